Source: an optimization exercise on an open RTL-to-GDS flow (aim: small area and few clock cycles). Production flows keep margins and buffers that such runs may drop. Only simulation tests tie the RTL to the original design; equivalence was not proved. Runs are listed by start time; runs that overlapped did not see each other's results, and the first one shown may already differ from the original design. Not every run is shown, and edits may drop behaviour that the tests do not exercise. Power is estimated from default activity; no workload was simulated.

--- design/flow/run.sh ---
#!/bin/bash
# synth_recipe.tcl (not shown) runs the flow's synth.tcl, then flattens the netlist and writes it again
# the make line also repeats each setting of config.mk as NAME=value (left out here)
make -C /OpenROAD-flow-scripts/flow DESIGN_CONFIG=/design/flow/config.mk WORK_HOME=/design/flow/orfs CLKGATE_MAP_FILE= SYNTH_SCRIPT=/design/flow/synth_recipe.tcl finish
--- design/flow/config.mk ---
export PLATFORM = sky130hd
export DESIGN_NAME = amg_core
export DESIGN_NICKNAME = amg_core
export VERILOG_FILES = /design/flow/design.v
export SDC_FILE = /design/flow/constraint.sdc
export NUM_CORES = 4
export LEC_CHECK = 0
export CAP_MARGIN = 20
export CORE_MARGIN = 2
export CORE_UTILIZATION = 40
export PLACE_DENSITY = 0.6
export SLEW_MARGIN = 20
--- design/flow/design.v ---
module amg_tickconv (
    input  wire        clk,
    input  wire        rst,
    input  wire        start,    
    input  wire [9:0]  ns,
    input  wire [31:0] rate,
    output reg         done,     
    output wire [41:0] q
);
    localparam [30:0] BILLION = 31'd1000000000;
    reg [41:0] dvd;      
    reg [30:0] rem;
    reg [5:0]  cnt;
    reg        run;
    wire [30:0] rem_sh  = {rem[29:0], dvd[41]};
    wire        sub_ok  = (rem_sh >= BILLION);
    assign q = dvd;
    always @(posedge clk) begin
        if (rst) begin
            run  <= 1'b0;
            done <= 1'b0;
        end else begin
            done <= 1'b0;
            if (start) begin
                dvd <= ns * rate;
                rem <= 31'd0;
                cnt <= 6'd42;
                run <= 1'b1;
            end else if (run) begin
                rem <= sub_ok ? (rem_sh - BILLION) : rem_sh;
                dvd <= {dvd[40:0], sub_ok};
                cnt <= cnt - 6'd1;
                if (cnt == 6'd1) begin
                    run  <= 1'b0;
                    done <= 1'b1;
                end
            end
        end
    end
endmodule
module amg_encoder #(
    parameter integer N        = 64,
    parameter integer DUR_BITS = 15,
    parameter integer T0H_NS   = 350,
    parameter integer T0L_NS   = 800,
    parameter integer T1H_NS   = 700,
    parameter integer T1L_NS   = 600
) (
    input  wire                  clk,
    input  wire                  rst,
    input  wire                  start,       
    input  wire [31:0]           tick_rate,
    output wire                  busy,
    output wire                  fail,        
    output wire [3:0]            fail_code,
    output wire [$clog2(N)-1:0]  pix_idx,
    input  wire [23:0]           pix,
    output wire                  edge_valid,
    input  wire                  edge_ready,
    output wire [DUR_BITS:0]     edge_data,
    output wire                  edge_last,
    input  wire                  resp_valid,
    input  wire                  resp_err
);
    localparam integer PW      = $clog2(N);
    localparam [41:0]  DUR_MAX = (42'd1 << DUR_BITS) - 42'd1;
    localparam [2:0] S_IDLE  = 3'd0,
                     S_CONV  = 3'd1,
                     S_CHECK = 3'd2,
                     S_EMIT  = 3'd3,
                     S_WAIT  = 3'd4;
    reg [2:0]  state;
    reg [31:0] rate;
    reg [1:0]  cidx;                  
    reg        conv_start;
    reg        bad;                   
    reg [DUR_BITS-1:0] t0h, t0l, t1h, t1l;
    reg [PW-1:0] p;
    reg [4:0]    b;
    reg          ph;                  
    wire        conv_done;
    wire [41:0] conv_q;
    reg  [9:0]  conv_ns;
    always @(*) begin
        case (cidx)
            2'd0:    conv_ns = T0H_NS[9:0];
            2'd1:    conv_ns = T0L_NS[9:0];
            2'd2:    conv_ns = T1H_NS[9:0];
            default: conv_ns = T1L_NS[9:0];
        endcase
    end
    amg_tickconv u_conv (
        .clk   (clk),
        .rst   (rst),
        .start (conv_start),
        .ns    (conv_ns),
        .rate  (rate),
        .done  (conv_done),
        .q     (conv_q)
    );
    wire conv_bad = (conv_q == 42'd0) || (conv_q > DUR_MAX);
    wire [23:0] grb = {pix[15:8], pix[23:16], pix[7:0]};
    wire        bitv = grb[b];
    wire [DUR_BITS-1:0] dur = ph ? (bitv ? t1l : t0l) : (bitv ? t1h : t0h);
    wire fail_rate  = (state == S_IDLE)  && start && (tick_rate == 32'd0);
    wire fail_range = (state == S_CHECK) && bad;
    wire fail_tx    = (state == S_WAIT)  && resp_valid && resp_err;
    assign fail      = fail_rate || fail_range || fail_tx;
    assign fail_code = fail_rate  ? 4'd1 :       
                       fail_range ? 4'd2 :       
                                    4'd3;        
    assign pix_idx    = p;
    assign busy       = (state != S_IDLE);
    assign edge_valid = (state == S_EMIT);
    assign edge_data  = {~ph, dur};
    assign edge_last  = (p == N - 1) && (b == 5'd0) && ph;
    always @(posedge clk) begin
        if (rst) begin
            state      <= S_IDLE;
            conv_start <= 1'b0;
        end else begin
            conv_start <= 1'b0;
            case (state)
                S_IDLE: begin
                    if (start) begin
                        rate <= tick_rate;
                        if (tick_rate != 32'd0) begin
                            state      <= S_CONV;
                            cidx       <= 2'd0;
                            bad        <= 1'b0;
                            conv_start <= 1'b1;
                        end
                    end
                end
                S_CONV: begin
                    if (conv_done) begin
                        case (cidx)
                            2'd0: t0h <= conv_q[DUR_BITS-1:0];
                            2'd1: t0l <= conv_q[DUR_BITS-1:0];
                            2'd2: t1h <= conv_q[DUR_BITS-1:0];
                            default: t1l <= conv_q[DUR_BITS-1:0];
                        endcase
                        if (conv_bad)
                            bad <= 1'b1;
                        if (cidx == 2'd3) begin
                            state <= S_CHECK;
                        end else begin
                            cidx       <= cidx + 2'd1;
                            conv_start <= 1'b1;
                        end
                    end
                end
                S_CHECK: begin
                    if (bad) begin
                        state <= S_IDLE;
                    end else begin
                        state <= S_EMIT;
                        p     <= {PW{1'b0}};
                        b     <= 5'd23;
                        ph    <= 1'b0;
                    end
                end
                S_EMIT: begin
                    if (edge_ready) begin
                        if (!ph) begin
                            ph <= 1'b1;
                        end else begin
                            ph <= 1'b0;
                            if (b != 5'd0) begin
                                b <= b - 5'd1;
                            end else begin
                                b <= 5'd23;
                                p <= p + 1'b1;
                                if (p == N - 1)
                                    state <= S_WAIT;
                            end
                        end
                    end
                end
                S_WAIT: begin
                    if (resp_valid)
                        state <= S_IDLE;
                end
                default: state <= S_IDLE;
            endcase
        end
    end
endmodule
module amg_core (
    input  wire        clk,
    input  wire        rst,           
    input  wire        bus_req,
    input  wire        bus_we,
    input  wire [18:0] bus_addr,      
    input  wire [31:0] bus_wdata,
    output wire        bus_ack,
    output reg  [31:0] bus_rdata,
    input  wire [31:0] tick_rate,
    output wire        edge_valid,
    input  wire        edge_ready,
    output wire [15:0] edge_data,
    output wire        edge_last,
    input  wire        resp_valid,
    input  wire        resp_err
);
    localparam integer WIDTH  = 5;
    localparam integer HEIGHT = 5;
    localparam integer N      = WIDTH * HEIGHT;
    localparam integer PW     = $clog2(N);
    localparam [7:0]   XC     = WIDTH / 2;
    localparam [7:0]   YC     = HEIGHT / 2;
    localparam [3:0] A_STATUS = 4'h0, A_CMD  = 4'h1, A_CFG   = 4'h2, A_DIR = 4'h3,
                     A_PITCH  = 4'h4, A_ROLL = 4'h5, A_DT    = 4'h6, A_MULT = 4'h7,
                     A_COLOR  = 4'h8, A_XY   = 4'h9, A_POS   = 4'hA, A_FX  = 4'hB,
                     A_FY     = 4'hC;
    localparam [3:0] OP_CLEAR = 4'h1, OP_SETPIX = 4'h2, OP_RENDER = 4'h3, OP_ENCODE = 4'h8;
    localparam [31:0] CFG_VAL = {7'd0, HEIGHT[8:0], 7'd0, WIDTH[8:0]};
    localparam [31:0] DIR_VAL = 32'd8;                        
    localparam [15:0] POS_VAL = {YC, XC};
    localparam [31:0] FX_VAL  = 32'h40000000;                 
    localparam [31:0] FY_VAL  = 32'h40000000;                 
    localparam integer POS_IDX = YC * WIDTH + XC;
    reg        halted;
    reg [3:0]  errcode;
    reg        badcmd, drop;
    reg [31:0] pitch, roll, dt, mult;
    reg [23:0] color;
    reg [15:0] xy;
    reg [23:0] fb [0:N-1];
    wire       busy;
    wire       enc_fail;
    wire [3:0] enc_fail_code;
    wire [PW-1:0] enc_idx;
    assign bus_ack = bus_req;
    wire        wr       = bus_req && bus_we && !halted;
    wire        reg_sel  = (bus_addr[18:6] == 13'd0);
    wire [3:0]  reg_idx  = bus_addr[5:2];
    wire        fb_sel   = bus_addr[18] && (bus_addr[17:2] < N);
    wire [PW-1:0] fb_ridx = bus_addr[PW+1:2];
    wire        cmd_wr   = wr && reg_sel && (reg_idx == A_CMD);
    wire        cmd_rsv  = (bus_wdata[31:4] != 28'd0) || (bus_wdata[3:0] > OP_ENCODE);
    wire        cmd_go   = cmd_wr && !busy && !cmd_rsv;
    wire [3:0]  op       = bus_wdata[3:0];
    wire        do_clear  = cmd_go && (op == OP_CLEAR);
    wire        do_setpix = cmd_go && (op == OP_SETPIX);
    wire        do_render = cmd_go && (op == OP_RENDER);
    wire        do_encode = cmd_go && (op == OP_ENCODE);
    wire        set_in_bounds = (xy[7:0] < WIDTH) && (xy[15:8] < HEIGHT);
    wire [15:0] set_idx = xy[15:8] * WIDTH + xy[7:0];
    wire [31:0] status = {24'd0, errcode, drop, badcmd, halted, busy};
    always @(*) begin
        bus_rdata = 32'd0;
        if (reg_sel) begin
            case (reg_idx)
                A_STATUS: bus_rdata = status;
                A_CFG:    bus_rdata = CFG_VAL;
                A_DIR:    bus_rdata = DIR_VAL;
                A_PITCH:  bus_rdata = pitch;
                A_ROLL:   bus_rdata = roll;
                A_DT:     bus_rdata = dt;
                A_MULT:   bus_rdata = mult;
                A_COLOR:  bus_rdata = {8'd0, color};
                A_XY:     bus_rdata = {16'd0, xy};
                A_POS:    bus_rdata = {16'd0, POS_VAL};
                A_FX:     bus_rdata = FX_VAL;
                A_FY:     bus_rdata = FY_VAL;
                default:  bus_rdata = 32'd0;
            endcase
        end else if (fb_sel) begin
            bus_rdata = {8'd0, fb[fb_ridx]};
        end
    end
    always @(posedge clk) begin
        if (rst) begin
            halted  <= 1'b0;
            errcode <= 4'd0;
            badcmd  <= 1'b0;
            drop    <= 1'b0;
            pitch   <= 32'h00000000;
            roll    <= 32'h00000000;
            dt      <= 32'h00000000;
            mult    <= 32'h3F800000;
            color   <= 24'd0;
            xy      <= 16'd0;
        end else begin
            if (enc_fail) begin
                halted  <= 1'b1;
                errcode <= enc_fail_code;
            end
            if (wr && reg_sel) begin
                case (reg_idx)
                    A_STATUS: begin
                        if (bus_wdata[2]) badcmd <= 1'b0;
                        if (bus_wdata[3]) drop   <= 1'b0;
                    end
                    A_CMD: begin
                        if (busy)         drop   <= 1'b1;
                        else if (cmd_rsv) badcmd <= 1'b1;
                    end
                    A_PITCH: pitch <= bus_wdata;
                    A_ROLL:  roll  <= bus_wdata;
                    A_DT:    dt    <= bus_wdata;
                    A_MULT:  mult  <= bus_wdata;
                    A_COLOR: color <= bus_wdata[23:0];
                    A_XY:    xy    <= bus_wdata[15:0];
                    default: ;
                endcase
            end
        end
    end
    integer i;
    always @(posedge clk) begin
        if (rst) begin
            for (i = 0; i < N; i = i + 1)
                fb[i] <= 24'd0;
        end else begin
            for (i = 0; i < N; i = i + 1) begin
                if (do_clear || do_render)
                    fb[i] <= 24'd0;
                if (do_render && i == POS_IDX)
                    fb[i] <= color;
                if (do_setpix && set_in_bounds && i == set_idx)
                    fb[i] <= color;
            end
        end
    end
    amg_encoder #(.N(N)) u_enc (
        .clk        (clk),
        .rst        (rst),
        .start      (do_encode),
        .tick_rate  (tick_rate),
        .busy       (busy),
        .fail       (enc_fail),
        .fail_code  (enc_fail_code),
        .pix_idx    (enc_idx),
        .pix        (fb[enc_idx]),
        .edge_valid (edge_valid),
        .edge_ready (edge_ready),
        .edge_data  (edge_data),
        .edge_last  (edge_last),
        .resp_valid (resp_valid),
        .resp_err   (resp_err)
    );
endmodule
--- design/flow/constraint.sdc ---
create_clock -name core_clock -period 10.0 [get_ports {clk}]
set_input_delay 2.0000 -clock core_clock [delete_from_list [all_inputs] [get_ports {clk}]]
set_output_delay 2.0000 -clock core_clock [all_outputs]
set_load 0.01 [all_outputs]
==> results.cfg, run 1 <==
[critical_path]
cpPeakStageDelay_ns = 1.16
path_cells = inv_1, ha_1, nor4bb_4, buf_12, a22o_1, a221oi_1, nand4_1, o32ai_1, o21ai_1, nor3_1, or4_1, a221oi_1, clkdlybuf4s50_1
cp_num_buf_inv = 3
crit_top_cell = a221oi_1
cp-end-kind = output port
path_class = flop to output port
worstPathArrival_ns = 7.24
cpMaxStageDelayCell = nor4bb_4
critPathLaunchType = flop
cp_data_required_time_ns = 8.00
crit_family = simple AND/OR/NAND/NOR gates
path_max_fanout = 16

[cts]
ctsResizeCount = 0
clock_latency_ns = 0.77
cts_sinks = 963
htreeDepth = 3
cts_tree = built
ctsHoldBuffers = 0
clkSlewWorstSetupHoldPaths_ns = 0.06
postCtsSetupBuffers = 0
cts_made_buffers = 105
cts_root_buffer = clkbuf_16
clk_path_buf_depth = 3

[route]
via_count = 52000
ant_nets = 0
dr.pass1.iters = 11
drt_iter0_markers = 8840
drc = 0
viasPerCell = 6.65
wl_per_cell_um = 30.8
wl_mm = 241

[layout]
final_common_cell = nand2_1
layout-drive-gt1-share_pct = 8.93
fin_nets = 6397
layout_common_cells = nand2_1 (794), dfxtp_1 (778), nand3_1 (654), a21oi_1 (569), o21ai_0 (350)
syn_to_final_growth_pct = 12.4
stdcell_count = 7825

[timing]
finalHoldViolCount = 0
setup_viol = 0
worst_hold_slack_ns = 0.450
max_freq_ghz = 0.108
finalCritPeriodShare_pct = 92.4
grt_setup_unrepaired = no
fin_skew_ns = 0.0502
tightestPinTransition_ns = 1.36
fin_crit_ns = 9.24
setup-tns-final_ns = 0
relSlewSlack_pct = 9.15
finalMaxSlewViolations = 0

[floorplanning]
rows = 134
die_h_um = 371
die_area_sq_mm = 0.137
start_util_pct = 40.3
die_w_um = 371
boundaryPins = 141
core_sq_mm = 0.133

[yosys]
syn-cell-area_sq_mm = 0.0538
synth-adder-area-share_pct = 11.1
synth_mux_area_share_pct = 2.32
synth-simple-area-share_pct = 20.4
ys_types = 83
synth_compound_area_share_pct = 20.5
synth-seq-cells = 963
seq_area_frac_synth_pct = 39.2
synth-xor-area-share_pct = 0.944
synth_edf_count = 184
postSynthCellCount = 6097
synth_comb_area_leader = compound AO/OA/AOI/OAI gates
synth_ff_type = dfxtp_1
postSynth.asyncResetShare_pct = 0
avgSynthCellArea_sq_um = 8.83
ys.warnings.count = 5

[pwr]
vdd_drop_max_mv = 0.127
p_leak_uw = 0.0205
power_density_mw_per_mm2 = 152

[global_routing]
grt_antenna_before_repair = 19
grt.overflow.total = 0
grt_max_degree = 206
grt.total_usage_pct = 34.0
first_global_vias = 48100
grt_pass1_wl_mm = 342

[placed_design]
port_buffers = 138
gp_congestion = 0.993
hpwl_mm = 145
place_inst = 7619

[run_status]
status = finished clean

[run]
cap_violations = 0

[worst_hold_path]
worstHoldPathType = flop to flop
-- routing by layer --
| metal | vias up | wire, um | part of all wire [%] | global-route usage (%) |
|---|---|---|---|---|
| met5 | - | 163 | 0.068 | 0.140 |
| met4 | 24 | 18800 | 7.8 | 20.1 |
| met3 | 1247 | 35400 | 15 | 13.5 |
| met2 | 4039 | 95300 | 40 | 47.4 |
| met1 | 24900 | 91400 | 38 | 44.0 |
| li1 | 21800 | - | - | - |
-- cell type report --
class,instances,area (sq um)
antenna,12,30.0
clock buffer,146,3060
clock inverter,47,673
fill,12800,73000
inverter,134,503
multi-input combinational,4445,30100
sequential,963,21100
tap,1768,2210
timing repair buffer,310,2770
-- sequential cells by signal, summed over array words and instances, names as in the netlist, 24 cells and up --
| name | count |
|---|---|
| u_enc.u_conv.rem | 30 |
| roll | 32 |
| fb | 600 |
| color | 24 |
| mult | 32 |
| u_enc.u_conv.dvd | 42 |
| pitch | 32 |
| u_enc.rate | 32 |
| dt | 32 |
-- final timing paths --
check                                   start              endpoint  slack [ns]  cells past startpoint
worst min-delay path                pitch[12]             pitch[12]        0.45                      2
worst min register to register      pitch[12]             pitch[12]        0.45                      2
worst max-delay path               u_enc.p[0]         edge_data[13]        0.76                     13
worst max register to register  u_enc.cidx[0]  u_enc.u_conv.dvd[40]        2.33                     27
-- cell families after synthesis --
logic type / count (synthesis)
simple gates: 2232
compound gates: 1697
flops: 963
buf+inv: 689
fa+ha+maj: 348
mux: 110
xor+xnor: 58
-- worst reg2reg max path: stages, from the launching register on --
cell and delay, ns:
edfxtp_1 0.46, inv_1 0.17, ha_1 0.20, buf_4 0.42
nor2_1 0.13, nor2_2 0.10, buf_4 0.33, nand2_1 0.14
fa_1 0.52, inv_1 0.05, fa_1 0.46, ha_1 0.29
inv_1 0.05, fa_1 0.47, inv_1 0.04, ha_1 0.27
ha_1 0.23, fa_1 0.49, a211oi_1 0.28, o21bai_1 0.26
a311o_1 0.40, nor3_1 0.30, o21ai_0 0.27, a211oi_1 0.37
nor2_1 0.16, a41oi_1 0.27, xor2_1 0.16, a21oi_1 0.08
-- power breakdown --
group          switching [uW]  internal, uW  total, uW
clock network            1760          2470       4230
registers                9.03          3960       3970
logic                     599           401       1000
-- Yosys cell counts, types with 7 or more instances --
cell type  instances  area (sq um)
a2111oi_0         14           123
a211oi_1          31           233
a21o_1             8          60.1
a21oi_1          571          2860
a221o_1           13           130
a221oi_1         165          1450
a221oi_2          10           150
a222oi_1          34           340
a22o_1           126          1100
a22oi_1          242          1820
and2_1           160          1000
and3_1            23           144
and4b_1            8          80.1
and4bb_2           8           100
buf_1             54           203
buf_2            121           606
buf_4             18           135
buf_6             18           203
clkbuf_1         343          1290
dfxtp_1          779         15600
edfxtp_1         184          5530
fa_1             217          4340
ha_1             131          1640
inv_1            133           499
mux2_2            65           732
mux2i_1           39           390
nand2_1          819          3070
nand2b_1          53           332
nand3_1          654          3270
nand3b_1          12          90.1
nand4_1           71           444
nor2_1           132           495
nor2b_1          130           813
nor3_1            51           255
nor3b_1           22           165
nor4_1            38           238
nor4b_1            7          61.3
o2111ai_1         12           105
o21ai_0          351          1760
o21bai_1          13          97.6
o22ai_1           39           244
or3_1             13          81.3
xnor2_1           36           315
xor2_1            22           193
-- per-stage QoR --
stage / setup slack, ns / instance area [sq um] / utilization (%) / total power, uW
2_1_floorplan: 3.47 / 53800 / - / 4750
3_3_place_gp: 1.45 / 56700 / 42.5 / 5030
3_5_place_dp: 1.40 / 56700 / 42.5 / 5040
4_1_cts: 0.893 / 60400 / 45.3 / 9200
5_1_grt: 0.899 / 60500 / 45.3 / 9470
6_report: 0.758 / 60500 / 45.3 / 9200
Testbench counts, summed over its fixed seeds: cycles 88,998.
==> run 2, diff against run 1 <==
==> design/flow/design.v (replaced) <==
module amg_encoder (
    input  wire        clk,
    input  wire        rst,
    input  wire        start,       
    input  wire [31:0] tick_rate,
    output wire        busy,
    output wire        fail,        
    output wire [1:0]  fail_code,
    input  wire [4:0]  hidx,
    input  wire [23:0] pix,
    output wire        edge_valid,
    input  wire        edge_ready,
    output wire [15:0] edge_data,
    output wire        edge_last,
    input  wire        resp_valid,
    input  wire        resp_err
);
    localparam [1:0] S_IDLE = 2'd0, S_CONV = 2'd1, S_EMIT = 2'd2, S_WAIT = 2'd3;
    localparam [31:0] RATE_MIN = 32'd2857143;
    reg [1:0]  state;
    reg [4:0]  p;                     
    reg [4:0]  b;                     
    reg        ph;                    
    reg [23:0] cur;                   
    wire conv = (state == S_CONV);
    wire emit = (state == S_EMIT);
    reg [20:0] rem;
    reg [11:0] t0l;
    reg        d7, l7, d3, l3;
    wire [5:0]  step = {ph, p};
    wire        qstep = (step < 6'd12);
    wire [21:0] rsh = {rem, qstep ? t0l[11] : 1'b0};
    wire [22:0] dif = {1'b0, rsh} - 23'd1250000;
    wire        ge  = !dif[22];
    reg [1:0] m3;
    always @(*) begin
        case (step)
            6'd12, 6'd15, 6'd18, 6'd21, 6'd24, 6'd27, 6'd30, 6'd33: m3 = 2'd0;
            6'd13, 6'd16, 6'd19, 6'd22, 6'd25, 6'd28, 6'd31, 6'd34: m3 = 2'd1;
            default: m3 = 2'd2;
        endcase
    end
    wire pb7 = (m3 == 2'd0) ? t0l[2] : (m3 == 2'd1) ? t0l[1] : t0l[0];
    wire pb3 = step[0] ? t0l[0] : t0l[1];
    always @(posedge clk) begin
        if (start) begin
            rem <= {1'b0, tick_rate[31:12]};
            t0l <= tick_rate[11:0];
            d7  <= 1'b0;
            l7  <= 1'b0;
            d3  <= 1'b0;
            l3  <= 1'b0;
        end else begin
            rem <= ge ? dif[20:0] : rsh[20:0];
            if (conv && qstep)
                t0l <= {t0l[10:0], ge};
            if (conv && !qstep && !d7 && (ge != pb7)) begin
                d7 <= 1'b1;
                l7 <= !ge;
            end
            if (conv && !qstep && !d3 && (ge != pb3)) begin
                d3 <= 1'b1;
                l3 <= !ge;
            end
        end
    end
    wire [11:0] t1h = t0l - {3'd0, t0l[11:3]} - {11'd0, l7};
    wire [11:0] t1l = t0l - {2'd0, t0l[11:2]} - {11'd0, l3};
    wire [11:0] t0h = {1'b0, t1h[11:1]};
    wire [23:0] grb = {pix[15:8], pix[23:16], pix[7:0]};
    wire        ld_p  = conv ? (hidx == 5'd0) : (hidx == p);
    wire        ld_p1 = !conv && (hidx == p + 5'd1);
    integer j;
    always @(posedge clk) begin
        for (j = 0; j < 24; j = j + 1)
            if ((j <= b) ? ld_p : ld_p1)
                cur[j] <= grb[j];
    end
    wire        bitv = cur[b];
    wire [11:0] dur  = ph ? (bitv ? t1l : t0l) : (bitv ? t1h : t0h);
    wire rate_zero = (tick_rate == 32'd0);
    wire   fail_tx   = (state == S_WAIT) && resp_valid && resp_err;
    assign fail      = (start && (tick_rate < RATE_MIN)) || fail_tx;
    assign fail_code = (state == S_WAIT) ? 2'd3 : rate_zero ? 2'd1 : 2'd2;
    assign busy       = (state != S_IDLE);
    assign edge_valid = emit;
    assign edge_data  = {~ph, 3'd0, dur};
    assign edge_last  = (p == 5'd24) && (b == 5'd0) && ph;
    always @(posedge clk) begin
        if (rst) begin
            state <= S_IDLE;
        end else begin
            case (state)
                S_IDLE: begin
                    if (start && !(tick_rate < RATE_MIN)) begin
                        state <= S_CONV;
                        p     <= 5'd0;
                        ph    <= 1'b0;
                        b     <= 5'd23;
                    end
                end
                S_CONV: begin
                    {ph, p} <= step + 6'd1;
                    if (step == 6'd35) begin
                        state <= S_EMIT;
                        p     <= 5'd0;
                        ph    <= 1'b0;
                    end
                end
                S_EMIT: begin
                    if (edge_ready) begin
                        if (!ph) begin
                            ph <= 1'b1;
                        end else begin
                            ph <= 1'b0;
                            if (b != 5'd0) begin
                                b <= b - 5'd1;
                            end else begin
                                b <= 5'd23;
                                p <= p + 5'd1;
                                if (p == 5'd24)
                                    state <= S_WAIT;
                            end
                        end
                    end
                end
                default: begin
                    if (resp_valid)
                        state <= S_IDLE;
                end
            endcase
        end
    end
endmodule
module amg_core (
    input  wire        clk,
    input  wire        rst,           
    input  wire        bus_req,
    input  wire        bus_we,
    input  wire [18:0] bus_addr,      
    input  wire [31:0] bus_wdata,
    output wire        bus_ack,
    output reg  [31:0] bus_rdata,
    input  wire [31:0] tick_rate,
    output wire        edge_valid,
    input  wire        edge_ready,
    output wire [15:0] edge_data,
    output wire        edge_last,
    input  wire        resp_valid,
    input  wire        resp_err
);
    localparam integer N = 25;
    localparam [3:0] A_STATUS = 4'h0, A_CMD  = 4'h1, A_CFG   = 4'h2, A_DIR = 4'h3,
                     A_COLOR  = 4'h8, A_XY   = 4'h9, A_POS   = 4'hA, A_FX  = 4'hB,
                     A_FY     = 4'hC;
    reg [1:0]  errcode;               
    reg        badcmd, drop;
    reg [23:0] color;
    reg [15:0] xy;
    wire       halted = |errcode;
    wire       busy;
    reg [599:0] ring;
    reg [4:0]   hidx;
    reg         pend;                 
    reg [4:0]   swp_cnt;              
    reg         render;               
    wire        swp = |swp_cnt;
    reg [127:0] gring;
    reg [1:0]   gptr;                 
    reg         rsw;                  
    wire        reg_sel = (bus_addr[18:6] == 13'd0);
    wire [3:0]  ridx    = bus_addr[5:2];
    wire        g_sel   = reg_sel && (ridx[3:2] == 2'b01);
    wire        fb_sel  = bus_addr[18] && (bus_addr[17:7] == 11'd0) && (bus_addr[6:2] < N);
    wire [7:0]  sx = xy[7:0];
    wire [7:0]  sy = xy[15:8];
    wire        set_inb = (sx < 8'd5) && (sy < 8'd5);
    wire [4:0]  set_idx = {sy[2:0], 2'b00} + sy[2:0] + sx[2:0];
    wire        set_hit = (hidx == set_idx);
    wire        wr_cmd  = bus_we && reg_sel && (ridx == A_CMD);
    wire        is_setpix = (bus_wdata == 32'd2);
    wire stall = (g_sel && (rsw || (gptr != ridx[1:0])))
              || (!bus_we && fb_sel && (hidx != bus_addr[6:2]))
              || (bus_we && reg_sel && (ridx == A_COLOR) && (pend || (swp && render)))
              || (bus_we && reg_sel && (ridx == A_XY) && pend)
              || (wr_cmd && is_setpix && pend);
    assign bus_ack = bus_req && !stall;
    wire        wr      = bus_ack && bus_we && !halted;
    wire        cmd_wr  = wr && wr_cmd;
    wire        cmd_rsv = (bus_wdata[31:4] != 28'd0) || (bus_wdata[3] && (bus_wdata[2:0] != 3'd0));
    wire        cmd_go  = cmd_wr && !busy && !cmd_rsv;
    wire [3:0]  op      = bus_wdata[3:0];
    wire        do_clear  = cmd_go && (op == 4'd1);
    wire        do_setpix = cmd_go && (op == 4'd2);
    wire        do_render = cmd_go && (op == 4'd3);
    wire        do_encode = cmd_go && (op == 4'd8);
    wire        sp_req = pend || (do_setpix && set_inb);
    wire        put_color = (sp_req && set_hit) || (swp && render && (hidx == 5'd12));
    wire [23:0] fin = put_color ? color : (swp ? 24'd0 : ring[599:576]);
    always @(posedge clk) begin
        ring <= {ring[575:0], fin};
        if (rst) begin
            hidx    <= 5'd0;
            pend    <= 1'b0;
            swp_cnt <= N;
            render  <= 1'b0;
        end else begin
            hidx <= (hidx == N - 1) ? 5'd0 : hidx + 5'd1;
            pend <= sp_req && !set_hit;
            if (swp)
                swp_cnt <= swp_cnt - 5'd1;
            if (do_clear || do_render) begin
                pend    <= 1'b0;
                swp_cnt <= N;
                render  <= do_render;
            end
        end
    end
    wire [31:0] ghead = gring[127:96];
    wire        g_wr  = wr && g_sel;
    wire [31:0] gin   = rsw  ? ((gptr == 2'd3) ? 32'h3F800000 : 32'd0) :
                        g_wr ? bus_wdata : ghead;
    always @(posedge clk) begin
        gring <= {gring[95:0], gin};
        if (rst) begin
            gptr <= 2'd0;
            rsw  <= 1'b1;
        end else begin
            gptr <= gptr + 2'd1;
            if (gptr == 2'd3)
                rsw <= 1'b0;
        end
    end
    always @(*) begin
        bus_rdata = 32'd0;
        if (reg_sel) begin
            case (ridx)
                A_STATUS: bus_rdata = {26'd0, errcode, drop, badcmd, halted, busy};
                A_CFG:    bus_rdata = 32'h00050005;
                A_DIR:    bus_rdata = 32'd8;
                4'h4, 4'h5, 4'h6, 4'h7: bus_rdata = ghead;
                A_COLOR:  bus_rdata = {8'd0, color};
                A_XY:     bus_rdata = {16'd0, xy};
                A_POS:    bus_rdata = 32'h00000202;
                A_FX:     bus_rdata = 32'h40000000;
                A_FY:     bus_rdata = 32'h40000000;
                default:  bus_rdata = 32'd0;
            endcase
        end else if (fb_sel) begin
            bus_rdata = {8'd0, fin};
        end
    end
    wire enc_fail;
    wire [1:0] enc_fail_code;
    always @(posedge clk) begin
        if (rst) begin
            errcode <= 2'd0;
            badcmd  <= 1'b0;
            drop    <= 1'b0;
            color   <= 24'd0;
            xy      <= 16'd0;
        end else begin
            if (enc_fail)
                errcode <= enc_fail_code;
            if (wr && reg_sel) begin
                case (ridx)
                    A_STATUS: begin
                        if (bus_wdata[2]) badcmd <= 1'b0;
                        if (bus_wdata[3]) drop   <= 1'b0;
                    end
                    A_CMD: begin
                        if (busy)         drop   <= 1'b1;
                        else if (cmd_rsv) badcmd <= 1'b1;
                    end
                    A_COLOR: color <= bus_wdata[23:0];
                    A_XY:    xy    <= bus_wdata[15:0];
                    default: ;
                endcase
            end
        end
    end
    amg_encoder u_enc (
        .clk        (clk),
        .rst        (rst),
        .start      (do_encode),
        .tick_rate  (tick_rate),
        .busy       (busy),
        .fail       (enc_fail),
        .fail_code  (enc_fail_code),
        .hidx       (hidx),
        .pix        (fin),
        .edge_valid (edge_valid),
        .edge_ready (edge_ready),
        .edge_data  (edge_data),
        .edge_last  (edge_last),
        .resp_valid (resp_valid),
        .resp_err   (resp_err)
    );
endmodule
==> run 2 against run 1 <==
Area after synthesis decreased by 53%. Hold slack got worse by 0.16 ns. Synthesized cell count decreased by 67%. Global-route usage decreased by 18 points. Total power down 20%.
==> results.cfg, run 2 <==
[yosys]
postSynth.asyncResetShare_pct = 0
synth_comb_area_leader = simple AND/OR/NAND/NOR gates
yosysMostFrequentCell = dfxtp_1
synth_mux_area_share_pct = 6.34
synth-seq-cells = 861
synth_top_area_share_pct = 64.2
synth_ff_type = dfxtp_1
avgSynthCellArea_sq_um = 12.5
synth-xor-area-share_pct = 2.33
synth-simple-area-share_pct = 8.41
synth_compound_area_share_pct = 6.69
ys.warnings.count = 2
ys_types = 76
seq_area_frac_synth_pct = 69.8
synth_area_leaders = dfxtp_1 (64%), edfxtp_1 (5.6%), mux2i_1 (3.6%)
syn-cell-area_sq_mm = 0.0254
synth_edf_count = 47
synth-adder-area-share_pct = 3.48
postSynthCellCount = 2028
synth_top_area_cell = dfxtp_1
synth_commonest_cells = dfxtp_1 (814), nand2_1 (169), inv_1 (109)

[critical_path]
path_max_fanout = 21
path_class = input pin to output port
cp_data_required_time_ns = 8.00
critPathLaunchType = input pin
worstRegToRegCells = 10
cp-end-kind = output port
r2r-start = swp_cnt[0]
r2r_slack_ns = 6.05
rr_endpoint = u_enc.p[0]
worstPathArrival_ns = 6.52

[run_status]
status = finished clean

[cts]
cts_sinks = 861
clk_path_buf_depth = 3
clock_latency_ns = 0.65
cts_tree = built
clkSlewWorstSetupHoldPaths_ns = 0.06
cts_made_buffers = 83
postCtsSetupBuffers = 0
ctsResizeCount = 0
cts_root_buffer = clkbuf_16
htreeDepth = 3
ctsHoldBuffers = 0

[layout]
syn_to_final_growth_pct = 20.7
largest_reg_flops = 600
reg_top3 = ring (600), gring (128)
fin_nets = 2342
layout_common_cells = dfxtp_1 (814), nand2_1 (168), clkdlybuf4s50_1 (134), inv_1 (109), nor2_1 (95)
regMostFlops = ring
final_common_cell = dfxtp_1
layout-drive-gt1-share_pct = 9.88
n_fill_cell = 5440

[floorplanning]
die_h_um = 256
die_w_um = 256
rows = 92
core_sq_mm = 0.0629
start_util_pct = 40.4
boundaryPins = 141
die_area_sq_mm = 0.0655

[timing]
finalCritPeriodShare_pct = 85.2
fin_skew_ns = 0.0436
tightestPinTransition_ns = 1.11
max_freq_ghz = 0.117
worst_hold_slack_ns = 0.293
relSlewSlack_pct = 26.0
setup_viol = 0
grt_setup_unrepaired = no
finalHoldViolCount = 0
setup-tns-final_ns = 0
finalMaxSlewViolations = 0
fin_crit_ns = 8.52

[route]
via_count = 14500
drc = 0
viasPerCell = 4.68
wl_per_cell_um = 16.4
dr.pass1.iters = 5
wl_mm = 51.0
ant_nets = 0
drt_iter0_markers = 898

[pwr]
power_density_mw_per_mm2 = 241
vdd_drop_max_mv = 0.141
p_leak_uw = 0.0121

[placed_design]
gp_congestion = 0.840
port_buffers = 135
hpwl_mm = 35.6

[global_routing]
grt_use_met1_pct = 22.3
use_met2_pct = 23.1
grt_pass1_wl_mm = 80.3
grt.total_usage_pct = 15.5
grt.overflow.total = 0
busiest_layer = met2
grt_antenna_before_repair = 1
grt_max_degree = 57
first_global_vias = 14500
grtUsageMet3_pct = 3.24

[run]
cap_violations = 0

[worst_hold_path]
worstHoldPathType = flop to flop
worstHoldPathCells = 0
holdPathEnd = ring[224]
min_from = ring[200]
==> run 2: cell count changes after synthesis, sizes merged, moves of 235 or more <==
cell | before | now
clkbuf | 344 | 56
nand2 | 819 | 169
nand3 | 654 | 29
a22oi | 242 | 7
a21oi | 571 | 86
o21ai | 356 | 55
==> run 2: per-stage QoR <==
step                      power, uW  util (%)  cell area [sq um]  std cells  setup slack, ns
after floorplan                4000         -              25400       2030             3.74
after CTS                      7470      48.7              30600       3102             1.47
after detailed placement       4170      43.9              27600       2946             1.50
after global placement         4150      43.9              27600       2946             1.54
after global routing           7680      48.7              30600       3103             1.27
final                          7390      48.7              30600       3103             1.48
==> run 2: power by group <==
| group | total, uW | internal, uW | switching [uW] |
|---|---|---|---|
| Combinational | 498 | 244 | 254 |
| Sequential | 3600 | 3540 | 60.9 |
| Clock | 3290 | 1950 | 1340 |
==> run 2: layer usage <==
metal | up-vias | share of wire (%)
met5 | - | 0
met4 | 0 | 2.5
met1 | 6896 | 50
li1 | 7187 | -
met3 | 80 | 5.3
met2 | 362 | 42
==> run 2: cell families (layout without fill, tap and decap cells) <==
family	Yosys count	in the layout
other cells	1	4
buf+inv	191	417
mux	138	138
compound gates	266	266
fa+ha+maj	67	67
simple gates	438	438
flops	861	861
xor+xnor	66	66
==> run 2: worst max-delay path by stage <==
stage	from	endpoint	slack, ns
2_1_floorplan	bus_addr[2]	bus_rdata[17]	3.74
3_3_place_gp	bus_addr[5]	bus_rdata[16]	1.54
3_5_place_dp	bus_addr[5]	bus_rdata[16]	1.50
4_1_cts	bus_addr[5]	bus_rdata[16]	1.47
5_1_grt	bus_addr[5]	bus_rdata[17]	1.27
6_report	bus_addr[5]	bus_rdata[16]	1.48
==> run 2: worst max-delay path: stages <==
cell and delay (ns):
clkdlybuf4s50_1 0.46, buf_4 0.27, nor4b_4 0.80, a31oi_1 0.25
nor3_2 0.36, a21oi_1 0.11, buf_4 0.21, a21oi_4 0.53
buf_4 0.32, mux2_2 0.37, o22ai_1 0.21, clkdlybuf4s50_1 0.60
==> run 2: area by class of cell <==
type / instances / area (sq um) / area share, %
clock inverter: 35 / 547 / 1.78
sequential: 861 / 17700 / 57.8
clock buffer: 121 / 2490 / 8.13
antenna: 1 / 2.50 / 0.00817
tap: 846 / 1060 / 3.46
inverter: 111 / 417 / 1.36
timing repair buffer: 150 / 1460 / 4.76
multi-input combinational: 978 / 6950 / 22.7
Testbench counts for the RTL of run 2, summed over its fixed seeds: cycles 81,631.
==> run 3, diff against run 2 <==
--- a/design/flow/design.v
+++ b/design/flow/design.v
@@ -26,2 +26,4 @@
     wire emit = (state == S_EMIT);
+    wire ld_p  = conv ? (hidx == 5'd0) : (hidx == p);
+    wire ld_p1 = !conv && (hidx == p + 5'd1);
     reg [20:0] rem;
@@ -29,2 +31,3 @@
     reg        d7, l7, d3, l3;
+    reg        p0ok;                  
     wire [5:0]  step = {ph, p};
@@ -34,2 +37,3 @@
     wire        ge  = !dif[22];
+    wire        rz  = (rem == 21'd0);
     reg [1:0] m3;
@@ -52,2 +56,3 @@
             l3  <= 1'b0;
+            p0ok <= 1'b0;
         end else begin
@@ -56,18 +61,18 @@
                 t0l <= {t0l[10:0], ge};
-            if (conv && !qstep && !d7 && (ge != pb7)) begin
+            if (conv && !qstep && !d7 && (rz || (ge != pb7))) begin
                 d7 <= 1'b1;
-                l7 <= !ge;
+                l7 <= rz ? (t0l[2:0] != 3'd0) : !ge;
             end
-            if (conv && !qstep && !d3 && (ge != pb3)) begin
+            if (conv && !qstep && !d3 && (rz || (ge != pb3))) begin
                 d3 <= 1'b1;
-                l3 <= !ge;
+                l3 <= rz ? (t0l[1:0] != 2'd0) : !ge;
             end
+            if (ld_p)
+                p0ok <= 1'b1;
         end
     end
-    wire [11:0] t1h = t0l - {3'd0, t0l[11:3]} - {11'd0, l7};
-    wire [11:0] t1l = t0l - {2'd0, t0l[11:2]} - {11'd0, l3};
-    wire [11:0] t0h = {1'b0, t1h[11:1]};
+    wire [11:0] tsub = t0l - (ph ? {2'd0, t0l[11:2]} : {3'd0, t0l[11:3]}) - {11'd0, ph ? l3 : l7};
+    wire conv_end = (step == 6'd35) ||
+                    (!qstep && (d7 || rz || (ge != pb7)) && (d3 || rz || (ge != pb3)) && (p0ok || ld_p));
     wire [23:0] grb = {pix[15:8], pix[23:16], pix[7:0]};
-    wire        ld_p  = conv ? (hidx == 5'd0) : (hidx == p);
-    wire        ld_p1 = !conv && (hidx == p + 5'd1);
     integer j;
@@ -79,3 +84,3 @@
     wire        bitv = cur[b];
-    wire [11:0] dur  = ph ? (bitv ? t1l : t0l) : (bitv ? t1h : t0h);
+    wire [11:0] dur  = bitv ? tsub : ph ? t0l : {1'b0, tsub[11:1]};
     wire rate_zero = (tick_rate == 32'd0);
@@ -103,3 +108,3 @@
                     {ph, p} <= step + 6'd1;
-                    if (step == 6'd35) begin
+                    if (conv_end) begin
                         state <= S_EMIT;
--- a/design/flow/config.mk
+++ b/design/flow/config.mk
@@ -7,2 +7,3 @@
 export LEC_CHECK = 0
+export ABC_AREA = 1
 export CAP_MARGIN = 20
@@ -10,2 +11,3 @@
 export CORE_UTILIZATION = 40
+export CTS_BUF_LIST = sky130_fd_sc_hd__clkbuf_8
 export PLACE_DENSITY = 0.6
==> run 3 against run 2 <==
Largest cell class unchanged. Sequential share of layout area grew 0.79 points. Fmax grew 3.0%. Non-clock buffer count shrank 5. Still clean. Flip-flop and latch count grew 1.
==> results.cfg, run 3 <==
[yosys]
syn-cell-area_sq_mm = 0.0252
synth_commonest_cells = dfxtp_1 (815), nand2_1 (377), nor2_1 (227)
avgSynthCellArea_sq_um = 10.5
postSynthCellCount = 2395
synth_area_leaders = dfxtp_1 (65%), nand2_1 (5.6%), edfxtp_1 (5.6%)
ys_types = 52
synth_ff_type = dfxtp_1
synth_top_area_share_pct = 64.9
ys.warnings.count = 2
synth-seq-cells = 862
synth_top_area_cell = dfxtp_1
seq_area_frac_synth_pct = 70.5
postSynth.asyncResetShare_pct = 0
synth_edf_count = 47
yosysMostFrequentCell = dfxtp_1

[layout]
multi_input_area_sq_mm = 0.00636
design_area_sq_mm = 0.0303
layout_common_cells = dfxtp_1 (815), nand2_1 (377), nor2_1 (227), inv_1 (222), clkbuf_8 (161)
stdcell_count = 3539
largest_reg_flops = 600
layout-drive-gt1-share_pct = 8.74
n_fill_cell = 5660
final_common_cell = dfxtp_1
fin_util_pct = 48.8
ff_latch_area_sq_mm = 0.0177
fin_nets = 2733
syn_to_final_growth_pct = 20.3
regMostFlops = ring
reg_top3 = ring (600), gring (128)

[timing]
max_freq_ghz = 0.121
finalHoldViolCount = 0
tightestPinTransition_ns = 0.978
setup-tns-final_ns = 0
relSlewSlack_pct = 34.6
finalMaxSlewViolations = 0
setup_viol = 0
grt_setup_unrepaired = no
fin_skew_ns = 0.0484
fin_ws_ns = 1.73
fin_crit_ns = 8.27
finalCritPeriodShare_pct = 82.7

[route]
ant_nets = 0
via_count = 16100
viasPerCell = 4.56
wl_mm = 52.5
drt_iter0_markers = 1165
dr.pass1.iters = 6
drc = 0
wl_per_cell_um = 14.8
wl_met2_mm = 23.2
drt-met1-wl_mm = 25.0
top_layer_used = met4
met3_length_mm = 2.92

[global_routing]
grt_pass1_wl_mm = 83.0
grt_max_degree = 51
grt_antenna_before_repair = 2
grt.overflow.total = 0
first_global_vias = 15700
grt.total_usage_pct = 16.3

[floorplanning]
start_util_pct = 40.6
core_sq_mm = 0.0619
rows = 91
boundaryPins = 141
die_h_um = 255
die_w_um = 255
die_area_sq_mm = 0.0649

[critical_path]
cp_data_required_time_ns = 8.00
cp_num_buf_inv = 4
path_cells = clkdlybuf4s50_1, nor2_1, nand2_1, o21ai_1, nand2_1, clkinv_1, nand2_1, nand3_2, nor2_2, nand2_1, nand2_1, nand2_2, buf_4, nand2_2, nand2_1, nand3_1, nand2_1, clkdlybuf4s50_1
critPathLaunchType = input pin
cp-end-kind = output port
cpMaxStageDelayCell = clkdlybuf4s50_1
r2r-start = xy[10]
cpPeakStageDelay_ns = 0.59
worstRegToRegCells = 10
r2r_slack_ns = 6.49
path_max_fanout = 25
crit_top_cell = nand2_1
crit_family = simple AND/OR/NAND/NOR gates
rr_endpoint = u_enc.cur[11]
path_class = input pin to output port
worstPathArrival_ns = 6.27

[cts]
clock_latency_ns = 0.75
clk_path_buf_depth = 3
cts_tree = built
htreeDepth = 3
postCtsSetupBuffers = 0
ctsResizeCount = 0
cts_made_buffers = 121
clkSlewWorstSetupHoldPaths_ns = 0.07
cts_sinks = 862
cts_root_buffer = clkbuf_8
ctsHoldBuffers = 0

[placed_design]
gp_congestion = 0.886
place_inst = 3308
placed_cell_area_sq_mm = 0.0273
port_buffers = 135
dp_slack_ns = 1.75
hpwl_mm = 36.6

[worst_hold_path]
holdPathEnd = ring[251]
worstHoldPathType = flop to flop
worstHoldPathCells = 0
min_from = ring[227]

[run]
cap_violations = 0

[run_status]
status = finished clean

[pwr]
power_density_mw_per_mm2 = 251
p_leak_uw = 0.0126
vdd_drop_max_mv = 0.134
## run 3: cell count changes in the layout (fill, tap and decap cells not counted), sizes merged, moves of 26 or more
cell / delta
mux2i: -91
o21ai: +120
xnor2: -26
nand3: +90
nor2: +137
inv: +120
mux2: -31
clkbuf: +40
nand2: +210
## run 3: worst max-delay path by stage
stage	from	endpoint	slack, ns	depth (start not counted)
2_1_floorplan	bus_addr[2]	bus_rdata[15]	4.38	17
3_3_place_gp	bus_addr[2]	bus_rdata[5]	1.82	18
3_5_place_dp	bus_addr[2]	bus_rdata[0]	1.75	18
4_1_cts	bus_addr[2]	bus_rdata[0]	1.72	18
5_1_grt	bus_addr[2]	bus_rdata[3]	1.37	18
6_report	bus_addr[2]	bus_rdata[3]	1.73	18
## run 3: per-stage QoR
stage | power [uW] | hold WS [ns]
3_5_place_dp | 4610 | 0.312
2_1_floorplan | 4310 | 0.310
4_1_cts | 7660 | 0.281
5_1_grt | 7950 | 0.292
6_report | 7590 | 0.288
3_3_place_gp | 4590 | 0.310
## run 3: per-layer routing
metal	track usage [%]	up-vias
met5	0	-
met4	5.70	0
met3	3.43	98
met2	25.1	450
met1	22.6	7450
li1	-	8149
## run 3: final cells by class
| type | count | share of cell area, % |
|---|---|---|
| flip-flops and latches | 862 | 58.6 |
| well taps | 837 | 3.46 |
| clock buffers | 161 | 7.32 |
| multi-input cells | 1260 | 21.0 |
| clock inverters | 67 | 2.25 |
| repair buffers | 145 | 4.78 |
| inverters | 205 | 2.54 |
| diodes | 2 | 0.0165 |
## run 3: kinds of logic after synthesis
logic type	count (synthesis)	synth area share (%)
AO/OA/AOI/OAI	340	7.28
XOR/XNOR	44	1.53
adder cells (fa/ha/maj)	48	2.51
buffers and inverters	275	4.30
flip-flops	862	70.5
multiplexers	1	0.0448
other	1	0.0149
AND/OR/NAND/NOR	824	13.9
## run 3: power breakdown
part / switching (uW) / internal (uW) / leakage [uW]
combinational: 546 / 367 / 0.00400
sequential: 78.6 / 3560 / 0.00700
clock: 1310 / 1730 / 0.00160
## run 3: worst register-to-register path, cell delays in order (launching register included)
cell	delay [ns]
dfxtp_1	0.47
fa_1	0.52
fa_1	0.58
xnor2_1	0.12
nand3_1	0.10
nor3b_1	0.31
nand2_2	0.08
buf_4	0.25
nand2_2	0.44
nand2_1	0.15
and2_1	0.22
Testbench counts for the RTL of run 3, summed over its fixed seeds: cycles 80,653.
==> run 4, diff against run 3 <==
--- a/design/flow/config.mk
+++ b/design/flow/config.mk
@@ -11,3 +11,4 @@
 export CORE_UTILIZATION = 40
-export CTS_BUF_LIST = sky130_fd_sc_hd__clkbuf_8
+export CTS_BUF_LIST = sky130_fd_sc_hd__clkbuf_4
+export CTS_CLUSTER_SIZE = 10
 export PLACE_DENSITY = 0.6
==> run 4 against run 3 <==
Largest cell class unchanged. Sequential power hardly changed. Count of clock-buffer cells in the layout is 144 higher. Largest power group unchanged. Via count is 3.4% higher. Still clean. Area after synthesis stayed put. Combinational power hardly changed. Critical endpoint unchanged. Synthesized cell count stayed put. Sequential share of layout area is 0.51 points higher. Flip-flop and latch count stayed put.
==> results.cfg, run 4 <==
[route]
viasPerCell = 4.55
wl_mm = 52.8
wl_per_cell_um = 14.4
ant_nets = 0
via_count = 16700
drt_iter0_markers = 1108
drc = 0
dr.pass1.iters = 5

[yosys]
synth_commonest_cells = dfxtp_1 (815), nand2_1 (377), nor2_1 (227)
synth_compound_area_share_pct = 7.28
synth_edf_count = 47
synth-seq-cells = 862
synth_comb_area_leader = simple AND/OR/NAND/NOR gates
synth_ff_type = dfxtp_1
ys.warnings.count = 2
synth_area_leaders = dfxtp_1 (65%), nand2_1 (5.6%), edfxtp_1 (5.6%)
synth_mux_area_share_pct = 0.0448
syn-cell-area_sq_mm = 0.0252
synth_top_area_share_pct = 64.9
synth-xor-area-share_pct = 1.53
yosysMostFrequentCell = dfxtp_1
postSynth.asyncResetShare_pct = 0
ys_types = 52
synth-simple-area-share_pct = 13.9
avgSynthCellArea_sq_um = 10.5
synth-adder-area-share_pct = 2.51
synth_top_area_cell = dfxtp_1
postSynthCellCount = 2395
seq_area_frac_synth_pct = 70.5

[critical_path]
crit_top_cell = nand2_1
critPathLaunchType = input pin
path_cells = clkdlybuf4s50_1, nor2_1, nand2_1, o21ai_1, nand2_1, clkinv_1, nand2_1, nand3_2, nor2_2, nand2_1, nand2_1, nand2_2, buf_4, nand2_2, nand2_1, nand3_1, nand2_1, clkdlybuf4s50_1
cp_data_required_time_ns = 8.00
cp-end-kind = output port
crit_family = simple AND/OR/NAND/NOR gates
worstPathArrival_ns = 6.30
path_max_fanout = 25
cp_num_buf_inv = 4
cpMaxStageDelayCell = nand2_1
path_class = input pin to output port
cpPeakStageDelay_ns = 0.70

[timing]
relSlewSlack_pct = 34.0
tightestPinTransition_ns = 0.987
fin_ws_ns = 1.70
fin_skew_ns = 0.0800
finalHoldViolCount = 0
finalCritPeriodShare_pct = 83.0
fin_crit_ns = 8.30
setup_viol = 0
setup-tns-final_ns = 0
finalMaxSlewViolations = 0
max_freq_ghz = 0.121
grt_setup_unrepaired = no

[floorplanning]
rows = 91
die_h_um = 255
die_area_sq_mm = 0.0649
core_sq_mm = 0.0619
boundaryPins = 141
die_w_um = 255
start_util_pct = 40.6

[placed_design]
dp_slack_ns = 1.75
placed_cell_area_sq_mm = 0.0273
port_buffers = 135
gp_congestion = 0.886
hpwl_mm = 36.6

[cts]
ctsResizeCount = 0
cts_root_buffer = clkbuf_4
clock_latency_ns = 0.98
htreeDepth = 4
cts_tree = built
postCtsSetupBuffers = 0
clk_path_buf_depth = 3
ctsHoldBuffers = 0
cts_made_buffers = 198
clkSlewWorstSetupHoldPaths_ns = 0.06
cts_sinks = 862

[run]
cap_violations = 0

[layout]
fin_util_pct = 48.4
multi_input_area_sq_mm = 0.00636
syn_to_final_growth_pct = 19.2
reg_top3 = ring (600), gring (128)
n_fill_cell = 5734
layout_common_cells = dfxtp_1 (815), nand2_1 (377), clkbuf_4 (305), nor2_1 (227), inv_1 (191)
ff_latch_area_sq_mm = 0.0177
regMostFlops = ring
design_area_sq_mm = 0.0300
fin_nets = 2810
final_common_cell = dfxtp_1
largest_reg_flops = 600
layout-drive-gt1-share_pct = 12.8

[global_routing]
grt.total_usage_pct = 16.5
grt_max_degree = 51
grt_pass1_wl_mm = 83.9
first_global_vias = 16400
grt.overflow.total = 0
grt_antenna_before_repair = 2

[pwr]
vdd_drop_max_mv = 0.101
power_density_mw_per_mm2 = 243
netSwitchingFraction_pct = 26.4
p_int_uw = 5360
pwr-share-clk_pct = 37.5
p_comb_share_pct = 12.5
p_leak_uw = 0.0126
pwr-share-seq_pct = 49.9
switchingPower_uw = 1920

[worst_hold_path]
worstHoldPathType = flop to flop

[run_status]
status = finished clean
-- run 4: cell types whose count changed in the layout (fill, tap and decap cells not counted), moves of 9 or more --
cell       previous run  this run
bufinv_16            10         1
clkbuf_4              0       305
clkbuf_8            161         0
clkinv_1              4        40
clkinv_2             16         3
inv_1               222       191
-- run 4: per-layer routing --
layer / global-route usage, % / routed length [um] / vias up
li1: - / - / 8431
met3: 4.13 / 3200 / 74
met2: 25.3 / 23600 / 501
met5: 0 / 0 / -
met4: 7.18 / 1100 / 0
met1: 22.2 / 24900 / 7683
-- run 4: path summary, 6_finish.rpt --
check	slack [ns]	endpoint	from	cells past startpoint
worst max-delay path	1.70	bus_rdata[3]	bus_addr[2]	18
worst min-delay path	0.29	ring[321]	ring[297]	0
worst max register to register	6.43	u_enc.cur[3]	xy[8]	10
worst min register to register	0.29	ring[321]	ring[297]	0
-- run 4: logic make-up after synthesis --
group,Yosys count
flops,862
simple gates,824
compound gates,340
buf+inv,275
fa+ha+maj,48
xor+xnor,44
other cells,1
mux,1
-- run 4: area by class of cell --
type	count	area share, %
diodes	2	0.0167
clock inverters	53	1.15
multi-input cells	1260	21.2
clock buffers	305	7.63
repair buffers	145	4.82
inverters	205	2.57
flip-flops and latches	862	59.1
well taps	837	3.49
-- run 4: through the flow --
step	hold WS, ns	total power (uW)	cells
2_1_floorplan	0.310	4310	2397
3_3_place_gp	0.310	4590	3308
3_5_place_dp	0.312	4610	3308
4_1_cts	0.268	7390	3666
5_1_grt	0.278	7710	3669
6_report	0.287	7290	3669
-- run 4: power groups by stage --
stage          logic, uW  clock network (uW)  registers, uW
2_1_floorplan        631                   0           3680
3_3_place_gp         877                   0           3720
3_5_place_dp         890                   0           3720
4_1_cts              898                2850           3640
5_1_grt             1040                3020           3650
6_report             913                2740           3640
==> run 5, diff against run 4 <==
--- a/design/flow/design.v
+++ b/design/flow/design.v
@@ -19,2 +19,3 @@
     localparam [31:0] RATE_MIN = 32'd2857143;
+    localparam [21:0] DIV      = 22'd1250000;
     reg [1:0]  state;
@@ -24,2 +25,3 @@
     reg [23:0] cur;                   
+    reg        ld_p_q;                
     wire conv = (state == S_CONV);
@@ -27,3 +29,3 @@
     wire ld_p  = conv ? (hidx == 5'd0) : (hidx == p);
-    wire ld_p1 = !conv && (hidx == p + 5'd1);
+    wire ld_p1 = ld_p_q;
     reg [20:0] rem;
@@ -32,8 +34,18 @@
     reg        p0ok;                  
-    wire [5:0]  step = {ph, p};
-    wire        qstep = (step < 6'd12);
-    wire [21:0] rsh = {rem, qstep ? t0l[11] : 1'b0};
-    wire [22:0] dif = {1'b0, rsh} - 23'd1250000;
-    wire        ge  = !dif[22];
-    wire        rz  = (rem == 21'd0);
+    wire [5:0]  step  = {ph, p};
+    wire        qstep = !ph && !p[4] && !(p[3] && p[2]);       
+    wire [21:0] rsh   = {rem, qstep ? t0l[11] : 1'b0};
+    reg  [21:0] dif;                  
+    reg         ge;                   
+    reg         bo;
+    integer     k;
+    always @(*) begin
+        bo = 1'b0;
+        for (k = 0; k < 22; k = k + 1) begin
+            dif[k] = rsh[k] ^ DIV[k] ^ bo;
+            bo     = DIV[k] ? (!rsh[k] || bo) : (!rsh[k] && bo);
+        end
+        ge = !bo;
+    end
+    wire rz = (rem == 21'd0);
     reg [1:0] m3;
@@ -50,8 +62,8 @@
         if (start) begin
-            rem <= {1'b0, tick_rate[31:12]};
-            t0l <= tick_rate[11:0];
-            d7  <= 1'b0;
-            l7  <= 1'b0;
-            d3  <= 1'b0;
-            l3  <= 1'b0;
+            rem  <= {1'b0, tick_rate[31:12]};
+            t0l  <= tick_rate[11:0];
+            d7   <= 1'b0;
+            l7   <= 1'b0;
+            d3   <= 1'b0;
+            l3   <= 1'b0;
             p0ok <= 1'b0;
@@ -73,11 +85,25 @@
     end
-    wire [11:0] tsub = t0l - (ph ? {2'd0, t0l[11:2]} : {3'd0, t0l[11:3]}) - {11'd0, ph ? l3 : l7};
     wire conv_end = (step == 6'd35) ||
                     (!qstep && (d7 || rz || (ge != pb7)) && (d3 || rz || (ge != pb3)) && (p0ok || ld_p));
+    wire [11:0] tsub_m = ph ? {2'd0, t0l[11:2]} : {3'd0, t0l[11:3]};
+    reg  [11:0] tsub;
+    reg         sb;
+    always @(*) begin
+        sb = ph ? l3 : l7;
+        for (k = 0; k < 12; k = k + 1) begin
+            tsub[k] = t0l[k] ^ tsub_m[k] ^ sb;
+            sb      = (!t0l[k] && (tsub_m[k] || sb)) || (tsub_m[k] && sb);
+        end
+    end
     wire [23:0] grb = {pix[15:8], pix[23:16], pix[7:0]};
-    integer j;
+    reg  [23:0] upto;                 
+    always @(*) begin
+        for (k = 0; k < 24; k = k + 1)
+            upto[k] = (b >= k);
+    end
     always @(posedge clk) begin
-        for (j = 0; j < 24; j = j + 1)
-            if ((j <= b) ? ld_p : ld_p1)
-                cur[j] <= grb[j];
+        ld_p_q <= ld_p;
+        for (k = 0; k < 24; k = k + 1)
+            if (upto[k] ? ld_p : ld_p1)
+                cur[k] <= grb[k];
     end
@@ -85,5 +111,11 @@
     wire [11:0] dur  = bitv ? tsub : ph ? t0l : {1'b0, tsub[11:1]};
+    reg rate_lt;
+    always @(*) begin
+        rate_lt = 1'b0;
+        for (k = 0; k < 32; k = k + 1)
+            rate_lt = RATE_MIN[k] ? (!tick_rate[k] || rate_lt) : (!tick_rate[k] && rate_lt);
+    end
     wire rate_zero = (tick_rate == 32'd0);
-    wire   fail_tx   = (state == S_WAIT) && resp_valid && resp_err;
-    assign fail      = (start && (tick_rate < RATE_MIN)) || fail_tx;
+    wire fail_tx   = (state == S_WAIT) && resp_valid && resp_err;
+    assign fail      = (start && rate_lt) || fail_tx;
     assign fail_code = (state == S_WAIT) ? 2'd3 : rate_zero ? 2'd1 : 2'd2;
@@ -93,2 +125,17 @@
     assign edge_last  = (p == 5'd24) && (b == 5'd0) && ph;
+    reg [5:0] step_inc;
+    reg [4:0] b_dec;
+    reg       cy, bw;
+    always @(*) begin
+        cy = 1'b1;
+        bw = 1'b1;
+        for (k = 0; k < 6; k = k + 1) begin
+            step_inc[k] = step[k] ^ cy;
+            cy          = cy & step[k];
+        end
+        for (k = 0; k < 5; k = k + 1) begin
+            b_dec[k] = b[k] ^ bw;
+            bw       = bw & !b[k];
+        end
+    end
     always @(posedge clk) begin
@@ -99,3 +146,3 @@
                 S_IDLE: begin
-                    if (start && !(tick_rate < RATE_MIN)) begin
+                    if (start && !rate_lt) begin
                         state <= S_CONV;
@@ -107,3 +154,3 @@
                 S_CONV: begin
-                    {ph, p} <= step + 6'd1;
+                    {ph, p} <= step_inc;
                     if (conv_end) begin
@@ -121,6 +168,6 @@
                             if (b != 5'd0) begin
-                                b <= b - 5'd1;
+                                b <= b_dec;
                             end else begin
                                 b <= 5'd23;
-                                p <= p + 5'd1;
+                                p <= step_inc[4:0];
                                 if (p == 5'd24)
@@ -178,7 +225,19 @@
     wire        g_sel   = reg_sel && (ridx[3:2] == 2'b01);
-    wire        fb_sel  = bus_addr[18] && (bus_addr[17:7] == 11'd0) && (bus_addr[6:2] < N);
+    wire        fb_lt25 = !(bus_addr[6] && bus_addr[5] && (bus_addr[4] || bus_addr[3] || bus_addr[2]));
+    wire        fb_sel  = bus_addr[18] && (bus_addr[17:7] == 11'd0) && fb_lt25;
     wire [7:0]  sx = xy[7:0];
     wire [7:0]  sy = xy[15:8];
-    wire        set_inb = (sx < 8'd5) && (sy < 8'd5);
-    wire [4:0]  set_idx = {sy[2:0], 2'b00} + sy[2:0] + sx[2:0];
+    wire        set_inb = (sx[7:3] == 5'd0) && !(sx[2] && (sx[1] || sx[0])) &&
+                          (sy[7:3] == 5'd0) && !(sy[2] && (sy[1] || sy[0]));
+    reg  [4:0]  set_idx;              
+    always @(*) begin
+        case ({sy[2:0], sx[2:0]})
+            6'o00: set_idx = 5'd0; 6'o01: set_idx = 5'd1; 6'o02: set_idx = 5'd2; 6'o03: set_idx = 5'd3; 6'o04: set_idx = 5'd4;
+            6'o10: set_idx = 5'd5; 6'o11: set_idx = 5'd6; 6'o12: set_idx = 5'd7; 6'o13: set_idx = 5'd8; 6'o14: set_idx = 5'd9;
+            6'o20: set_idx = 5'd10; 6'o21: set_idx = 5'd11; 6'o22: set_idx = 5'd12; 6'o23: set_idx = 5'd13; 6'o24: set_idx = 5'd14;
+            6'o30: set_idx = 5'd15; 6'o31: set_idx = 5'd16; 6'o32: set_idx = 5'd17; 6'o33: set_idx = 5'd18; 6'o34: set_idx = 5'd19;
+            6'o40: set_idx = 5'd20; 6'o41: set_idx = 5'd21; 6'o42: set_idx = 5'd22; 6'o43: set_idx = 5'd23; 6'o44: set_idx = 5'd24;
+            default: set_idx = 5'd0;
+        endcase
+    end
     wire        set_hit = (hidx == set_idx);
@@ -204,2 +263,15 @@
     wire [23:0] fin = put_color ? color : (swp ? 24'd0 : ring[599:576]);
+    reg [4:0] hidx_inc, swp_dec;
+    reg       cy, bw;
+    integer   k;
+    always @(*) begin
+        cy = 1'b1;
+        bw = 1'b1;
+        for (k = 0; k < 5; k = k + 1) begin
+            hidx_inc[k] = hidx[k] ^ cy;
+            cy          = cy & hidx[k];
+            swp_dec[k]  = swp_cnt[k] ^ bw;
+            bw          = bw & !swp_cnt[k];
+        end
+    end
     always @(posedge clk) begin
@@ -212,6 +284,6 @@
         end else begin
-            hidx <= (hidx == N - 1) ? 5'd0 : hidx + 5'd1;
+            hidx <= (hidx == N - 1) ? 5'd0 : hidx_inc;
             pend <= sp_req && !set_hit;
             if (swp)
-                swp_cnt <= swp_cnt - 5'd1;
+                swp_cnt <= swp_dec;
             if (do_clear || do_render) begin
@@ -233,3 +305,3 @@
         end else begin
-            gptr <= gptr + 2'd1;
+            gptr <= {gptr[1] ^ gptr[0], !gptr[0]};
             if (gptr == 2'd3)
==> design/flow/flow/run.sh (new file) <==
#!/bin/bash
# Own layout flow: the standard flow (standard.sh, unchanged synthesis,
# floorplan, power grid and routing) with two changes:
#  - port buffers are sky130_fd_sc_hd__buf_1 cells (every input and output
#    port still gets its own buffer);
#  - clock tree synthesis clusters up to 30 flip-flops per clkbuf_16 leaf
#    buffer and inserts no dummy loads.
# Each tool's full output stays in this folder: make's in standard.log, the
# ORFS steps' in orfs/logs/.
set -euo pipefail
export BUFFER_PORTS_ARGS="-buffer_cell sky130_fd_sc_hd__buf_1"
export CTS_ARGS="-sink_clustering_enable -repair_clock_nets -dont_use_dummy_load -buf_list sky130_fd_sc_hd__clkbuf_16 -sink_clustering_size 30 -sink_clustering_max_diameter 80"
bash standard.sh finish > standard.log 2>&1
==> design/flow/standard.sh (new file) <==
#!/bin/bash
# synth_recipe.tcl (not shown) runs the flow's synth.tcl, then flattens the netlist and writes it again
# the make line also repeats each setting of config.mk as NAME=value (left out here)
make -C /OpenROAD-flow-scripts/flow DESIGN_CONFIG=/design/flow/config.mk WORK_HOME=/design/flow/orfs CLKGATE_MAP_FILE= SYNTH_SCRIPT=/design/flow/synth_recipe.tcl "${@:-finish}"
--- a/design/flow/config.mk
+++ b/design/flow/config.mk
@@ -11,4 +11,2 @@
 export CORE_UTILIZATION = 40
-export CTS_BUF_LIST = sky130_fd_sc_hd__clkbuf_4
-export CTS_CLUSTER_SIZE = 10
 export PLACE_DENSITY = 0.6
removed: design/flow/run.sh
==> run 5 against run 4 <==
Register-to-register slack lost 1.6 ns. Via count decreased by 11%. Combinational power decreased by 49%. Global-route usage decreased by 1.3 points. Total power fell by 21%. First-iteration DRC count fell by 7.2%. Clock power shrank 39%. Wire length decreased by 8.6%. Core utilization shrank 4.0 points. Sequential power about the same. Largest cell class unchanged.
==> results.cfg, run 5 <==
[floorplanning]
die_w_um = 252
start_util_pct = 40.5
rows = 90
core_sq_mm = 0.0605
boundaryPins = 141
die_h_um = 252
die_area_sq_mm = 0.0633

[worst_hold_path]
worstHoldPathType = flop to flop
min_from = gring[33]
worstHoldPathCells = 0
holdPathEnd = gring[65]

[critical_path]
path_max_fanout = 12
r2r_slack_ns = 4.80
critPathLaunchType = flop
path_class = flop to output port
r2r-start = u_enc.rem[3]
cp-end-kind = output port
rr_endpoint = u_enc.p[4]
worstPathArrival_ns = 6.06
worstRegToRegCells = 36
cp_data_required_time_ns = 8.00

[cts]
clk_path_buf_depth = 3
htreeDepth = 2
clock_latency_ns = 0.60
ctsResizeCount = 0
cts_root_buffer = clkbuf_16
cts_tree = built
cts_made_buffers = 39
postCtsSetupBuffers = 0
cts_sinks = 868
ctsHoldBuffers = 0
clkSlewWorstSetupHoldPaths_ns = 0.11

[route]
via_count = 14800
top_layer_used = met4
met3_length_mm = 2.25
drt_iter0_markers = 1028
drc = 0
wl_per_cell_um = 15.4
dr.pass1.iters = 5
wl_mm = 48.3
wl_met2_mm = 21.3
viasPerCell = 4.72
drt-met1-wl_mm = 23.4
ant_nets = 0

[pwr]
vdd_drop_max_mv = 0.150
power_density_mw_per_mm2 = 214
p_leak_uw = 0.0107

[placed_design]
hpwl_mm = 33.8
gp_congestion = 0.862
port_buffers = 135

[timing]
setup-tns-final_ns = 0
worst_hold_slack_ns = 0.259
max_freq_ghz = 0.124
finalCritPeriodShare_pct = 80.6
relSlewSlack_pct = 30.6
tightestPinTransition_ns = 1.04
grt_setup_unrepaired = no
fin_skew_ns = 0.101
finalHoldViolCount = 0
finalMaxSlewViolations = 0
setup_viol = 0
fin_crit_ns = 8.06

[layout]
n_fill_cell = 5653
n_antenna_cell = 0
ff_latch_area_sq_mm = 0.0178
largest_reg_flops = 600
reg_top3 = ring (600), gring (128)
layout-drive-gt1-share_pct = 4.26
syn_to_final_growth_pct = 9.48
regMostFlops = ring
fin_nets = 2495
final_common_cell = dfxtp_1
multi_input_area_sq_mm = 0.00577
layout_common_cells = dfxtp_1 (821), nand2_1 (367), nor2_1 (214), o21ai_0 (204), inv_1 (154)

[run_status]
status = finished clean

[yosys]
postSynthCellCount = 2227
ys_types = 54
synth_top_area_share_pct = 67.1
ys.warnings.count = 2
syn-cell-area_sq_mm = 0.0245
synth_ff_type = dfxtp_1
synth_edf_count = 47
yosysMostFrequentCell = dfxtp_1
seq_area_frac_synth_pct = 72.8
postSynth.asyncResetShare_pct = 0
synth_area_leaders = dfxtp_1 (67%), edfxtp_1 (5.8%), nand2_1 (5.6%)
synth_commonest_cells = dfxtp_1 (821), nand2_1 (367), nor2_1 (215)
synth_top_area_cell = dfxtp_1
synth-seq-cells = 868
avgSynthCellArea_sq_um = 11.0

[global_routing]
grt_antenna_before_repair = 0
grt.overflow.total = 0
grt.total_usage_pct = 15.3
first_global_vias = 14400
grt_max_degree = 58
grt_pass1_wl_mm = 77.1

[run]
cap_violations = 0
-- run 5: cell count changes in the layout (fill, tap and decap cells not counted), moves of 37 or more --
cell and change:
a21oi_1 -43, buf_1 +135, clkbuf_16 +39, clkbuf_4 -305, clkdlybuf4s50_1 -135, clkinv_1 -38, inv_1 -37, nand3_1 -61
o21ai_0 +46
-- run 5: per-layer routing --
layer  vias up  track usage (%)
met1      6986             21.5
met5         -                0
met2       327             24.1
li1       7384                -
met4         0             5.20
met3        82             2.14
-- run 5: kinds of logic after synthesis --
logic type / count (synthesis) / synth area share, %
compound gates: 355 / 8.09
xor+xnor: 8 / 0.286
fa+ha+maj: 54 / 3.06
buf+inv: 231 / 3.77
flops: 868 / 72.8
mux: 1 / 0.0408
other cells: 1 / 0.0153
simple gates: 709 / 11.9
-- run 5: cell type report --
| type | count | area share, % |
|---|---|---|
| Clock buffer | 39 | 3.64 |
| Multi-Input combinational cell | 1130 | 21.5 |
| Sequential cell | 868 | 66.5 |
| Tap cell | 782 | 3.65 |
| Inverter | 165 | 2.31 |
| Timing Repair Buffer | 147 | 2.40 |
-- run 5: metrics by stage --
stage | cell area (sq um) | setup WS [ns] | utilization [%] | cells | total power, uW
5_1_grt | 26800 | 1.69 | 44.4 | 3131 | 6030
3_5_place_dp | 25800 | 2.15 | 42.6 | 3089 | 4160
4_1_cts | 26800 | 1.52 | 44.2 | 3128 | 5830
6_report | 26800 | 1.94 | 44.4 | 3131 | 5750
2_1_floorplan | 24500 | 2.94 | - | 2229 | 4010
3_3_place_gp | 25800 | 2.26 | 42.6 | 3089 | 4140
-- run 5: worst max-delay path: stages, from the launching register on --
cell,delay [ns]
edfxtp_1,0.68
mux2i_1,0.29
fa_1,0.20
inv_1,0.05
fa_1,0.36
inv_1,0.08
fa_1,0.17
inv_1,0.06
fa_1,0.38
fa_1,0.39
fa_1,0.40
fa_1,0.39
fa_1,0.40
fa_1,0.42
fa_1,0.38
ha_1,0.21
xnor2_1,0.14
o21ai_0,0.16
nand2_1,0.06
o21ai_0,0.09
buf_1,0.17
-- run 5: worst max path at each step --
| stage | to | slack, ns | from | cells past startpoint |
|---|---|---|---|---|
| after global placement | edge_data[10] | 2.26 | u_enc.ph | 20 |
| after floorplan | edge_data[10] | 2.94 | u_enc.ph | 21 |
| after global routing | edge_data[10] | 1.69 | u_enc.ph | 20 |
| after detailed placement | edge_data[10] | 2.15 | u_enc.ph | 20 |
| final | edge_data[10] | 1.94 | u_enc.ph | 20 |
| after CTS | edge_data[10] | 1.52 | u_enc.ph | 20 |
-- run 5: power breakdown --
group / internal (uW) / switching (uW) / leakage [uW]
clock: 702 / 970 / 0.000481
sequential: 3560 / 52.8 / 0.00704
combinational: 174 / 292 / 0.00319
Testbench counts for the RTL of run 5, summed over its fixed seeds: cycles 80,653.

-- separate check: timing with driven ports --
The flow's constraints put no driver on any port. The routed layouts listed below were extracted and timed again, unchanged, in two steps.
Step 1 assumes that a clkbuf_16 drives the clock port and a buf_2 every other input.
Step 2 moves the port delays by t, midway between the first and last clock arrival at a register: inputs arrive t later, outputs are due t later. That takes back most of the time a late clock gives input paths.
Three values: ideal ports, drivers, drivers and shift; two values: the first two.
run | shift t [ns] | slack for setup (ns) | worst hold slack (ns) | worst setup path at the end | worst data-port slew with drivers (ns)
run 1 | 0.804 | 0.758 / 0.683 / 0.693 | 0.450 / 0.450 / 0.450 | input to output | 0.17
run 2 | 0.683 | 1.484 / 1.455 / 1.455 | 0.293 / 0.293 / 0.293 | input to output | 0.08
run 3 | 0.782 | 1.735 / 1.699 / 1.699 | 0.288 / 0.288 / 0.288 | input to output | 0.08
run 4 | 0.988 | 1.703 / 1.667 / 1.667 | 0.287 / 0.287 / 0.287 | input to output | 0.08
run 5 | 0.610 | 1.941 / 1.883 / 2.493 | 0.259 / 0.259 / 0.259 | register to output | 0.07
After both steps every run listed still meets setup and hold. The setup slack of run 1, which loses most, moves by -0.075 ns with the drivers and by -0.065 ns with both steps.
